This design comes from an exercise in tuning for small area, a short achievable clock period and few clock cycles per item on the open sky130 flow, not from production work.
At most, simulation tests tie the RTL to the original design; equivalence was not proved.
Order is by start time. A run may have started before the one above it ended, and the first run may already hold edits.
Not every run is shown, and edits may drop behaviour that the tests do not exercise.
No functional check of the RTL was part of run 2.
Power is estimated from default activity; no workload was simulated.

$ cat flow/design.v
module bytes_core (
    input  wire        clk,
    input  wire        rst,
    input  wire        req_valid,
    output wire        req_ready,
    input  wire [31:0] req_cmd,
    input  wire [63:0] req_opa,
    input  wire [63:0] req_opb,
    input  wire [63:0] req_opc,
    input  wire [63:0] req_opd,
    input  wire [63:0] req_abase,
    input  wire [63:0] req_alen,
    output wire        rsp_valid,
    input  wire        rsp_ready,
    output wire [63:0] rsp_res,
    output wire        rsp_cout,
    output wire [3:0]  rsp_status,
    output wire        mem_valid,
    input  wire        mem_ready,
    output wire        mem_we,
    output wire [63:0] mem_addr,
    output wire [63:0] mem_wdata,
    input  wire        mem_rvalid,
    input  wire [63:0] mem_rdata,
    input  wire        mem_err
);
    localparam [7:0] OP_POPCNT  = 8'h01;
    localparam [7:0] OP_CNT11A  = 8'h02;
    localparam [7:0] OP_EXT01   = 8'h10;
    localparam [7:0] OP_EXT10   = 8'h11;
    localparam [7:0] OP_CNT01   = 8'h12;
    localparam [7:0] OP_CNT10   = 8'h13;
    localparam [7:0] OP_CNT11C  = 8'h14;
    localparam [7:0] OP_TZC     = 8'h20;
    localparam [7:0] OP_HSB     = 8'h21;
    localparam [7:0] OP_SEL     = 8'h22;
    localparam [7:0] OP_BITAT   = 8'h30;
    localparam [7:0] OP_RDBITS  = 8'h31;
    localparam [7:0] OP_WRBITS  = 8'h32;
    localparam [7:0] OP_RDUNARY = 8'h33;
    localparam [3:0] ST_OK          = 4'h0;
    localparam [3:0] ST_ILLEGAL_CMD = 4'h1;
    localparam [3:0] ST_BAD_ARG     = 4'h2;
    localparam [3:0] ST_BAD_DESC    = 4'h3;
    localparam [3:0] ST_OOB         = 4'h4;
    localparam [3:0] ST_BUS_ERROR   = 4'h5;
    localparam [2:0] S_IDLE  = 3'd0;   
    localparam [2:0] S_EXEC  = 3'd1;   
    localparam [2:0] S_MREQ  = 3'd2;   
    localparam [2:0] S_MWAIT = 3'd3;   
    localparam [2:0] S_FIN   = 3'd4;   
    localparam [2:0] S_RSP   = 3'd5;   
    function [3:0] popcount8;
        input [7:0] b;
        reg [1:0] p0, p1, p2, p3;
        begin
            p0 = {1'b0, b[0]} + {1'b0, b[1]};
            p1 = {1'b0, b[2]} + {1'b0, b[3]};
            p2 = {1'b0, b[4]} + {1'b0, b[5]};
            p3 = {1'b0, b[6]} + {1'b0, b[7]};
            popcount8 = ({2'b0, p0} + {2'b0, p1}) + ({2'b0, p2} + {2'b0, p3});
        end
    endfunction
    function [6:0] popcount64;
        input [63:0] w;
        reg [4:0] h0, h1, h2, h3;
        begin
            h0 = {1'b0, popcount8(w[7:0])}   + {1'b0, popcount8(w[15:8])};
            h1 = {1'b0, popcount8(w[23:16])} + {1'b0, popcount8(w[31:24])};
            h2 = {1'b0, popcount8(w[39:32])} + {1'b0, popcount8(w[47:40])};
            h3 = {1'b0, popcount8(w[55:48])} + {1'b0, popcount8(w[63:56])};
            popcount64 = ({2'b0, h0} + {2'b0, h1}) + ({2'b0, h2} + {2'b0, h3});
        end
    endfunction
    function [6:0] tzc64;
        input [63:0] w;
        integer i;
        reg [2:0] jb, ib;
        reg [7:0] byte_v;
        begin
            jb = 3'd0;
            for (i = 7; i >= 0; i = i - 1)
                if (w[8*i +: 8] != 8'd0) jb = i[2:0];
            byte_v = w[8*jb +: 8];
            ib = 3'd0;
            for (i = 7; i >= 0; i = i - 1)
                if (byte_v[i]) ib = i[2:0];
            if (w == 64'd0) tzc64 = 7'd64;
            else            tzc64 = {1'b0, jb, ib};
        end
    endfunction
    function [5:0] hsb64;
        input [63:0] w;
        integer i;
        reg [2:0] jb, ib;
        reg [7:0] byte_v;
        begin
            jb = 3'd0;
            for (i = 0; i < 8; i = i + 1)
                if (w[8*i +: 8] != 8'd0) jb = i[2:0];
            byte_v = w[8*jb +: 8];
            ib = 3'd0;
            for (i = 0; i < 8; i = i + 1)
                if (byte_v[i]) ib = i[2:0];
            hsb64 = {jb, ib};
        end
    endfunction
    function [5:0] sel64;
        input [63:0] w;
        input [6:0]  k;
        integer i;
        reg [55:0] cum;        
        reg [6:0] run, below, kk, cnt;
        reg [2:0] jb, ib;
        reg [7:0] byte_v;
        reg       found;
        begin
            run = 7'd0;
            for (i = 0; i < 8; i = i + 1) begin
                run = run + {3'd0, popcount8(w[8*i +: 8])};
                cum[7*i +: 7] = run;
            end
            jb = 3'd0;
            for (i = 7; i >= 0; i = i - 1)
                if (cum[7*i +: 7] >= k) jb = i[2:0];
            below = (jb == 3'd0) ? 7'd0 : cum[7*(jb - 3'd1) +: 7];
            kk = k - below;
            byte_v = w[8*jb +: 8];
            ib = 3'd0;
            cnt = 7'd0;
            found = 1'b0;
            for (i = 0; i < 8; i = i + 1) begin
                if (byte_v[i]) begin
                    cnt = cnt + 7'd1;
                    if (!found && cnt == kk) begin
                        ib = i[2:0];
                        found = 1'b1;
                    end
                end
            end
            sel64 = {jb, ib};
        end
    endfunction
    function [63:0] lomask;
        input [6:0] n;
        begin
            if (n >= 7'd64) lomask = {64{1'b1}};
            else            lomask = (64'd1 << n) - 64'd1;
        end
    endfunction
    reg [2:0]  state;
    reg [31:0] cmd_q;
    reg [63:0] opa_q, opb_q, opc_q, opd_q, abase_q, alen_q;
    reg [63:0] res_q;
    reg        cout_q;
    reg [3:0]  status_q;
    reg [63:0] midx;       
    reg [1:0]  mstep;      
    reg [63:0] w0_q, w1_q;
    reg [63:0] run_q;      
    wire [7:0] op  = cmd_q[7:0];
    wire       cin = cmd_q[8];
    wire op_known = (op == OP_POPCNT) || (op == OP_CNT11A) ||
                    (op == OP_EXT01)  || (op == OP_EXT10)  ||
                    (op == OP_CNT01)  || (op == OP_CNT10)  ||
                    (op == OP_CNT11C) || (op == OP_TZC)    ||
                    (op == OP_HSB)    || (op == OP_SEL)    ||
                    (op == OP_BITAT)  || (op == OP_RDBITS) ||
                    (op == OP_WRBITS) || (op == OP_RDUNARY);
    wire op_cross = (op >= OP_EXT01) && (op <= OP_CNT11C);
    wire legal    = (cmd_q[31:9] == 23'd0) && op_known && (!cin || op_cross);
    wire op_mem   = (op == OP_BITAT) || (op == OP_RDBITS) ||
                    (op == OP_WRBITS) || (op == OP_RDUNARY);
    wire [63:0] prev_w   = {opa_q[62:0], cin};
    wire [63:0] rise_w   = (opa_q ^ prev_w) & opa_q;
    wire [63:0] fall_w   = (opa_q ^ prev_w) & ~opa_q;
    wire [63:0] pair11_w = (opa_q & (opa_q >> 1)) & 64'h5555555555555555;
    wire [63:0] ovl11_w  = opa_q & prev_w;
    wire [6:0]  pop_a    = popcount64(opa_q);
    wire sel_bad = (opb_q == 64'd0) || (opb_q > {57'd0, pop_a});
    reg [63:0] word_res;
    reg        word_cout;
    always @(*) begin
        word_res  = 64'd0;
        word_cout = 1'b0;
        case (op)
            OP_POPCNT: word_res = {57'd0, popcount64(opa_q)};
            OP_CNT11A: word_res = {57'd0, popcount64(pair11_w)};
            OP_EXT01: begin word_res = rise_w;                     word_cout = opa_q[63]; end
            OP_EXT10: begin word_res = fall_w;                     word_cout = opa_q[63]; end
            OP_CNT01: begin word_res = {57'd0, popcount64(rise_w)};  word_cout = opa_q[63]; end
            OP_CNT10: begin word_res = {57'd0, popcount64(fall_w)};  word_cout = opa_q[63]; end
            OP_CNT11C: begin word_res = {57'd0, popcount64(ovl11_w)}; word_cout = opa_q[63]; end
            OP_TZC:    word_res = {57'd0, tzc64(opa_q)};
            OP_HSB:    word_res = {58'd0, hsb64(opa_q)};
            OP_SEL:    word_res = {58'd0, sel64(opa_q, opb_q[6:0])};
            default:   word_res = 64'd0;
        endcase
    end
    wire [5:0] off6 = opc_q[5:0];
    wire [6:0] len7 = opd_q[6:0];
    wire arg_bad = ((op == OP_HSB) && (opa_q == 64'd0)) ||
                   ((op == OP_SEL) && sel_bad) ||
                   (((op == OP_RDBITS) || (op == OP_WRBITS) || (op == OP_RDUNARY)) &&
                    (opc_q > 64'd63)) ||
                   (((op == OP_RDBITS) || (op == OP_WRBITS)) && (opd_q > 64'd64));
    wire [66:0] desc_end = {3'd0, abase_q} + {alen_q, 3'd0};
    wire desc_bad = (abase_q[2:0] != 3'd0) ||
                    (alen_q > 64'h0400_0000_0000_0000) ||
                    (desc_end > {3'd1, 64'd0});
    wire        span    = ({1'b0, off6} + len7) > 8'd64;
    wire [64:0] bit_idx = {1'b0, opb_q} + {7'd0, opc_q[63:6]};
    wire [64:0] nxt_idx = {1'b0, opb_q} + 65'd1;
    wire oob = (opb_q >= alen_q) ||
               ((op == OP_BITAT) && (bit_idx >= {1'b0, alen_q})) ||
               (((op == OP_RDBITS) || (op == OP_WRBITS)) && span &&
                (nxt_idx >= {1'b0, alen_q}));
    wire [127:0] pair_w   = {w1_q, w0_q};
    wire [127:0] pair_sh  = pair_w >> off6;
    wire [63:0]  rd_field = pair_sh[63:0] & lomask(len7);
    wire [63:0]  wr_val   = opa_q & lomask(len7);
    wire [127:0] wr_mask  = {64'd0, lomask(len7)} << off6;
    wire [127:0] wr_data  = {64'd0, wr_val} << off6;
    wire [127:0] wr_pair  = (pair_w & ~wr_mask) | wr_data;
    wire [63:0] ru_first = mem_rdata >> off6;
    wire [6:0]  ru_tz0   = tzc64(ru_first);
    wire [6:0]  ru_tzn   = tzc64(mem_rdata);
    wire req_fire = req_valid && req_ready;
    wire is_write = (op == OP_WRBITS) && mstep[1];
    always @(posedge clk) begin
        if (rst) begin
            state <= S_IDLE;
        end else begin
            case (state)
                S_IDLE: begin
                    if (req_fire) begin
                        cmd_q   <= req_cmd;
                        opa_q   <= req_opa;
                        opb_q   <= req_opb;
                        opc_q   <= req_opc;
                        opd_q   <= req_opd;
                        abase_q <= req_abase;
                        alen_q  <= req_alen;
                        state   <= S_EXEC;
                    end
                end
                S_EXEC: begin
                    res_q  <= 64'd0;
                    cout_q <= 1'b0;
                    state  <= S_RSP;
                    if (!legal) begin
                        status_q <= ST_ILLEGAL_CMD;
                    end else if (arg_bad) begin
                        status_q <= ST_BAD_ARG;
                    end else if (!op_mem) begin
                        status_q <= ST_OK;
                        res_q    <= word_res;
                        cout_q   <= word_cout;
                    end else if (desc_bad) begin
                        status_q <= ST_BAD_DESC;
                    end else if (oob) begin
                        status_q <= ST_OOB;
                    end else begin
                        status_q <= ST_OK;
                        mstep    <= 2'd0;
                        midx     <= (op == OP_BITAT) ? bit_idx[63:0] : opb_q;
                        state    <= S_MREQ;
                    end
                end
                S_MREQ: begin
                    if (mem_ready)
                        state <= S_MWAIT;
                end
                S_MWAIT: begin
                    if (mem_rvalid) begin
                        if (mem_err) begin
                            status_q <= ST_BUS_ERROR;
                            res_q    <= midx;
                            state    <= S_RSP;
                        end else begin
                            case (op)
                                OP_BITAT: begin
                                    res_q <= {63'd0, mem_rdata[off6]};
                                    state <= S_RSP;
                                end
                                OP_RDBITS: begin
                                    if (mstep == 2'd0) begin
                                        w0_q <= mem_rdata;
                                        if (span) begin
                                            mstep <= 2'd1;
                                            midx  <= midx + 64'd1;
                                            state <= S_MREQ;
                                        end else begin
                                            state <= S_FIN;
                                        end
                                    end else begin
                                        w1_q  <= mem_rdata;
                                        state <= S_FIN;
                                    end
                                end
                                OP_WRBITS: begin
                                    case (mstep)
                                        2'd0: begin
                                            w0_q <= mem_rdata;
                                            if (span) begin
                                                mstep <= 2'd1;
                                                midx  <= midx + 64'd1;
                                            end else begin
                                                mstep <= 2'd2;
                                            end
                                            state <= S_MREQ;
                                        end
                                        2'd1: begin
                                            w1_q  <= mem_rdata;
                                            mstep <= 2'd2;
                                            midx  <= opb_q;
                                            state <= S_MREQ;
                                        end
                                        2'd2: begin
                                            if (span) begin
                                                mstep <= 2'd3;
                                                midx  <= midx + 64'd1;
                                                state <= S_MREQ;
                                            end else begin
                                                state <= S_RSP;
                                            end
                                        end
                                        default: state <= S_RSP;
                                    endcase
                                end
                                default: begin  
                                    if (mstep == 2'd0) begin
                                        if (ru_first != 64'd0) begin
                                            res_q <= {57'd0, ru_tz0};
                                            state <= S_RSP;
                                        end else begin
                                            mstep <= 2'd1;
                                            run_q <= 64'd64 - {58'd0, off6};
                                            if (midx + 64'd1 < alen_q) begin
                                                midx  <= midx + 64'd1;
                                                state <= S_MREQ;
                                            end else begin
                                                res_q <= 64'd0;
                                                state <= S_RSP;
                                            end
                                        end
                                    end else begin
                                        if (mem_rdata != 64'd0) begin
                                            res_q <= run_q + {57'd0, ru_tzn};
                                            state <= S_RSP;
                                        end else begin
                                            run_q <= run_q + 64'd64;
                                            if (midx + 64'd1 < alen_q) begin
                                                midx  <= midx + 64'd1;
                                                state <= S_MREQ;
                                            end else begin
                                                res_q <= 64'd0;
                                                state <= S_RSP;
                                            end
                                        end
                                    end
                                end
                            endcase
                        end
                    end
                end
                S_FIN: begin
                    res_q <= rd_field;
                    state <= S_RSP;
                end
                S_RSP: begin
                    if (rsp_ready)
                        state <= S_IDLE;
                end
                default: state <= S_IDLE;
            endcase
        end
    end
    assign req_ready  = (state == S_IDLE) && !rst;
    assign rsp_valid  = (state == S_RSP) && !rst;
    assign rsp_res    = res_q;
    assign rsp_cout   = cout_q;
    assign rsp_status = status_q;
    assign mem_valid  = (state == S_MREQ) && !rst;
    assign mem_we     = is_write;
    assign mem_addr   = abase_q + {midx[60:0], 3'b000};
    assign mem_wdata  = (mstep == 2'd3) ? wr_pair[127:64] : wr_pair[63:0];
endmodule
$ cat flow/run.sh
#!/bin/bash
# synth_recipe.tcl (not shown) runs the flow's synth.tcl, then flattens the netlist and writes it again
# the make line also repeats each setting of config.mk as NAME=value (left out here)
make -C /OpenROAD-flow-scripts/flow DESIGN_CONFIG=/design/flow/config.mk WORK_HOME=/design/flow/orfs CLKGATE_MAP_FILE= SYNTH_SCRIPT=/design/flow/synth_recipe.tcl finish
$ cat flow/config.mk
export PLATFORM = sky130hd
export DESIGN_NAME = bytes_core
export DESIGN_NICKNAME = bytes_core
export VERILOG_FILES = /design/flow/design.v
export SDC_FILE = /design/flow/constraint.sdc
export NUM_CORES = 8
export LEC_CHECK = 0
export CAP_MARGIN = 20
export CORE_MARGIN = 2
export CORE_UTILIZATION = 40
export PLACE_DENSITY = 0.6
export SLEW_MARGIN = 20
$ cat flow/constraint.sdc
create_clock -name core_clock -period 17.0 [get_ports {clk}]
set_input_delay 3.4000 -clock core_clock [delete_from_list [all_inputs] [get_ports {clk}]]
set_output_delay 3.4000 -clock core_clock [all_outputs]
set_load 0.01 [all_outputs]
==> results of run 1 <==
-- worst paths after layout --
| path | to | slack, ns |
|---|---|---|
| min reg2reg | run_q[63]$_SDFFCE_PP0P_ | 0.65 |
| max reg2reg | res_q[0]$_DFFE_PP_ | 0.48 |
| max | res_q[0]$_DFFE_PP_ | 0.48 |
| min | run_q[63]$_SDFFCE_PP0P_ | 0.65 |
-- worst max-delay path, delay by kind of cell, from the launching register on --
| family | cells | cell delay, ns |
|---|---|---|
| flops | 1 | 0.36 |
| compound gates | 16 | 3.32 |
| fa+ha+maj | 21 | 8.32 |
| mux | 3 | 0.84 |
| buf+inv | 12 | 1.44 |
| xor+xnor | 2 | 0.52 |
| simple gates | 11 | 1.37 |
-- cell usage after synthesis, drive strengths merged (59+ instances only) --
library cell / number / area, sq um
a211oi: 125 / 943.4
nand3: 260 / 1301
clkbuf: 510 / 1918
o22ai: 68 / 425.4
nand2b: 111 / 694.4
o21ai: 694 / 3477
nand2: 1154 / 4332
edfxtp: 742 / 22280
nor2: 956 / 3591
a221oi: 62 / 573.1
o21a: 85 / 638.1
nor2b: 110 / 688.2
a21o: 281 / 2110
and2: 59 / 369.1
mux4: 252 / 5702
fa: 254 / 5085
o221ai: 63 / 551.8
and3: 123 / 769.5
a21oi: 747 / 3757
buf: 166 / 754.5
a22oi: 107 / 803.3
xor2: 174 / 1524
mux2i: 434 / 4344
nor4: 128 / 834.6
or3: 63 / 399.1
ha: 681 / 8521
a31oi: 149 / 938.4
mux2: 144 / 1629
nand4: 147 / 919.6
inv: 544 / 2042
o211ai: 69 / 531.8
nor3: 200 / 1006
xnor2: 291 / 2575
-- metrics by stage --
| step | cell area [sq um] | hold WS, ns | TNS [ns] | utilization [%] | setup WS (ns) |
|---|---|---|---|---|---|
| after floorplan | 92100 | 0.5569 | 0 | - | 0.07086 |
| after CTS | 105700 | 0.6441 | 0 | 46.05 | 0.01298 |
| after global placement | 102300 | 0.6289 | -0.001350 | 44.60 | -0.001350 |
| after global routing | 105900 | 0.6767 | -0.1350 | 46.16 | -0.1257 |
| after detailed placement | 102400 | 0.6253 | -0.5051 | 44.61 | -0.2001 |
| final | 106000 | 0.6475 | 0 | 46.18 | 0.4763 |
-- flip-flops by register name, summed over array words and instances, names as in the netlist, 2 cells and up --
register	count
opd_q	64
alen_q	64
midx	64
state	3
abase_q	64
status_q	3
mstep	2
run_q	64
w0_q	64
res_q	64
opb_q	64
w1_q	64
cmd_q	32
opa_q	64
opc_q	64
-- cell families (layout without fill, tap and decap cells) --
logic type | after synthesis | count (layout) | share of synthesized area, %
and+or+nand+nor | 3460 | 3460 | 17.48
AOI/OAI and AO/OA | 2968 | 2968 | 21.09
buffers and inverters | 1228 | 1686 | 5.152
adders and majority gates | 936 | 936 | 14.79
muxes | 830 | 830 | 12.68
DFF | 745 | 745 | 24.26
xor gates and xnor gates | 469 | 469 | 4.550
other | 1 | 30 | 0.004072
-- area by class of cell --
class / instances / share of cell area, %
clock buffers: 106 / 2.303
diodes: 29 / 0.06849
inverters: 552 / 1.981
repair buffers: 956 / 8.451
clock inverters: 72 / 0.8065
multi-input cells: 8664 / 61.73
flip-flops and latches: 745 / 21.08
well taps: 3026 / 3.573
-- metal layers --
layer  GRT usage [%]  share of wire [%]  up-vias  wire length [microns]
met2           59.51                 41     7041                 208100
li1                -                  -    40493                      -
met3           12.54                 12     1415                  63970
met4           29.11                8.5       32                  43590
met5               0              0.040        -                    206
met1           54.61                 38    46790                 196700
-- what timing repair did --
action                                  CTS  global route
pin swaps                                 0             2
setup buffers                             0             4
gates resized for setup                   3            27
endpoints found under the setup margin    3             3
hold buffers                              0             0
hold endpoints to repair                  0             0
==> results.txt, run 1 <==
clk root buf=clkbuf_16; slew margin rel.=12.04%; asr flop ratio synth=0%; # port buffers=686; Post-Syn Area=92090 sq um; Synth Flop Type=edfxtp_1; initial detailed-routing violation count=approximately 15000; routed via count=around 96000; most common cell after layout, fill and taps aside=nand2_1; share of layout cells above drive strength 1=slightly below 9%; Worst setup EP type=flop; Clock Sink Count=around 750; count of pins over their slew limit=0; DR DRC count=0; status=no timing/DRC/antenna violations; GP Congestion=~1.1; Synth Instances=~11000; RSZ-0062 raised after global routing=true; synthesized flop and latch total=between 700 and 800; Startpoint Class=flop; Tmin final=roughly 17 ns; I/O pins=between 600 and 700; Core Footprint=between 200000 and 250000 sq um; most frequent cells in the layout=nand2_1 (1150), nor2_1 (938), edfxtp_1 (742), a21oi_1 (736), clkdlybuf4s50_1 (686); crit path max fanout=18; worst min path class=reg -> reg; clk slew on worst S/H paths=approximately 0.060 ns; number of core rows=between 150 and 200; htree depth=3; die area=roughly 230000 sq um; fillers=around 22000; number of global-route vias before repair=around 89000; dpl hpwl=between 400000 and 500000 microns; grt ovf=0; CTS tree=built; Fin Clk Skew=~0.073 ns; DIE HEIGHT=just under 500 microns; vias per cell=a little under 7; WP data required=around 18 ns; Synth-to-Final Area Change=15.07%; initial core utilization=between 40% and 50%; Unique masters post-synth=around 130; clock latency on the worst-skew pair=0.82 ns; Placed Cells=roughly 14000; initial antenna violation count=56; global-route wire length before repair=703000 microns; Num CTS Buffers=95; register area share after synthesis=about a quarter; Crit-path slowest cell=fa_1; DR pass1 iterations=19; Final setup viols=0; area of the multi-input gates=about 65000 sq um; EDFF count, synth=between 700 and 800; routed wire length=approximately 510000 microns; min-delay src=run_q[63]$_SDFFCE_PP0P_; hold depth=2; nets=12436; Die X-Extent=483.8 microns; Worst-Margin Slew=~1.3 ns; syn_area_per_cell=slightly below 9 sq um; Longest Clk Path Bufs=3; worst path arrival time=approximately 17 ns; Max-Cap Viols=0; Fmax=60.52 MHz; Worst path max stage delay=0.61 ns; Critical Path Source=opa_q[8]$_DFFE_PP_; Reg area=approximately 22000 sq um; largest net degree at the start of global routing=163; Final Hold Vio Count=0; Final Cycle Share=97.20%; Total GRT Usage=between 40% and 50%; FF-to-FF Start=opa_q[8]$_DFFE_PP_; drt wl/cell=36.22 microns; Layout Cells excl Fill=~14000; most frequent CP cell=fa_1; Routed Antenna Nets=0; Synth warnings=1; worst-case reg-to-reg path depth=65; critical path class=reg -> reg
Testbench counts, summed over its fixed seeds: cycles 68,905, commands 12,000.
Power of run 1 is left out: the tool's default activity adds up to more than one toggle a clock period on the data nets, which glitch-free logic cannot reach.
==> run 2, diff against run 1 <==
==> flow/design.v (replaced) <==
module bytes_core (
    input  wire        clk,
    input  wire        rst,
    input  wire        req_valid,
    output wire        req_ready,
    input  wire [31:0] req_cmd,
    input  wire [63:0] req_opa,
    input  wire [63:0] req_opb,
    input  wire [63:0] req_opc,
    input  wire [63:0] req_opd,
    input  wire [63:0] req_abase,
    input  wire [63:0] req_alen,
    output wire        rsp_valid,
    input  wire        rsp_ready,
    output wire [63:0] rsp_res,
    output wire        rsp_cout,
    output wire [3:0]  rsp_status,
    output wire        mem_valid,
    input  wire        mem_ready,
    output wire        mem_we,
    output wire [63:0] mem_addr,
    output wire [63:0] mem_wdata,
    input  wire        mem_rvalid,
    input  wire [63:0] mem_rdata,
    input  wire        mem_err
);
    localparam [2:0] S_IDLE  = 3'd0;
    localparam [2:0] S_RSP   = 3'd1;
    localparam [2:0] S_MREQ  = 3'd2;
    localparam [2:0] S_MWAIT = 3'd3;
    localparam [2:0] S_SEL   = 3'd4;
    localparam [2:0] S_PREP  = 3'd5;
    function [3:0] pop8;
        input [7:0] b;
        reg s1, c1, s2, c2, s3, c3, s4, c4, s5, c5, s6, c6;
        begin
            s1 = b[0] ^ b[1] ^ b[2];  c1 = (b[0] & b[1]) | (b[2] & (b[0] ^ b[1]));
            s2 = b[3] ^ b[4] ^ b[5];  c2 = (b[3] & b[4]) | (b[5] & (b[3] ^ b[4]));
            s3 = b[6] ^ b[7];         c3 = b[6] & b[7];
            s4 = s1 ^ s2 ^ s3;        c4 = (s1 & s2) | (s3 & (s1 ^ s2));
            s5 = c1 ^ c2 ^ c3;        c5 = (c1 & c2) | (c3 & (c1 ^ c2));
            s6 = s5 ^ c4;             c6 = s5 & c4;
            pop8 = {c5 & c6, c5 ^ c6, s6, s4};
        end
    endfunction
    function [63:0] lo6;
        input [5:0] n;
        reg [7:0] hgt, heq, llt;
        integer a, b;
        begin
            for (a = 0; a < 8; a = a + 1) begin
                hgt[a] = (n[5:3] > a);
                heq[a] = (n[5:3] == a);
                llt[a] = (n[2:0] > a);
            end
            for (a = 0; a < 8; a = a + 1)
                for (b = 0; b < 8; b = b + 1)
                    lo6[8*a+b] = hgt[a] | (heq[a] & llt[b]);
        end
    endfunction
    function [63:0] rotr;
        input [63:0] x;
        input [5:0]  n;
        reg   [63:0] t;
        begin
            t = x;
            t = n[0] ? {t[0],    t[63:1]}  : t;
            t = n[1] ? {t[1:0],  t[63:2]}  : t;
            t = n[2] ? {t[3:0],  t[63:4]}  : t;
            t = n[3] ? {t[7:0],  t[63:8]}  : t;
            t = n[4] ? {t[15:0], t[63:16]} : t;
            t = n[5] ? {t[31:0], t[63:32]} : t;
            rotr = t;
        end
    endfunction
    function [5:0] tz64;
        input [63:0] w;
        integer i;
        begin
            tz64 = 6'd0;
            for (i = 63; i >= 0; i = i - 1)
                if (w[i]) tz64 = i[5:0];
        end
    endfunction
    function [2:0] sel8;
        input [7:0] b;
        input [2:0] km1;
        integer i;
        reg [3:0] c;
        begin
            sel8 = 3'd0;
            c = 4'd0;
            for (i = 0; i < 8; i = i + 1) begin
                if (b[i] && c == {1'b0, km1}) sel8 = i[2:0];
                c = c + {3'd0, b[i]};
            end
        end
    endfunction
    function [64:0] add64;
        input [63:0] x, y;
        input        cin;
        reg   [63:0] g, p, G, P;
        integer i, d;
        begin
            g = x & y;
            p = x ^ y;
            G = {g[63:1], g[0] | (p[0] & cin)};
            P = p;
            for (d = 1; d < 64; d = d * 2)
                for (i = 2*d-1; i < 64; i = i + 2*d) begin
                    G[i] = G[i] | (P[i] & G[i-d]);
                    P[i] = P[i] & P[i-d];
                end
            for (d = 16; d >= 1; d = d / 2)
                for (i = 3*d-1; i < 64; i = i + 2*d) begin
                    G[i] = G[i] | (P[i] & G[i-d]);
                    P[i] = P[i] & P[i-d];
                end
            add64 = {G[63], p ^ {G[62:0], cin}};
        end
    endfunction
    function cout64;
        input [63:0] x, y;
        reg   [63:0] G, P;
        integer i, d;
        begin
            G = x & y;
            P = x | y;
            for (d = 1; d < 64; d = d * 2)
                for (i = 2*d-1; i < 64; i = i + 2*d) begin
                    G[i] = G[i] | (P[i] & G[i-d]);
                    P[i] = P[i] & P[i-d];
                end
            cout64 = G[63];
        end
    endfunction
    function [63:0] inc64;
        input [63:0] x;
        integer i, b;
        reg c, bc;
        reg [7:0] ba;
        begin
            for (b = 0; b < 8; b = b + 1)
                ba[b] = &x[8*b +: 8];
            bc = 1'b1;
            for (b = 0; b < 8; b = b + 1) begin
                c = bc;
                for (i = 8*b; i < 8*b+8; i = i + 1) begin
                    inc64[i] = x[i] ^ c;
                    c = c & x[i];
                end
                bc = bc & ba[b];
            end
        end
    endfunction
    reg [2:0]  st;
    reg [63:0] R;         
    reg [63:0] R2;        
    reg [60:0] ABASE;     
    reg [57:0] IDX;       
    reg [5:0]  C;         
    reg [6:0]  E;         
    reg [2:0]  status;
    reg        cout;
    reg        m_r, m_cnt;
    reg        mk_rd, mk_wr, mk_ru;
    reg        sec, wph, first, chk;
    reg        pre_desc, pre_big;
    wire idle = (st == S_IDLE);
    wire [7:0]  op  = req_cmd[7:0];
    wire        cin = req_cmd[8];
    wire [63:0] A   = req_opa;
    wire [63:0] B   = req_opb;
    wire [5:0]  c6  = req_opc[5:0];
    wire d_pop = (op == 8'h01);
    wire d_11a = (op == 8'h02);
    wire d_e01 = (op == 8'h10);
    wire d_e10 = (op == 8'h11);
    wire d_c01 = (op == 8'h12);
    wire d_c10 = (op == 8'h13);
    wire d_11c = (op == 8'h14);
    wire d_tzc = (op == 8'h20);
    wire d_hsb = (op == 8'h21);
    wire d_sel = (op == 8'h22);
    wire d_bat = (op == 8'h30);
    wire d_rd  = (op == 8'h31);
    wire d_wr  = (op == 8'h32);
    wire d_ru  = (op == 8'h33);
    wire d_cross = d_e01 | d_e10 | d_c01 | d_c10 | d_11c;
    wire d_mem   = d_bat | d_rd | d_wr | d_ru;
    wire d_known = d_pop | d_11a | d_cross | d_tzc | d_hsb | d_sel | d_mem;
    wire legal   = (req_cmd[31:9] == 23'd0) && d_known && (!cin || d_cross);
    wire a_zero  = (A == 64'd0);
    wire c_big   = (req_opc[63:6] != 58'd0);
    wire d_big   = (req_opd[63:7] != 57'd0) || (req_opd[6] && req_opd[5:0] != 6'd0);
    wire b_bad   = (B[63:7] != 57'd0) || (B[6] && B[5:0] != 6'd0) || (B[6:0] == 7'd0);
    wire arg_bad = (d_hsb && a_zero) ||
                   (d_sel && b_bad) ||
                   ((d_rd || d_wr || d_ru) && c_big) ||
                   ((d_rd || d_wr) && d_big);
    wire [6:0] Ein = {1'b0, c6} + (d_bat ? 7'd1 : req_opd[6:0]);
    wire desc0 = (req_abase[2:0] != 3'd0) ||
                 (req_alen[63:59] != 5'd0) ||
                 (req_alen[58] && req_alen[57:0] != 58'd0);
    wire go_mem = legal && !arg_bad && d_mem;
    wire [2:0] st0 = !legal ? 3'd1 : arg_bad ? 3'd2 : 3'd0;
    wire [63:0] loC  = lo6(C);
    wire [63:0] loE  = lo6(E[5:0]);
    wire [63:0] m0   = ~loC & (E[6] ? {64{1'b1}} : loE);
    wire [63:0] m1   = E[6] ? loE : 64'd0;
    wire        spn  = E[6] && (E[5:0] != 6'd0);
    wire [63:0] mm   = sec ? m1 : m0;
    wire [63:0] X    = idle ? A : mem_rdata;
    wire s_a    = d_sel || d_pop || d_wr;
    wire s_rise = d_e01 || d_c01;
    wire s_fall = d_e10 || d_c10;
    wire [63:0] Xp = {X[62:0], cin};
    wire [63:0] Xn = {1'b0, X[63:1]} & 64'h5555555555555555;
    wire [63:0] M  = (X & ({64{s_a}} | ({64{s_rise}} & ~Xp) | ({64{d_11c}} & Xp) |
                           ({64{d_11a}} & Xn))) |
                     (~X & Xp & {64{s_fall}}) |
                     ({6'd0, req_opc[63:6]} & {64{d_bat}});
    wire [63:0] F = idle  ? M :
                    mk_rd ? ((X & mm) | (R2 & {64{sec}})) :
                            ((X & ~mm) | (R & mm));
    wire [5:0]  rot_n   = idle ? (d_wr ? (6'd0 - c6) : 6'd0) :
                          (mk_rd && (sec || !spn)) ? C : 6'd0;
    wire [63:0] rot_out = rotr(F, rot_n);
    reg [31:0] pcs;
    integer bi;
    always @(*) begin
        for (bi = 0; bi < 8; bi = bi + 1)
            pcs[4*bi +: 4] = pop8(M[8*bi +: 8]);
    end
    wire        prep = (st == S_PREP);
    wire [60:0] ma_x = prep ? {3'd0, R[57:0]} : ABASE;
    wire [64:0] ma   = add64({3'd0, ma_x}, {6'd0, IDX}, sec);
    wire [63:0] idx_inc = inc64({6'd0, IDX});
    wire [61:0] ds_s  = {1'b0, ~(ABASE ^ {2'd0, R2[58:0]})};
    wire [61:0] ds_c  = {ABASE | {2'd0, R2[58:0]}, 1'b0};
    wire desc_bad = pre_desc || cout64({ds_s, 2'd0}, {ds_c, 2'd0});
    wire idx_lt   = cout64({R2[58:0], 5'd0}, {~{1'b0, IDX}, 5'd0});
    wire nxt_end  = (idx_inc[58:0] == R2[58:0]);
    wire oob      = pre_big || !idx_lt || (spn && !mk_ru && nxt_end);
    wire chk_bad  = chk && (desc_bad || oob);
    reg  [63:0] X_rev;
    integer ri;
    always @(*) begin
        for (ri = 0; ri < 64; ri = ri + 1)
            X_rev[ri] = X[63-ri];
    end
    wire [63:0] tz_in  = ((idle && d_hsb) ? X_rev : X) & ~((first && !idle) ? loC : 64'd0);
    wire        tz_nz  = (tz_in != 64'd0);
    wire [5:0]  tz_v   = tz64(tz_in);
    wire [6:0]  tzh    = d_hsb ? {1'b0, ~tz_v} : {~tz_nz, tz_v};
    wire        cnz     = (C != 6'd0);
    wire [6:0]  r_lo    = {1'b0, first ? (6'd0 - C) : R[5:0]} + {1'b0, tz_nz ? tz_v : 6'd0};
    wire [63:0] r_up    = inc64({6'd0, R[63:6]});
    wire [57:0] r_hi    = first ? {57'd0, !tz_nz && !cnz} :
                          (!tz_nz || r_lo[6]) ? r_up[57:0] : R[63:6];
    wire [63:0] ru_next = {r_hi, r_lo[5:0]};
    wire [3:0] pc0 = R2[3:0],   pc1 = R2[7:4],   pc2 = R2[11:8],  pc3 = R2[15:12];
    wire [3:0] pc4 = R2[19:16], pc5 = R2[23:20], pc6 = R2[27:24], pc7 = R2[31:28];
    wire [4:0] p01   = {1'b0, pc0} + {1'b0, pc1};
    wire [4:0] p23   = {1'b0, pc2} + {1'b0, pc3};
    wire [4:0] p45   = {1'b0, pc4} + {1'b0, pc5};
    wire [4:0] p67   = {1'b0, pc6} + {1'b0, pc7};
    wire [4:0] cm2   = p01 + {1'b0, pc2};
    wire [5:0] cm3   = {1'b0, p01} + {1'b0, p23};
    wire [5:0] p456  = {1'b0, p45} + {2'b0, pc6};
    wire [5:0] p4567 = {1'b0, p45} + {1'b0, p67};
    wire [5:0] cm4   = cm3 + {2'b0, pc4};
    wire [5:0] cm5   = cm3 + {1'b0, p45};
    wire [5:0] cm6   = cm3 + p456;
    wire [6:0] cm7   = {1'b0, cm3} + {1'b0, p4567};
    wire [6:0] kk = IDX[6:0];
    wire [7:0] ge;
    assign ge[0] = ({3'd0, pc0} >= kk);
    assign ge[1] = ({2'd0, p01} >= kk);
    assign ge[2] = ({2'd0, cm2} >= kk);
    assign ge[3] = ({1'd0, cm3} >= kk);
    assign ge[4] = ({1'd0, cm4} >= kk);
    assign ge[5] = ({1'd0, cm5} >= kk);
    assign ge[6] = ({1'd0, cm6} >= kk);
    assign ge[7] = 1'b1;
    wire [7:0] oh = ge & ~{ge[6:0], 1'b0};
    reg [2:0] jb;
    reg [2:0] below;
    reg [7:0] sbyte;
    integer j;
    always @(*) begin
        jb = 3'd0;
        sbyte = 8'd0;
        for (j = 0; j < 8; j = j + 1) begin
            if (oh[j]) begin
                jb = jb | j[2:0];
                sbyte = sbyte | R[8*j +: 8];
            end
        end
        below = ({3{oh[1]}} & pc0[2:0]) | ({3{oh[2]}} & p01[2:0]) |
                ({3{oh[3]}} & cm2[2:0]) | ({3{oh[4]}} & cm3[2:0]) |
                ({3{oh[5]}} & cm4[2:0]) | ({3{oh[6]}} & cm5[2:0]) |
                ({3{oh[7]}} & cm6[2:0]);
    end
    wire [2:0] km1     = kk[2:0] - below - 3'd1;
    wire [5:0] sel_pos = {jb, sel8(sbyte, km1)};
    wire       sel_bad = (kk > cm7);
    wire [6:0] popsum = {2'd0, p01} + {2'd0, p23} + {2'd0, p45} + {2'd0, p67};
    wire fin_rd = mk_rd && (sec || !spn);
    always @(posedge clk) begin
        if (rst) begin
            st <= S_IDLE;
        end else begin
            case (st)
                S_IDLE: begin
                    if (req_valid)
                        st <= go_mem ? (d_bat ? S_PREP : S_MREQ) :
                              (legal && d_sel && !b_bad) ? S_SEL : S_RSP;
                end
                S_RSP: begin
                    if (rsp_ready)
                        st <= S_IDLE;
                end
                S_SEL: st <= S_RSP;
                S_PREP: st <= S_MREQ;
                S_MREQ: begin
                    if (chk_bad)
                        st <= S_RSP;
                    else if (mem_ready)
                        st <= S_MWAIT;
                end
                S_MWAIT: begin
                    if (mem_rvalid) begin
                        if (mem_err)
                            st <= S_RSP;
                        else if (mk_rd)
                            st <= fin_rd ? S_RSP : S_MREQ;
                        else if (mk_wr)
                            st <= (wph && (sec || !spn)) ? S_RSP : S_MREQ;
                        else
                            st <= (!tz_nz && !nxt_end) ? S_MREQ : S_RSP;
                    end
                end
                default: st <= S_IDLE;
            endcase
        end
    end
    always @(posedge clk) begin
        if (idle) begin
            R        <= (d_tzc || d_hsb) ? {57'd0, tzh} : rot_out;
            R2       <= d_mem ? req_alen : {32'd0, pcs};
            ABASE    <= req_abase[63:3];
            IDX      <= B[57:0];
            C        <= c6;
            E        <= Ein;
            status   <= st0;
            cout     <= legal && d_cross && A[63];
            m_r      <= legal && !arg_bad && (d_e01 || d_e10 || d_tzc || d_hsb);
            m_cnt    <= legal && (d_pop || d_11a || d_c01 || d_c10 || d_11c);
            mk_rd    <= d_rd || d_bat;
            mk_wr    <= d_wr;
            mk_ru    <= d_ru;
            sec      <= 1'b0;
            wph      <= 1'b0;
            first    <= 1'b1;
            chk      <= 1'b1;
            pre_desc <= desc0;
            pre_big  <= (B[63:58] != 6'd0);
        end else if (st == S_SEL) begin
            R <= {58'd0, sel_pos};
            if (sel_bad)
                status <= 3'd2;
            else
                m_r <= 1'b1;
        end else if (prep) begin
            IDX     <= ma[57:0];
            pre_big <= pre_big || ma[58];
        end else if (st == S_MREQ) begin
            if (chk_bad)
                status <= desc_bad ? 3'd3 : 3'd4;
            if (mem_ready)
                chk <= 1'b0;
        end else if (st == S_MWAIT && mem_rvalid) begin
            if (mem_err) begin
                status <= 3'd5;
                R      <= {6'd0, sec ? idx_inc[57:0] : IDX};
                m_r    <= 1'b1;
            end else if (mk_rd) begin
                if (fin_rd) begin
                    R   <= rot_out;
                    m_r <= 1'b1;
                end else begin
                    R2  <= rot_out;
                    sec <= 1'b1;
                end
            end else if (mk_wr) begin
                if (!wph) begin
                    if (!sec) R2 <= rot_out;
                    else      R  <= rot_out;
                    sec <= !sec && spn;
                    wph <= sec || !spn;
                end else begin
                    sec <= 1'b1;
                end
            end else begin
                first <= 1'b0;
                if (tz_nz || !nxt_end)
                    R <= ru_next;
                if (tz_nz)
                    m_r <= 1'b1;
                else if (!nxt_end)
                    IDX <= idx_inc[57:0];
            end
        end
    end
    assign rsp_res    = ({64{m_r}} & R) | {57'd0, {7{m_cnt}} & popsum};
    assign rsp_cout   = cout;
    assign rsp_status = {1'b0, status};
    assign req_ready  = idle && !rst;
    assign rsp_valid  = (st == S_RSP) && !rst;
    assign mem_valid  = (st == S_MREQ) && !chk_bad && !rst;
    assign mem_we     = mk_wr && wph;
    assign mem_addr   = {ma[60:0], 3'b000};
    assign mem_wdata  = sec ? R : R2;
endmodule
==> run 2 against run 1 <==
  * Final cell count is 41% lower
  * Hold slack got worse by 0.19 ns
  * Sequential cell count down 467
  * Highest routed layer unchanged
  * Critical path type is now reg -> out
  * Still clean on timing, DRC and antenna
  * Fmax rose by 41%
  * Synthesized area fell by 47%
  * Register-to-register slack better by 6.3 ns
  * Via count decreased by 35%
  * Critical endpoint is now mem_valid
==> results.txt, run 2 <==
R2R Path End=R[1]$_DFFE_PP_; WP data required=13.60 ns (-3.90 ns); most common library cells after synthesis=nand2_1 (622), nor2_1 (473), o21ai_0 (414); grt ovf=0 (unchanged); Final Hold Vio Count=0 (unchanged); I/O pins=688 (unchanged); routed wire length=343200 microns (-33%); die area=124200 sq um (-47%); DR pass1 iterations=14 (-5); Setup Buffers After CTS=0 (unchanged); Clock Sink Count=278 (-63%); hold depth=2 (unchanged); worst path arrival time=8.34 ns (-8.68 ns); Fin Clk Skew=0.04089 ns (-0.03240 ns); Core Footprint=120100 sq um (-48%); nets=7681 (-38%); Final setup viols=0 (unchanged); clk slew on worst S/H paths=0.06 ns (about the same); routed via count=61868 (-35%); initial detailed-routing violation count=12682 (-17%); initial core utilization=40.42% (+0.29 points); htree depth=2 (-1); largest registers=R2 x64, R x64, ABASE x61; vias per cell=7.353 (+8.6%); RSZ-0062 raised after global routing=false; hold buffer count at CTS=0 (unchanged); Tmin final=11.74 ns (-4.780 ns); Routed Antenna Nets=0 (unchanged); Die X-Extent=352.4 microns (-27%); Layout Cells excl Fill=8414 (-41%); most frequent cells in the layout=clkdlybuf4s50_1 (681), nand2_1 (622), nor2_1 (467), a21oi_1 (411), o21ai_0 (410); Worst setup EP type=output port; Longest Clk Path Bufs=3 (unchanged); initial antenna violation count=53 (-5.4%); register area share after synthesis=17.05% (-7.2 points); PwrDens=about 160 nW/um^2; Placed Cells=8303 (-40%); CTS tree=built; Reg2Reg Setup Slack=6.81 ns (+6.33 ns); Synth Flop Type=edfxtp_1; area share of the largest cell type after synthesis=16.76% (-7.4 points); Reg area=8293 sq um (-63%); Synth warnings=1 (unchanged); post-cts sizing count=0 (-3); syn_area_per_cell=7.747 sq um (-11%); largest net degree at the start of global routing=185 (+13%); DR DRC count=0 (unchanged); dpl hpwl=275000 microns (-33%); Final Cycle Share=69.08% (-28 points); # port buffers=683 (-0.44%); leading area contributor after synthesis=edfxtp_1; Fmax=85.15 MHz (+41%); number of core rows=127 (-28%); status=no timing/DRC/antenna violations; clock latency on the worst-skew pair=0.62 ns (-0.20 ns); area of the multi-input gates=37000 sq um (-43%); setup TNS=0 ns (unchanged); share of layout cells above drive strength 1=7.898% (-1.0 points); count of pins over their slew limit=0 (unchanged); number of global-route vias before repair=55006 (-38%); slew margin rel.=5.968% (-6.1 points); Post-Syn Area=48560 sq um (-47%); crit path max fanout=13 (-5); synthesized flop and latch total=278 (-63%); Startpoint Class=flop; global-route wire length before repair=456100 microns (-35%); count leader, synth=nand2_1; asr flop ratio synth=0% (unchanged); Util after Layout=48.55% (+2.4 points); GP Congestion=1.140 (+2.3%); final hold slack=0.4622 ns (-0.1853 ns); worst-case reg-to-reg path depth=32 (-51%); EDFF count, synth=271 (-63%); clk root buf=clkbuf_16; Max IR drop VDD=between 300 and 400 uV; Synth-to-Final Area Change=20.11%; Unique masters post-synth=125 (-1.6%); Critical Path Source=IDX[0]$_DFFE_PP_; critical path class=reg -> out; drt wl/cell=40.79 microns (+13%); Synth Instances=6268 (-41%); Max-Cap Viols=0 (unchanged); FF-to-FF Start=R2[4]$_DFFE_PP_; Total GRT Usage=52.12% (+10 points); Synth area leaders=edfxtp_1 (17%), ha_1 (9.4%), mux2i_1 (5.8%); min-delay src=chk$_SDFFE_PN1P_; worst min path class=reg -> reg; leakage dissipation=around 23 nW; most common cell after layout, fill and taps aside=clkdlybuf4s50_1; Endpoint, Worst Hold=chk$_SDFFE_PN1P_; DIE HEIGHT=352.4 microns (-27%); Worst-Margin Slew=1.404 ns (+0.1178 ns); fillers=12034 (-46%); Num CTS Buffers=37 (-61%)
[run 2: cell count changes after synthesis, sizes merged, moves of 179 or more]
cell    before  now
nor2       956  474
o21ai      694  463
edfxtp     742  271
mux4       252    4
nand2     1154  625
clkbuf     510  236
a21oi      747  414
ha         681  365
a21o       281  102
[run 2: final cells by class]
| class | count | area share (%) |
|---|---|---|
| multi-input combinational | 5167 | 63.44 |
| inverter | 375 | 2.435 |
| sequential | 278 | 14.22 |
| clock buffer | 45 | 1.656 |
| timing repair buffer | 874 | 14.20 |
| tap | 1612 | 3.458 |
| antenna | 41 | 0.1759 |
| clock inverter | 22 | 0.4119 |
[run 2: power breakdown]
part	switching (mW)	internal, mW	leakage (nW)
logic	4.31	2.67	19.7
registers	0.320	0.920	2.96
clock network	0.371	0.471	0.591
[run 2: logic make-up after synthesis]
logic type                 count (synthesis)  share of synthesized area, %
other                                      1                      0.007723
buffers and inverters                    826                         7.262
AOI/OAI and AO/OA                       2115                         30.04
muxes                                    372                         8.035
xor gates and xnor gates                 180                         3.247
DFF                                      278                         17.05
and+or+nand+nor                         2014                         20.56
adders and majority gates                482                         13.80
[run 2: critical path: stages, from the launching register on]
cell,delay [ns]
edfxtp_1,0.76
ha_1,0.28
nand3_1,0.10
nor4_1,0.65
nand2_1,0.27
or3_1,0.50
or3_1,0.47
nor3_1,0.33
ha_1,0.23
ha_1,0.16
ha_1,0.14
ha_1,0.15
ha_1,0.16
ha_1,0.15
ha_1,0.27
xnor2_1,0.47
nand4_1,0.16
nor4_1,0.30
nand4_1,0.12
nor3_1,0.21
nand3_1,0.31
or3_1,0.52
a31o_2,0.30
nand2_1,0.13
nor2_1,0.06
clkdlybuf4s50_1,0.52
[run 2: layer usage]
metal	wire length (microns)	share of wire [%]	GRT usage (%)	up-vias
met2	128400	37	69.22	5847
met5	1206	0.35	4.846	-
met1	125900	37	64.53	29766
met3	59120	17	27.84	1394
li1	-	-	-	24817
met4	28600	8.3	32.59	44
[run 2: how the worst max path moves through the flow]
stage | endpoint | slack [ns]
3_3_place_gp | R[49]$_DFFE_PP_ | 6.37
5_1_grt | mem_valid | 5.10
4_1_cts | mem_valid | 5.66
3_5_place_dp | R[49]$_DFFE_PP_ | 6.21
2_1_floorplan | IDX[0]$_DFFE_PP_ | 6.57
6_report | mem_valid | 5.26
[run 2: per-stage QoR]
step / power [mW] / setup slack, ns / area [sq um]
floorplan: 5.317 / 6.567 / 48570
global placement: 7.708 / 6.369 / 56930
detailed placement: 7.802 / 6.212 / 56950
CTS: 8.666 / 5.657 / 58150
global route: 9.371 / 5.101 / 58230
finish: 9.061 / 5.256 / 58320
==> run 3, diff against run 2 <==
==> flow/design.v (replaced) <==
module bytes_core (
    input  wire        clk,
    input  wire        rst,
    input  wire        req_valid,
    output wire        req_ready,
    input  wire [31:0] req_cmd,
    input  wire [63:0] req_opa,
    input  wire [63:0] req_opb,
    input  wire [63:0] req_opc,
    input  wire [63:0] req_opd,
    input  wire [63:0] req_abase,
    input  wire [63:0] req_alen,
    output wire        rsp_valid,
    input  wire        rsp_ready,
    output wire [63:0] rsp_res,
    output wire        rsp_cout,
    output wire [3:0]  rsp_status,
    output wire        mem_valid,
    input  wire        mem_ready,
    output wire        mem_we,
    output wire [63:0] mem_addr,
    output wire [63:0] mem_wdata,
    input  wire        mem_rvalid,
    input  wire [63:0] mem_rdata,
    input  wire        mem_err
);
    localparam [2:0] S_IDLE  = 3'd0;
    localparam [2:0] S_RSP   = 3'd1;
    localparam [2:0] S_MREQ  = 3'd2;
    localparam [2:0] S_MWAIT = 3'd3;
    localparam [2:0] S_SEL   = 3'd4;
    localparam [2:0] S_PREP  = 3'd5;
    reg [2:0]  st;
    reg        st_prep;   
    reg [63:0] R;         
    reg [63:0] R2;        
    reg [60:0] ABASE;     
    reg [57:0] IDX;       
    reg [5:0]  C;         
    reg [6:0]  E;         
    reg [2:0]  status;
    reg        cout;
    reg        m_r, m_cnt, m_sel;
    reg        mk_rd, mk_wr, mk_ru;
    reg        sec, wph, first;
    reg        pre_fail;  
    reg        d_big_q;   
    wire idle = (st == S_IDLE);
    wire [7:0] op = req_cmd[7:0];
    wire [2:0] d_st0;
    wire       d_cout, d_mr, d_mcnt, d_rd, d_wr, d_ru, d_err, d_desc, d_big;
    wire       d_oob;
    wire [6:0] d_E;
    bytes_core_dec u_dec (
        .cmd(req_cmd), .a(req_opa), .b(req_opb), .c(req_opc), .d(req_opd),
        .abase(req_abase), .alen(req_alen),
        .st0(d_st0), .cout(d_cout), .m_r(d_mr), .m_cnt(d_mcnt),
        .mk_rd(d_rd), .mk_wr(d_wr), .mk_ru(d_ru), .err(d_err),
        .desc(d_desc), .big(d_big), .oob(d_oob), .e(d_E));
    wire l_mem   = op[5] & op[4];
    wire l_sel   = op[5] & ~op[4] & op[1];
    wire l_tzh   = op[5] & ~op[4] & ~op[1];
    wire l_wr    = op[1] & ~op[0];               
    wire l_bat   = ~op[1] & ~op[0];              
    wire [63:0] M;
    wire [35:0] pcs;
    bytes_core_mask u_mask (.op(op), .cin(req_cmd[8]), .a(req_opa),
        .q(req_abase[63:3]), .m(M), .pcs(pcs));
    wire [63:0] loC, m0, m1;
    wire        spn;
    bytes_core_fmask u_fm (.c(C), .e(E), .loc(loC), .m0(m0), .m1(m1), .spn(spn));
    wire [63:0] rot_out, rot_rev;
    bytes_core_rot u_rot (.idle(idle), .a(req_opa), .c_in(req_opc[5:0]),
        .rdata(mem_rdata), .r(R), .r2(R2), .m0(m0), .m1(m1), .c(C),
        .mk_rd(mk_rd), .sec(sec), .spn(spn), .y(rot_out), .y_rev(rot_rev));
    wire        tz_nz;
    wire [6:0]  tzh;
    wire [63:0] ru_next;
    bytes_core_tz u_tz (.idle(idle), .hsb(op[0]), .a(req_opa), .rdata(mem_rdata),
        .first(first), .loc(loC), .c(C), .r(R), .nz(tz_nz), .tzh(tzh), .ru_next(ru_next));
    wire [60:0] ma;
    wire        ma_big;
    bytes_core_addr u_addr (.abase(ABASE), .idx(IDX),
        .sec(sec), .s(ma), .big(ma_big));
    wire [58:0] idx_inc1;
    bytes_core_inc u_inc (.x(IDX), .y(idx_inc1));
    wire [57:0] idx_inc = idx_inc1[57:0];
    wire nxt_end, bat_oob;
    assign nxt_end = (idx_inc1 == R2[58:0]);
    bytes_core_ge u_ge (.x({ma_big, ma[57:0]}), .alen(R2[58:0]), .ge(bat_oob));
    wire [2:0] jb, km1;
    wire [7:0] sbyte;
    wire       sel_bad;
    bytes_core_sel1 u_sel1 (.r(R), .pcs(R2[35:0]), .k(IDX[6:0]),
        .jb(jb), .km1(km1), .sbyte(sbyte), .bad(sel_bad));
    wire fin_rd = mk_rd && (sec || !spn);
    always @(posedge clk) begin
        if (rst) begin
            st      <= S_IDLE;
            st_prep <= 1'b0;
        end else begin
            st_prep <= 1'b0;
            case (st)
                S_IDLE: begin
                    if (req_valid) begin
                        st      <= l_mem ? (l_bat ? S_PREP : S_MREQ) :
                                   l_sel ? S_SEL : S_RSP;
                        st_prep <= l_mem && l_bat;
                    end
                end
                S_RSP: begin
                    if (rsp_ready)
                        st <= S_IDLE;
                end
                S_SEL:  st <= S_RSP;
                S_PREP: st <= S_MREQ;
                S_MREQ: begin
                    if (pre_fail)
                        st <= S_RSP;
                    else if (mem_ready)
                        st <= S_MWAIT;
                end
                S_MWAIT: begin
                    if (mem_rvalid) begin
                        if (mem_err)
                            st <= S_RSP;
                        else if (mk_rd)
                            st <= fin_rd ? S_RSP : S_MREQ;
                        else if (mk_wr)
                            st <= (wph && (sec || !spn)) ? S_RSP : S_MREQ;
                        else
                            st <= (!tz_nz && !nxt_end) ? S_MREQ : S_RSP;
                    end
                end
                default: st <= S_IDLE;
            endcase
        end
    end
    always @(posedge clk) begin
        if (idle) begin
            R        <= l_tzh ? {57'd0, tzh} : (l_mem && l_wr) ? rot_rev : M;
            R2       <= l_mem ? req_alen : {28'd0, pcs};
            ABASE    <= (l_mem && l_bat) ? {3'd0, req_opc[63:6]} : req_abase[63:3];
            IDX      <= req_opb[57:0];
            C        <= req_opc[5:0];
            E        <= d_E;
            status   <= (d_err || !l_mem) ? d_st0 : d_desc ? 3'd3 : d_oob ? 3'd4 : 3'd0;
            cout     <= d_cout;
            m_r      <= d_mr;
            m_cnt    <= d_mcnt;
            m_sel    <= 1'b0;
            mk_rd    <= d_rd;
            mk_wr    <= d_wr;
            mk_ru    <= d_ru;
            sec      <= 1'b0;
            wph      <= 1'b0;
            first    <= 1'b1;
            pre_fail <= d_err || (l_mem && (d_desc || d_oob));
            d_big_q  <= d_big;
        end else if (st == S_SEL) begin
            R2 <= {50'd0, jb, km1, sbyte};
            if (!pre_fail) begin
                if (sel_bad)
                    status <= 3'd2;
                else
                    m_sel <= 1'b1;
            end
        end else if (st_prep) begin
            IDX   <= ma[57:0];
            ABASE <= R[60:0];
            if (!pre_fail && (d_big_q || bat_oob)) begin
                pre_fail <= 1'b1;
                status   <= 3'd4;
            end
        end else if (st == S_MWAIT && mem_rvalid) begin
            if (mem_err) begin
                status <= 3'd5;
                R      <= {6'd0, sec ? idx_inc : IDX};
                m_r    <= 1'b1;
            end else if (mk_rd) begin
                if (fin_rd) begin
                    R   <= rot_out;
                    m_r <= 1'b1;
                end else begin
                    R2  <= rot_out;
                    sec <= 1'b1;
                end
            end else if (mk_wr) begin
                if (!wph) begin
                    if (!sec) R2 <= rot_out;
                    else      R  <= rot_out;
                    sec <= !sec && spn;
                    wph <= sec || !spn;
                end else begin
                    sec <= 1'b1;
                    R2  <= R;
                end
            end else begin
                first <= 1'b0;
                if (tz_nz || !nxt_end)
                    R <= ru_next;
                if (tz_nz)
                    m_r <= 1'b1;
                else if (!nxt_end)
                    IDX <= idx_inc;
            end
        end
    end
    bytes_core_res u_res (.r(R), .r2(R2[35:0]), .m_r(m_r), .m_cnt(m_cnt), .m_sel(m_sel),
        .y(rsp_res));
    assign rsp_cout   = cout;
    assign rsp_status = {1'b0, status};
    assign req_ready  = idle && !rst;
    assign rsp_valid  = (st == S_RSP) && !rst;
    assign mem_valid  = (st == S_MREQ) && !pre_fail && !rst;
    assign mem_we     = mk_wr && wph;
    assign mem_addr   = {ma, 3'b000};
    assign mem_wdata  = R2;
endmodule
module bytes_core_dec (
    input  wire [31:0] cmd,
    input  wire [63:0] a, b, c, d, abase, alen,
    output wire [2:0]  st0,
    output wire        cout, m_r, m_cnt, mk_rd, mk_wr, mk_ru, err, desc, big, oob,
    output wire [6:0]  e
);
    function cout64;
        input [63:0] x, y;
        reg   [63:0] G, P;
        integer i, d;
        begin
            G = x & y;
            P = x | y;
            for (d = 1; d < 64; d = d * 2)
                for (i = 2*d-1; i < 64; i = i + 2*d) begin
                    G[i] = G[i] | (P[i] & G[i-d]);
                    P[i] = P[i] & P[i-d];
                end
            cout64 = G[63];
        end
    endfunction
    wire [7:0] op  = cmd[7:0];
    wire       cin = cmd[8];
    wire d_pop = (op == 8'h01);
    wire d_11a = (op == 8'h02);
    wire d_e01 = (op == 8'h10);
    wire d_e10 = (op == 8'h11);
    wire d_c01 = (op == 8'h12);
    wire d_c10 = (op == 8'h13);
    wire d_11c = (op == 8'h14);
    wire d_tzc = (op == 8'h20);
    wire d_hsb = (op == 8'h21);
    wire d_sel = (op == 8'h22);
    wire d_bat = (op == 8'h30);
    wire d_rd  = (op == 8'h31);
    wire d_wr  = (op == 8'h32);
    wire d_ru  = (op == 8'h33);
    wire d_cross = d_e01 | d_e10 | d_c01 | d_c10 | d_11c;
    wire d_mem   = d_bat | d_rd | d_wr | d_ru;
    wire d_known = d_pop | d_11a | d_cross | d_tzc | d_hsb | d_sel | d_mem;
    wire legal   = (cmd[31:9] == 23'd0) && d_known && (!cin || d_cross);
    wire a_zero  = (a == 64'd0);
    wire c_big   = (c[63:6] != 58'd0);
    wire d_big   = (d[63:7] != 57'd0) || (d[6] && d[5:0] != 6'd0);
    wire b_bad   = (b[63:7] != 57'd0) || (b[6] && b[5:0] != 6'd0) || (b[6:0] == 7'd0);
    wire arg_bad = (d_hsb && a_zero) ||
                   (d_sel && b_bad) ||
                   ((d_rd || d_wr || d_ru) && c_big) ||
                   ((d_rd || d_wr) && d_big);
    assign st0   = !legal ? 3'd1 : arg_bad ? 3'd2 : 3'd0;
    assign cout  = legal && d_cross && a[63];
    assign m_r   = legal && !arg_bad && (d_e01 || d_e10 || d_tzc || d_hsb);
    assign m_cnt = legal && (d_pop || d_11a || d_c01 || d_c10 || d_11c);
    assign mk_rd = d_rd || d_bat;
    assign mk_wr = d_wr;
    assign mk_ru = d_ru;
    assign err   = !legal || arg_bad;
    wire [58:0] al   = alen[58:0];
    wire [61:0] ds_s = {1'b0, ~(abase[63:3] ^ {2'd0, al})};
    wire [61:0] ds_c = {abase[63:3] | {2'd0, al}, 1'b0};
    assign desc  = (abase[2:0] != 3'd0) ||
                   (alen[63:59] != 5'd0) ||
                   (alen[58] && alen[57:0] != 58'd0) ||
                   cout64({ds_s, 2'd0}, {ds_c, 2'd0});
    assign big   = (b[63:58] != 6'd0);
    assign e     = {1'b0, c[5:0]} + (d_bat ? 7'd1 : d[6:0]);
    wire [58:0] bx   = {1'b0, b[57:0]};
    wire b_lt   = cout64({al, 5'd0}, {~bx, 5'd0});
    wire b_last = ((bx ^ al) == {bx[57:0] & ~al[57:0], 1'b1});
    wire spans  = (e > 7'd64);
    assign oob  = !d_bat && (big || !b_lt || ((d_rd || d_wr) && spans && b_last));
endmodule
module bytes_core_mask (
    input  wire [7:0]  op,
    input  wire        cin,
    input  wire [63:0] a,
    input  wire [60:0] q,
    output wire [63:0] m,
    output reg  [35:0] pcs       
);
    function [3:0] pop8;
        input [7:0] b;
        reg s1, c1, s2, c2, s3, c3, s4, c4, s5, c5, s6, c6;
        begin
            s1 = b[0] ^ b[1] ^ b[2];  c1 = (b[0] & b[1]) | (b[2] & (b[0] ^ b[1]));
            s2 = b[3] ^ b[4] ^ b[5];  c2 = (b[3] & b[4]) | (b[5] & (b[3] ^ b[4]));
            s3 = b[6] ^ b[7];         c3 = b[6] & b[7];
            s4 = s1 ^ s2 ^ s3;        c4 = (s1 & s2) | (s3 & (s1 ^ s2));
            s5 = c1 ^ c2 ^ c3;        c5 = (c1 & c2) | (c3 & (c1 ^ c2));
            s6 = s5 ^ c4;             c6 = s5 & c4;
            pop8 = {c5 & c6, c5 ^ c6, s6, s4};
        end
    endfunction
    wire [63:0] ap = {a[62:0], cin};
    wire [63:0] an = {1'b0, a[63:1]} & 64'h5555555555555555;
    wire s_x   = op[4] & ~op[5];                 
    wire s_q   = op[5] & op[4];                  
    wire s_11a = op[1] & ~op[5] & ~op[4];
    wire s_a   = ~s_x & ~s_q & ~s_11a;
    wire s_r   = s_x & ~op[2] & ~op[0];
    wire s_f   = s_x & ~op[2] & op[0];
    wire s_c   = s_x & op[2];
    assign m = (a & ({64{s_a}} | ({64{s_r}} & ~ap) | ({64{s_c}} & ap) | ({64{s_11a}} & an))) |
               (~a & ap & {64{s_f}}) | ({3'd0, q} & {64{s_q}});
    integer bi;
    reg [3:0] pe, po;
    always @(*) begin
        for (bi = 0; bi < 4; bi = bi + 1) begin
            pe = pop8(m[16*bi +: 8]);
            po = pop8(m[16*bi+8 +: 8]);
            pcs[4*bi +: 4]      = pe;
            pcs[16+5*bi +: 5]   = {1'b0, pe} + {1'b0, po};
        end
    end
endmodule
module bytes_core_fmask (
    input  wire [5:0]  c,
    input  wire [6:0]  e,
    output wire [63:0] loc, m0, m1,
    output wire        spn
);
    function [63:0] lo6;
        input [5:0] n;
        reg [7:0] hgt, heq, llt;
        integer a, b;
        begin
            for (a = 0; a < 8; a = a + 1) begin
                hgt[a] = (n[5:3] > a);
                heq[a] = (n[5:3] == a);
                llt[a] = (n[2:0] > a);
            end
            for (a = 0; a < 8; a = a + 1)
                for (b = 0; b < 8; b = b + 1)
                    lo6[8*a+b] = hgt[a] | (heq[a] & llt[b]);
        end
    endfunction
    wire [63:0] loe = lo6(e[5:0]);
    assign loc = lo6(c);
    assign m0  = ~loc & (e[6] ? {64{1'b1}} : loe);
    assign m1  = e[6] ? loe : 64'd0;
    assign spn = e[6] && (e[5:0] != 6'd0);
endmodule
module bytes_core_rot (
    input  wire        idle, mk_rd, sec, spn,
    input  wire [63:0] a, rdata, r, r2, m0, m1,
    input  wire [5:0]  c_in, c,
    output wire [63:0] y, y_rev
);
    function [63:0] rotr;
        input [63:0] x;
        input [5:0]  n;
        reg   [63:0] t;
        begin
            t = x;
            t = n[0] ? {t[0],    t[63:1]}  : t;
            t = n[1] ? {t[1:0],  t[63:2]}  : t;
            t = n[2] ? {t[3:0],  t[63:4]}  : t;
            t = n[3] ? {t[7:0],  t[63:8]}  : t;
            t = n[4] ? {t[15:0], t[63:16]} : t;
            t = n[5] ? {t[31:0], t[63:32]} : t;
            rotr = t;
        end
    endfunction
    reg  [63:0] a_rev;
    integer i;
    always @(*) begin
        for (i = 0; i < 64; i = i + 1)
            a_rev[i] = a[63-i];
    end
    wire [63:0] mm = sec ? m1 : m0;
    wire [63:0] f  = idle  ? a_rev :
                     mk_rd ? ((rdata & mm) | (r2 & {64{sec}})) :
                             ((rdata & ~mm) | (r & mm));
    wire [5:0]  n  = idle ? c_in : (mk_rd && (sec || !spn)) ? c : 6'd0;
    assign y = rotr(f, n);
    genvar g;
    generate for (g = 0; g < 64; g = g + 1) begin : rv
        assign y_rev[g] = y[63-g];
    end endgenerate
endmodule
module bytes_core_tz (
    input  wire        idle, hsb, first,
    input  wire [63:0] a, rdata, loc, r,
    input  wire [5:0]  c,
    output wire        nz,
    output wire [6:0]  tzh,
    output wire [63:0] ru_next
);
    function [5:0] tz64;
        input [63:0] w;
        integer i;
        begin
            tz64 = 6'd0;
            for (i = 63; i >= 0; i = i - 1)
                if (w[i]) tz64 = i[5:0];
        end
    endfunction
    reg [63:0] a_rev;
    integer ri;
    always @(*) begin
        for (ri = 0; ri < 64; ri = ri + 1)
            a_rev[ri] = a[63-ri];
    end
    wire [63:0] x  = idle ? (hsb ? a_rev : a) : (rdata & ~(first ? loc : 64'd0));
    wire [5:0]  tz = tz64(x);
    assign nz  = (x != 64'd0);
    assign tzh = hsb ? {1'b0, ~tz} : {~nz, tz};
    wire        cnz  = (c != 6'd0);
    wire [6:0]  r_lo = {1'b0, first ? (6'd0 - c) : r[5:0]} + {1'b0, nz ? tz : 6'd0};
    wire [57:0] r_up = r[63:6] + 58'd1;
    wire [57:0] r_hi = first ? {57'd0, !nz && !cnz} :
                       (!nz || r_lo[6]) ? r_up : r[63:6];
    assign ru_next = {r_hi, r_lo[5:0]};
endmodule
module bytes_core_addr (
    input  wire        sec,
    input  wire [57:0] idx,
    input  wire [60:0] abase,
    output wire [60:0] s,
    output wire        big
);
    function [64:0] add64;
        input [63:0] x, y;
        input        cin;
        reg   [63:0] g, p, G, P;
        integer i, d;
        begin
            g = x & y;
            p = x ^ y;
            G = {g[63:1], g[0] | (p[0] & cin)};
            P = p;
            for (d = 1; d < 64; d = d * 2)
                for (i = 2*d-1; i < 64; i = i + 2*d) begin
                    G[i] = G[i] | (P[i] & G[i-d]);
                    P[i] = P[i] & P[i-d];
                end
            for (d = 16; d >= 1; d = d / 2)
                for (i = 3*d-1; i < 64; i = i + 2*d) begin
                    G[i] = G[i] | (P[i] & G[i-d]);
                    P[i] = P[i] & P[i-d];
                end
            add64 = {G[63], p ^ {G[62:0], cin}};
        end
    endfunction
    wire [61:0] t = {1'b0, abase} + {4'd0, idx} + {61'd0, sec};
    assign s   = t[60:0];
    assign big = t[58];
endmodule
module bytes_core_inc (
    input  wire [57:0] x,
    output wire [58:0] y
);
    assign y = {1'b0, x} + 59'd1;
endmodule
module bytes_core_ge (
    input  wire [58:0] x,
    input  wire [58:0] alen,
    output wire        ge
);
    function cout64;
        input [63:0] x, y;
        reg   [63:0] G, P;
        integer i, d;
        begin
            G = x & y;
            P = x | y;
            for (d = 1; d < 64; d = d * 2)
                for (i = 2*d-1; i < 64; i = i + 2*d) begin
                    G[i] = G[i] | (P[i] & G[i-d]);
                    P[i] = P[i] & P[i-d];
                end
            cout64 = G[63];
        end
    endfunction
    assign ge = !cout64({alen, 5'd0}, {~x, 5'd0});
endmodule
module bytes_core_sel1 (
    input  wire [63:0] r,
    input  wire [35:0] pcs,
    input  wire [6:0]  k,
    output reg  [2:0]  jb,
    output wire [2:0]  km1,
    output reg  [7:0]  sbyte,
    output wire        bad
);
    wire [3:0] e0 = pcs[3:0], e1 = pcs[7:4], e2 = pcs[11:8], e3 = pcs[15:12];
    wire [4:0] h0 = pcs[20:16], h1 = pcs[25:21], h2 = pcs[30:26], h3 = pcs[35:31];
    wire [3:0] pc0 = e0;
    wire [4:0] p01   = h0;
    wire [4:0] cm2   = h0 + {1'b0, e1};
    wire [5:0] cm3   = {1'b0, h0} + {1'b0, h1};
    wire [5:0] h2e3  = {1'b0, h2} + {2'b0, e3};
    wire [5:0] h23   = {1'b0, h2} + {1'b0, h3};
    wire [5:0] cm4   = cm3 + {2'b0, e2};
    wire [5:0] cm5   = cm3 + {1'b0, h2};
    wire [5:0] cm6   = cm3 + h2e3;
    wire [6:0] cm7   = {1'b0, cm3} + {1'b0, h23};
    wire [7:0] ge;
    assign ge[0] = ({3'd0, pc0} >= k);
    assign ge[1] = ({2'd0, p01} >= k);
    assign ge[2] = ({2'd0, cm2} >= k);
    assign ge[3] = ({1'd0, cm3} >= k);
    assign ge[4] = ({1'd0, cm4} >= k);
    assign ge[5] = ({1'd0, cm5} >= k);
    assign ge[6] = ({1'd0, cm6} >= k);
    assign ge[7] = 1'b1;
    wire [7:0] oh = ge & ~{ge[6:0], 1'b0};
    reg [2:0] below;
    integer j;
    always @(*) begin
        jb = 3'd0;
        sbyte = 8'd0;
        for (j = 0; j < 8; j = j + 1) begin
            if (oh[j]) begin
                jb = jb | j[2:0];
                sbyte = sbyte | r[8*j +: 8];
            end
        end
        below = ({3{oh[1]}} & pc0[2:0]) | ({3{oh[2]}} & p01[2:0]) |
                ({3{oh[3]}} & cm2[2:0]) | ({3{oh[4]}} & cm3[2:0]) |
                ({3{oh[5]}} & cm4[2:0]) | ({3{oh[6]}} & cm5[2:0]) |
                ({3{oh[7]}} & cm6[2:0]);
    end
    assign km1 = k[2:0] - below - 3'd1;
    assign bad = (k > cm7);
endmodule
module bytes_core_res (
    input  wire [63:0] r,
    input  wire [35:0] r2,
    input  wire        m_r, m_cnt, m_sel,
    output wire [63:0] y
);
    function [3:0] pop8;
        input [7:0] b;
        reg s1, c1, s2, c2, s3, c3, s4, c4, s5, c5, s6, c6;
        begin
            s1 = b[0] ^ b[1] ^ b[2];  c1 = (b[0] & b[1]) | (b[2] & (b[0] ^ b[1]));
            s2 = b[3] ^ b[4] ^ b[5];  c2 = (b[3] & b[4]) | (b[5] & (b[3] ^ b[4]));
            s3 = b[6] ^ b[7];         c3 = b[6] & b[7];
            s4 = s1 ^ s2 ^ s3;        c4 = (s1 & s2) | (s3 & (s1 ^ s2));
            s5 = c1 ^ c2 ^ c3;        c5 = (c1 & c2) | (c3 & (c1 ^ c2));
            s6 = s5 ^ c4;             c6 = s5 & c4;
            pop8 = {c5 & c6, c5 ^ c6, s6, s4};
        end
    endfunction
    function [2:0] sel8;
        input [7:0] b;
        input [2:0] km1;
        integer i;
        reg [3:0] c;
        begin
            sel8 = 3'd0;
            c = 4'd0;
            for (i = 0; i < 8; i = i + 1) begin
                if (b[i] && c == {1'b0, km1}) sel8 = i[2:0];
                c = c + {3'd0, b[i]};
            end
        end
    endfunction
    wire [6:0] popsum = ({2'd0, r2[20:16]} + {2'd0, r2[25:21]}) +
                        ({2'd0, r2[30:26]} + {2'd0, r2[35:31]});
    wire [5:0] sel_res = {r2[13:11], sel8(r2[7:0], r2[10:8])};
    assign y = ({64{m_r}} & r) |
               {57'd0, ({7{m_cnt}} & popsum) | ({7{m_sel}} & {1'b0, sel_res})};
endmodule
==> flow/flow/run.sh (new file) <==
#!/bin/bash
# Layout flow: the standard synthesis unchanged, then the standard ORFS
# steps, with two changes to how the layout is made:
#  * the port buffers are the smallest buffer (buf_1) instead of the
#    delay buffer buffer_ports picks by default; every port still gets one;
#  * timing repair aims at a larger setup margin, so the layout closes
#    with slack to spare at the design's clock period.
# Each tool's output goes to its own log in this folder.
set -euo pipefail
bash standard.sh synth > synth.log 2>&1
bash standard.sh "BUFFER_PORTS_ARGS=-buffer_cell sky130_fd_sc_hd__buf_1" \
    SETUP_SLACK_MARGIN=9 finish > layout.log 2>&1
==> flow/standard.sh (new file) <==
#!/bin/bash
# synth_recipe.tcl (not shown) runs the flow's synth.tcl, then flattens the netlist and writes it again
# the make line also repeats each setting of config.mk as NAME=value (left out here)
make -C /OpenROAD-flow-scripts/flow DESIGN_CONFIG=/design/flow/config.mk WORK_HOME=/design/flow/orfs CLKGATE_MAP_FILE= SYNTH_SCRIPT=/design/flow/synth_recipe.tcl "${@:-finish}"
==> flow/config.mk (replaced) <==
export PLATFORM = sky130hd
export DESIGN_NAME = bytes_core
export DESIGN_NICKNAME = bytes_core
export VERILOG_FILES = /design/flow/design.v
export SDC_FILE = /design/flow/constraint.sdc
export NUM_CORES = 8
export LEC_CHECK = 0
export CAP_MARGIN = 40
export CORE_MARGIN = 2
export CORE_UTILIZATION = 30
export PLACE_DENSITY = 0.6
export SLEW_MARGIN = 40
removed: flow/run.sh
==> run 3 against run 2 <==
  * Total power increased by 43%
  * Synthesized cell count is 5.0% higher
  * Synthesized area rose by 1.3%
  * Hold slack improved by 0.13 ns
  * Fmax grew 44%
  * Critical path type unchanged
  * Via count shrank 0.25%
  * Global-route usage down 8.4 points
  * Clock power grew 6.1%
  * Critical endpoint is now mem_addr[63]
  * Die area increased by 35%
  * Register-to-register slack improved by 2.7 ns
  * Largest power group unchanged
  * Clock skew increased by 0.013 ns
  * First-iteration DRC count decreased by 7.8%
  * Still clean
==> results.txt, run 3 <==
status=no timing/DRC/antenna violations; slew margin rel.=27.29% (+21 points); Fin Clk Skew=0.05343 ns (+0.01253 ns); worst path arrival time=4.75 ns (-3.59 ns); nets=8023 (+4.5%); DR pass1 iterations=10 (-4); Max IR drop VDD=197.0 uV (-42%); Final setup viols=0 (unchanged); number of global-route vias before repair=55661 (+1.2%); Routed Antenna Nets=0 (unchanged); Num CTS Buffers=42 (+14%); syn_area_per_cell=7.470 sq um (-3.6%); Post-Syn Area=49160 sq um (+1.3%); Total GRT Usage=43.70% (-8.4 points); count leader, synth=nand2_1; Startpoint Class=flop; drt wl/cell=41.16 microns (+0.91%); Final Cycle Share=47.92% (-21 points); count of pins over their slew limit=0 (unchanged); Fmax=122.7 MHz (+44%); Placed Cells=9167 (+10%); grt ovf=0 (unchanged); routed wire length=384900 microns (+12%); vias per cell=6.598 (-10%); Synth area leaders=edfxtp_1 (16%), ha_1 (9.8%), mux2i_1 (8.6%); PwrDens=226.9 nW/um^2 (+46%); most common library cells after synthesis=nand2_1 (654), nor2_1 (626), a21oi_1 (451); initial detailed-routing violation count=11694 (-7.8%); setup TNS=0 ns (unchanged); Max-Cap Viols=0 (unchanged); leakage dissipation=22.92 nW (-1.5%); DIE HEIGHT=408.8 microns (+16%); worst min path class=reg -> reg; Worst setup EP type=output port; Clock Sink Count=278 (unchanged); Layout Cells excl Fill=9353 (+11%); WP data required=13.60 ns (about the same); I/O pins=688 (unchanged); largest registers=R2 x64, R x64, ABASE x61; leading area contributor after synthesis=edfxtp_1; routed via count=61711 (-0.25%); clock latency on the worst-skew pair=0.67 ns (+0.05 ns); # port buffers=683 (unchanged); Unique masters post-synth=111 (-11%); Final Hold Vio Count=0 (unchanged); EDFF count, synth=270 (-0.37%); Worst-Margin Slew=1.060 ns (-0.3437 ns); clk slew on worst S/H paths=0.06 ns (about the same); Longest Clk Path Bufs=3 (unchanged); Synth warnings=9 (+8); final hold slack=0.5967 ns (+0.1346 ns); initial core utilization=30.20% (-10 points); worst-case reg-to-reg path depth=22 (-31%); Core Footprint=162800 sq um (+35%); number of core rows=148 (+17%); global-route wire length before repair=500300 microns (+9.7%); DR DRC count=0 (unchanged); crit path max fanout=2 (-11); Tmin final=8.147 ns (-3.597 ns); asr flop ratio synth=0% (unchanged); final instance area=57180 sq um (-2.0%); worst setup slack after layout=8.853 ns (+3.597 ns); CTS tree=built; critical path class=reg -> out; dpl hpwl=310600 microns (+13%); Synth-to-Final Area Change=16.30%; area share of the largest cell type after synthesis=16.49% (-0.27 points); hold depth=2 (unchanged); synthesized flop and latch total=278 (unchanged); RSZ-0062 raised after global routing=true; share of layout cells above drive strength 1=9.869% (+2.0 points); most common cell after layout, fill and taps aside=buf_1; Post-Place Setup Slack=7.049 ns (+0.8365 ns); htree depth=2 (unchanged); Die X-Extent=408.8 microns (+16%); largest net degree at the start of global routing=178 (-3.8%); Synth Flop Type=edfxtp_1; GP Congestion=1.157 (+1.5%); die area=167100 sq um (+35%); Placed Area=54740 sq um (-3.9%); Synth Instances=6582 (+5.0%); clk root buf=clkbuf_16; register area share after synthesis=16.82% (-0.23 points); initial antenna violation count=72 (+36%); most frequent cells in the layout=buf_1 (651), nand2_1 (648), nor2_1 (611), o21ai_0 (426), a21oi_1 (422); fillers=17579 (+46%)
## run 3: worst paths after layout
check | start | end | slack [ns]
setup / recovery | sec$_SDFFE_PP0P_ | mem_addr[63] | 8.85
hold / removal | wph$_SDFFE_PP0P_ | sec$_SDFFE_PP0P_ | 0.60
setup reg to reg | sec$_SDFFE_PP0P_ | status[2]$_DFFE_PP_ | 9.53
hold reg to reg | wph$_SDFFE_PP0P_ | sec$_SDFFE_PP0P_ | 0.60
## run 3: area by class of cell
type	instances	area [sq um]	share of cell area, %
tap	2175	2721	4.759
inverter	427	1614	2.823
timing repair buffer	972	5020	8.779
multi-input combinational	5371	38120	66.67
clock inverter	27	219.0	0.3829
antenna	55	137.6	0.2407
clock buffer	48	1074	1.877
sequential	278	8273	14.47
## run 3: cell families (layout without fill, tap and decap cells)
logic type               Yosys count  in the layout  share of synthesized area, %
XOR/XNOR                         436            436                         7.859
adder cells (fa/ha/maj)          464            464                         12.63
other                              1             59                      0.007627
flip-flops                       278            278                         16.82
AO/OA/AOI/OAI                   1862           1863                         24.88
multiplexers                     513            513                         10.67
AND/OR/NAND/NOR                 2091           2091                         19.80
buffers and inverters            937           1474                         7.340
## run 3: per-stage QoR
stage	utilization (%)	power [mW]
floorplan	-	7.187
CTS	34.72	12.25
global placement	33.32	11.06
finish	35.13	12.98
global route	35.07	13.33
detailed placement	33.63	11.23
## run 3: layer usage
| layer | GRT usage [%] | vias to the layer above | wire, microns |
|---|---|---|---|
| li1 | - | 25100 | - |
| met1 | 53.26 | 30019 | 142500 |
| met2 | 59.45 | 5204 | 147700 |
| met3 | 21.86 | 1342 | 60430 |
| met4 | 29.47 | 46 | 33510 |
| met5 | 0 | - | 732 |
## run 3: critical path: stages (launching register included)
cell and delay, ns:
dfxtp_4 0.48, clkinv_4 0.12, buf_12 0.15, fa_2 0.36, fa_2 0.39, nor2b_4 0.14
o211a_4 0.21, o2111ai_4 0.17, a21boi_4 0.25, o21a_4 0.20, a31oi_4 0.11, o31ai_4 0.28
a311o_1 0.26, a31o_2 0.18, a21oi_2 0.05, o21bai_1 0.17, a21oi_2 0.10, nor2_1 0.14
xor2_1 0.15, buf_2 0.15
## run 3: repair_timing
item                                    CTS  global route
pin swaps                                19            28
gates resized for setup                  56            50
endpoints found under the setup margin  125            85
hold buffers                              0             0
gates cloned                              2             2
setup buffers                            26            23
## run 3: report_power, final
part	internal, mW	total (mW)	switching [mW]
registers	1.13	1.78	0.657
logic	3.47	10.3	6.83
clock network	0.463	0.892	0.429
Testbench counts for the RTL of run 3, summed over its fixed seeds: cycles 57,919, commands 12,000.
==> run 4, diff against run 3 <==
==> flow/run.sh (new file) <==
#!/bin/bash
# synth_recipe.tcl (not shown) runs the flow's synth.tcl, then flattens the netlist and writes it again
# the make line also repeats each setting of config.mk as NAME=value (left out here)
make -C /OpenROAD-flow-scripts/flow DESIGN_CONFIG=/design/flow/config.mk WORK_HOME=/design/flow/orfs CLKGATE_MAP_FILE= SYNTH_SCRIPT=/design/flow/synth_recipe.tcl finish
--- a/flow/config.mk
+++ b/flow/config.mk
@@ -9,4 +9,5 @@
 export CORE_MARGIN = 2
 export CORE_UTILIZATION = 30
 export PLACE_DENSITY = 0.6
+export SETUP_SLACK_MARGIN = 5
 export SLEW_MARGIN = 40
removed: flow/flow/run.sh
removed: flow/standard.sh
==> run 4 against run 3 <==
  * Still clean
  * Synthesized area unchanged
  * First-iteration DRC count down 6.3%
  * Hold slack worse by 0.027 ns
  * Routed wire length up 2.1%
  * Critical path depth unchanged
  * Clock skew down 0.0097 ns
  * Sequential power about the same
  * Combinational power up 5%
  * Critical path type unchanged
  * Critical endpoint unchanged
  * Largest cell class unchanged
  * Highest routed layer unchanged
==> results.txt, run 4 <==
share of layout cells above drive strength 1=8.235% (-1.6 points); Routed Antenna Nets=0 (unchanged); Max-Cap Viols=0 (unchanged); Post-Syn Area=49160 sq um (unchanged); Fmax=103.5 MHz (-16%); Synth Instances=6582 (unchanged); Synth-to-Final Area Change=23.37%; Tmin final=9.663 ns (+1.515 ns); Total GRT Usage=44.76% (+1.1 points); leakage dissipation=24.25 nW (+5.8%); Longest Clk Path Bufs=3 (unchanged); status=no timing/DRC/antenna violations; Final Cycle Share=56.84% (+8.9 points); largest net degree at the start of global routing=99 (-44%); slew margin rel.=26.79% (-0.50 points); Synth Flop Type=edfxtp_1; most frequent cells in the layout=clkdlybuf4s50_1 (676), nand2_1 (649), nor2_1 (612), o21ai_0 (431), a21oi_1 (430); drt wl/cell=42.35 microns (+2.9%); Startpoint Class=flop; htree depth=2 (unchanged); most common library cells after synthesis=nand2_1 (654), nor2_1 (626), a21oi_1 (451); Max IR drop VDD=203.9 uV (+3.5%); I/O pins=688 (unchanged); Worst setup EP type=output port; simple-gate share of the synthesized area=19.80% (unchanged); worst min path class=reg -> reg; initial antenna violation count=75 (+4.2%); number of global-route vias before repair=54803 (-1.5%); number of core rows=148 (unchanged); hold buffer count at CTS=0 (unchanged); syn_area_per_cell=7.470 sq um (unchanged); routed wire length=393000 microns (+2.1%); dpl hpwl=320800 microns (+3.3%); GP Congestion=1.092 (-5.6%); combinational family with the most area after synthesis=compound AO/OA/AOI/OAI gates; Final setup viols=0 (unchanged); clk slew on worst S/H paths=0.06 ns (about the same); worst path arrival time=6.26 ns (+1.51 ns); die area=167100 sq um (unchanged); # port buffers=683 (unchanged); most common cell after layout, fill and taps aside=clkdlybuf4s50_1; crit path max fanout=15 (+13); PwrDens=222.1 nW/um^2 (-2.1%); DIE HEIGHT=408.8 microns (unchanged); count leader, synth=nand2_1; Adder-Cell Fraction of Synth Area=12.63% (unchanged); RSZ-0062 raised after global routing=false; EDFF count, synth=270 (unchanged); setup TNS=0 ns (unchanged); Core Footprint=162800 sq um (unchanged); area share of the largest cell type after synthesis=16.49% (unchanged); DR DRC count=0 (unchanged); Fin Clk Skew=0.04374 ns (-0.009691 ns); WP data required=13.60 ns (about the same); Worst-Margin Slew=1.068 ns (+0.007280 ns); critical path class=reg -> out; clk root buf=clkbuf_16; Clock Sink Count=278 (unchanged); post-synthesis mux area share=10.67% (unchanged); Num CTS Buffers=39 (-7.1%); clock latency on the worst-skew pair=0.66 ns (about the same); register area share after synthesis=16.82% (unchanged); routed via count=60658 (-1.7%); Final Hold Vio Count=0 (unchanged); largest registers=R2 x64, R x64, ABASE x61; leading area contributor after synthesis=edfxtp_1; Unique masters post-synth=111 (unchanged); post-synthesis xor/xnor area fraction=7.859% (unchanged); initial core utilization=30.20% (unchanged); nets=7956 (-0.84%); Die X-Extent=408.8 microns (unchanged); grt ovf=0 (unchanged); vias per cell=6.537 (-0.92%); Setup Buffers After CTS=0 (-100%); CTS tree=built; Util after Layout=37.26% (+2.1 points); initial detailed-routing violation count=10953 (-6.3%); DR pass1 iterations=14 (+4); Synth area leaders=edfxtp_1 (16%), ha_1 (9.8%), mux2i_1 (8.6%); asr flop ratio synth=0% (unchanged); count of pins over their slew limit=0 (unchanged); post-cts sizing count=0 (-100%); Compound-Gate Fraction of Synth Area=24.88% (unchanged); Synth warnings=9 (unchanged); global-route wire length before repair=508900 microns (+1.7%); synthesized flop and latch total=278 (unchanged)
run 4: cell counts after synthesis:
Identical to the previous run, type by type.
run 4: cell families after synthesis:
| family | Yosys count |
|---|---|
| AO/OA/AOI/OAI | 1862 |
| other | 1 |
| XOR/XNOR | 436 |
| buffers and inverters | 937 |
| AND/OR/NAND/NOR | 2091 |
| flip-flops | 278 |
| multiplexers | 513 |
| adder cells (fa/ha/maj) | 464 |
run 4: power by group:
group	switching [mW]	total (mW)	leakage, nW	internal [mW]
clock network	0.419	0.910	0.627	0.491
logic	6.88	10.8	20.7	3.87
registers	0.682	1.81	2.87	1.13
run 4: worst max-delay path, stage by stage (launching register included):
cell and delay (ns):
dfxtp_2 0.35, clkinv_1 0.31, buf_4 0.38, fa_1 0.48, fa_1 0.43, nor2b_1 0.16
o211a_2 0.27, o2111ai_4 0.21, a21boi_4 0.29, o21a_4 0.23, a31oi_1 0.17, o31ai_2 0.59
a311o_1 0.32, a31o_2 0.16, a21oi_1 0.06, o21bai_1 0.14, a21oi_1 0.11, nor2_1 0.14
xor2_1 0.22, clkdlybuf4s50_1 0.58
run 4: final timing paths:
kind | from | endpoint | slack (ns) | cells after the start
setup / recovery | sec$_SDFFE_PP0P_ | mem_addr[63] | 7.34 | 19
hold / removal | wph$_SDFFE_PP0P_ | wph$_SDFFE_PP0P_ | 0.57 | 2
setup reg to reg | st[1]$_SDFFE_PP0P_ | R[6]$_DFFE_PP_ | 9.27 | 16
hold reg to reg | wph$_SDFFE_PP0P_ | wph$_SDFFE_PP0P_ | 0.57 | 2
run 4: final cells by class:
cell class | count | area [sq um]
flip-flops and latches | 278 | 8270
fillers | 17086 | 102100
clock buffers | 44 | 994.7
clock inverters | 27 | 307.8
well taps | 2175 | 2721
inverters | 427 | 1605
multi-input cells | 5370 | 38020
diodes | 49 | 122.6
repair buffers | 909 | 8617
run 4: stage by stage:
stage                     hold WS (ns)  instance area, sq um  power [mW]  instances  setup WS, ns
after floorplan                 0.4648                 49180       7.189       6585         7.617
after global placement          0.5397                 58490       11.76       9137         6.906
after detailed placement        0.5473                 59140       11.91       9156         7.114
after CTS                       0.5566                 60440       12.86       9227         7.434
after global routing            0.6155                 60560       13.82       9240         7.144
final                           0.5694                 60650       13.47       9279         7.337
run 4: metal layers:
metal / up-vias / GRT usage (%) / wire length, microns
li1: 24916 / - / -
met4: 64 / 25.00 / 26930
met3: 1082 / 22.45 / 62170
met5: - / 0 / 424
met2: 5103 / 60.40 / 150900
met1: 29493 / 56.85 / 152600

## afterwards: timing with drivers on the ports
No port has a modelled driver above. Below, the same layouts with a new extraction and two added sets of constraints.
Step 1 sets driving cells, clkbuf_16 on the clock port and buf_2 on the other inputs (assumed; they add their load-dependent delay and slew).
Step 2, shift: input delay + t, output delay - t, t = (earliest + latest rising clock arrival at the registers) / 2. This alone moves slack from input paths to output paths.
Three values: ideal ports, drivers, drivers and shift; two values: the first two.
run	t, ns	setup slack, ns	clock arrival spread, ns	worst slew at a driven data input, ns
run 1	0.891	0.476 / 0.476 / 0.476	0.074 / 0.074	0.18
run 2	0.667	5.256 / 5.187 / 5.811	0.041 / 0.041	0.13
run 3	0.731	8.853 / 8.763 / 8.266	0.053 / 0.054	0.16
run 4	0.729	7.337 / 7.251 / 6.898	0.044 / 0.044	0.10
After both steps setup and hold are still met in every run listed. The setup slack of run 3, which loses most, moves by -0.090 ns with the drivers and by -0.587 ns with both steps.
